What follows belongs to an exercise in optimizing a design on an open flow for small area, a short achievable clock period and few clock cycles; a production flow would make more cautious choices.
The RTL was checked by simulation tests, not by an equivalence proof against the original design.
Order is by start time. A run may have started before the one above it ended, and the first run may already hold edits.
Not every run is shown, and edits may drop behaviour that the tests do not exercise.
Power is estimated from default activity; no workload was simulated.

$ cat design/flow/design.v
module frp (
    input  wire         clk,
    input  wire         rst,
    input  wire [63:0]  host_time,
    input  wire         cmd_valid,
    output wire         cmd_ready,
    input  wire [79:0]  cmd,
    input  wire         din_valid,
    output wire         din_ready,
    input  wire [7:0]   din,
    output wire         out_valid,
    input  wire         out_ready,
    output wire [1:0]   out_kind,
    output wire [7:0]   out_cid,
    output wire [7:0]   out_op,
    output wire [3:0]   out_code,
    output wire [63:0]  out_val,
    output wire [1:0]   out_rtp_version,
    output wire         out_rtp_padding,
    output wire         out_rtp_extension,
    output wire [3:0]   out_csrc_count,
    output wire         out_marker,
    output wire [6:0]   out_payload_type,
    output wire [15:0]  out_sequence,
    output wire [7:0]   out_channel,
    output wire [3:0]   out_data_type,
    output wire [1:0]   out_subpackage,
    output wire [63:0]  out_timestamp,
    output wire [15:0]  out_last_iframe_interval,
    output wire [15:0]  out_last_frame_interval,
    output wire [15:0]  out_payload_len,
    output wire [31:0]  out_raw_len,
    output wire [4:0]   out_dev_id_len,
    output wire [191:0] out_dev_id_chars
);
    localparam NCONN   = 2;
    localparam [31:0] MAGIC   = 32'h30316364;
    localparam [32:0] BUF_CAP = 33'd131104;
    localparam [1:0] K_FRAME = 2'd0, K_COND = 2'd1, K_BCD = 2'd2, K_RSP = 2'd3;
    localparam [3:0] ST_OK = 4'd0, ST_TOOSHORT = 4'd1, ST_BADMAGIC = 4'd2,
                     ST_MISMATCH = 4'd3, ST_CLOSED = 4'd4, ST_CONNERR = 4'd5,
                     ST_OVERFLOW = 4'd6, ST_NOTOPEN = 4'd7, ST_ALREADY = 4'd8,
                     ST_ILLEGAL = 4'd9, ST_BADOPND = 4'd10;
    localparam [7:0] OP_NOP = 8'h00, OP_OPEN = 8'h01, OP_FEED = 8'h02, OP_CLOSE = 8'h03,
                     OP_DECODE = 8'h04, OP_BCD6 = 8'h05, OP_UNPK = 8'h06, OP_RDSTAT = 8'h07;
    localparam [2:0] S_IDLE = 3'd0, S_EXEC = 3'd1, S_DATA = 3'd2, S_FEND = 3'd3,
                     S_DEND = 3'd4, S_COND = 3'd5, S_FRM = 3'd6, S_RSP = 3'd7;
    reg  [2:0]   state;
    reg  [7:0]   op_r;
    reg  [7:0]   cid_r;
    reg  [63:0]  arg_r;
    reg  [31:0]  taken;        
    reg          rej;          
    reg          drop;         
    reg  [31:0]  drop_cnt;     
    reg  [31:0]  nframes;      
    reg  [3:0]   rsp_status;
    reg  [63:0]  rsp_val;
    reg  [3:0]   cond_code;
    reg  [31:0]  cond_info;
    reg          cond_is_bcd;  
    reg          frm_pending;  
    reg  [NCONN-1:0]     c_open;
    reg  [NCONN-1:0]     c_idset;
    reg  [NCONN*17-1:0]  c_pos;       
    reg  [NCONN*64-1:0]  c_pkt;
    reg  [NCONN*64-1:0]  c_bytes;
    reg  [NCONN*48-1:0]  c_dev;
    reg  [NCONN*8-1:0]   c_chan;
    reg  [NCONN*64-1:0]  c_addr;
    reg  [NCONN*64-1:0]  c_ts;
    reg  [NCONN*272-1:0] c_hdr;       
    reg  [271:0]         d_hdr;       
    reg  [63:0]  g_start;
    reg  [63:0]  g_pkts;
    reg  [63:0]  g_bytes;
    reg  [63:0]  g_iframes;
    reg  [63:0]  g_pframes;
    reg          o_valid;
    reg  [1:0]   o_kind;
    reg  [7:0]   o_cid;
    reg  [7:0]   o_op;
    reg  [3:0]   o_code;
    reg  [63:0]  o_val;
    reg  [7:0]   o_b4;
    reg  [7:0]   o_b5;
    reg  [15:0]  o_seq;
    reg  [47:0]  o_dev;
    reg  [7:0]   o_ch;
    reg  [7:0]   o_b19;
    reg  [63:0]  o_ts;
    reg  [15:0]  o_li;
    reg  [15:0]  o_lf;
    reg  [15:0]  o_n;
    reg  [31:0]  o_rawlen;
    wire out_free = !o_valid || out_ready;
    wire         cid_ok  = (cid_r < NCONN);
    wire         sl      = cid_r[0];             
    wire [31:0]  len     = arg_r[31:0];
    wire         last_byte = (taken + 32'd1 == len);
    wire [16:0]  pos_s   = c_pos[sl*17 +: 17];
    wire [271:0] hdr_s   = c_hdr[sl*272 +: 272];
    wire         open_s  = c_open[sl];
    wire         idset_s = c_idset[sl];
    wire [271:0] hv = (pos_s == 17'd33) ? {din, hdr_s[263:0]} : hdr_s;
    wire [31:0]  hv_magic = {hv[7:0], hv[15:8], hv[23:16], hv[31:24]};
    wire [15:0]  hv_n     = {hv[263:256], hv[271:264]};
    wire [16:0]  fsize    = pos_s + 17'd1;
    wire         magic_ok = (hv_magic == MAGIC);
    wire         frm_done = (pos_s == 17'd33) ? (magic_ok && hv_n == 16'd0)
                                              : (pos_s > 17'd33 && {1'b0, pos_s} == 18'd33 + {2'b0, hv_n});
    wire [31:0]  d_magic = {d_hdr[7:0], d_hdr[15:8], d_hdr[23:16], d_hdr[31:24]};
    wire [15:0]  d_n     = {d_hdr[263:256], d_hdr[271:264]};
    function [47:0] be48;
        input [271:0] h;
        input integer off;
        integer i;
        begin
            for (i = 0; i < 6; i = i + 1)
                be48[47 - 8*i -: 8] = h[(off + i)*8 +: 8];
        end
    endfunction
    function [63:0] be64;
        input [271:0] h;
        input integer off;
        integer i;
        begin
            for (i = 0; i < 8; i = i + 1)
                be64[63 - 8*i -: 8] = h[(off + i)*8 +: 8];
        end
    endfunction
    reg  [63:0]  rd_val;
    reg          rd_ok;
    always @* begin
        rd_ok  = 1'b1;
        rd_val = 64'd0;
        case (arg_r[7:0])
            8'h00: rd_val = g_start;
            8'h01: rd_val = g_pkts;
            8'h02: rd_val = g_bytes;
            8'h03: rd_val = g_iframes;
            8'h04: rd_val = g_pframes;
            8'h10: rd_val = {61'd0, idset_s, 1'b0, open_s};
            8'h11: rd_val = {47'd0, pos_s};
            8'h12: rd_val = c_pkt[sl*64 +: 64];
            8'h13: rd_val = c_bytes[sl*64 +: 64];
            8'h14: rd_val = {16'd0, c_dev[sl*48 +: 48]};
            8'h15: rd_val = {56'd0, c_chan[sl*8 +: 8]};
            8'h16: rd_val = c_addr[sl*64 +: 64];
            8'h17: rd_val = c_ts[sl*64 +: 64];
            default: rd_ok = 1'b0;
        endcase
        if (arg_r[7:4] == 4'h1 && !cid_ok) rd_ok = 1'b0;
        if (!rd_ok) rd_val = 64'd0;
    end
    reg  [191:0] bcd_chars;
    reg  [4:0]   bcd_len;
    reg  [3:0]   nib;
    integer      j;
    always @* begin
        bcd_chars = 192'd0;
        bcd_len   = 5'd0;
        for (j = 0; j < 12; j = j + 1) begin
            nib = o_dev[47 - 4*j -: 4];
            if (nib <= 4'd9) begin
                bcd_chars[bcd_len*8 +: 8] = 8'h30 + {4'd0, nib};
                bcd_len = bcd_len + 5'd1;
            end else begin
                bcd_chars[bcd_len*8 +: 8] = 8'h31;
                bcd_chars[(bcd_len + 5'd1)*8 +: 8] = 8'h30 + {4'd0, nib} - 8'd10;
                bcd_len = bcd_len + 5'd2;
            end
        end
    end
    assign cmd_ready = (state == S_IDLE) && !rst;
    assign din_ready = (state == S_DATA) && out_free && !rst;
    wire cmd_fire = cmd_valid && cmd_ready;
    wire din_fire = din_valid && din_ready;
    wire feed_byte   = din_fire && (op_r == OP_FEED) && !rej && !drop;
    wire feed_bad    = feed_byte && (pos_s == 17'd33) && !magic_ok;
    wire feed_frame  = feed_byte && frm_done;
    task load_frame;
        input [7:0]   cid;
        input [271:0] h;
        input [31:0]  rawlen;
        begin
            o_kind   <= K_FRAME;
            o_cid    <= cid;
            o_b4     <= h[4*8 +: 8];
            o_b5     <= h[5*8 +: 8];
            o_seq    <= {h[6*8 +: 8], h[7*8 +: 8]};
            o_dev    <= be48(h, 12);
            o_ch     <= h[18*8 +: 8];
            o_b19    <= h[19*8 +: 8];
            o_ts     <= be64(h, 20);
            o_li     <= {h[28*8 +: 8], h[29*8 +: 8]};
            o_lf     <= {h[30*8 +: 8], h[31*8 +: 8]};
            o_n      <= {h[32*8 +: 8], h[33*8 +: 8]};
            o_rawlen <= rawlen;
        end
    endtask
    always @(posedge clk) begin
        if (feed_byte && pos_s < 17'd34)
            c_hdr[(sl*34 + pos_s)*8 +: 8] <= din;
        if (din_fire && op_r == OP_DECODE && taken < 32'd34)
            d_hdr[taken*8 +: 8] <= din;
    end
    always @(posedge clk) begin
        if (rst) begin
            state     <= S_IDLE;
            o_valid   <= 1'b0;
            c_open    <= {NCONN{1'b0}};
            c_idset   <= {NCONN{1'b0}};
            c_pos     <= {NCONN*17{1'b0}};
            c_pkt     <= {NCONN*64{1'b0}};
            c_bytes   <= {NCONN*64{1'b0}};
            c_dev     <= {NCONN*48{1'b0}};
            c_chan    <= {NCONN*8{1'b0}};
            c_addr    <= {NCONN*64{1'b0}};
            c_ts      <= {NCONN*64{1'b0}};
            g_start   <= host_time;
            g_pkts    <= 64'd0;
            g_bytes   <= 64'd0;
            g_iframes <= 64'd0;
            g_pframes <= 64'd0;
        end else begin
            if (o_valid && out_ready)
                o_valid <= 1'b0;
            case (state)
            S_IDLE: begin
                if (cmd_fire) begin
                    op_r  <= cmd[79:72];
                    cid_r <= cmd[71:64];
                    arg_r <= cmd[63:0];
                    state <= S_EXEC;
                end
            end
            S_EXEC: begin
                rsp_status  <= ST_OK;
                rsp_val     <= 64'd0;
                frm_pending <= 1'b0;
                cond_is_bcd <= 1'b0;
                taken       <= 32'd0;
                drop        <= 1'b0;
                drop_cnt    <= 32'd0;
                nframes     <= 32'd0;
                rej         <= 1'b0;
                state       <= S_RSP;
                case (op_r)
                OP_NOP: ;
                OP_OPEN: begin
                    if (!cid_ok)       rsp_status <= ST_BADOPND;
                    else if (open_s)   rsp_status <= ST_ALREADY;
                    else begin
                        c_open[sl]            <= 1'b1;
                        c_idset[sl]           <= 1'b0;
                        c_pos[sl*17 +: 17]    <= 17'd0;
                        c_pkt[sl*64 +: 64]    <= 64'd0;
                        c_bytes[sl*64 +: 64]  <= 64'd0;
                        c_dev[sl*48 +: 48]    <= 48'd0;
                        c_chan[sl*8 +: 8]     <= 8'd0;
                        c_addr[sl*64 +: 64]   <= arg_r;
                        c_ts[sl*64 +: 64]     <= host_time;
                    end
                end
                OP_FEED: begin
                    if (!cid_ok) begin
                        rsp_status <= ST_BADOPND; rej <= 1'b1;
                    end else if (!open_s) begin
                        rsp_status <= ST_NOTOPEN; rej <= 1'b1;
                    end else if ({16'd0, pos_s} + {1'b0, len} > BUF_CAP) begin
                        rsp_status <= ST_OVERFLOW; rej <= 1'b1;
                    end
                    state <= (len == 32'd0) ? S_FEND : S_DATA;
                end
                OP_CLOSE: begin
                    if (!cid_ok)       rsp_status <= ST_BADOPND;
                    else if (!open_s)  rsp_status <= ST_NOTOPEN;
                    else begin
                        cond_code <= arg_r[0] ? ST_CONNERR : ST_CLOSED;
                        cond_info <= {15'd0, pos_s};
                        state     <= S_COND;
                        c_open[sl]            <= 1'b0;
                        c_idset[sl]           <= 1'b0;
                        c_pos[sl*17 +: 17]    <= 17'd0;
                        c_pkt[sl*64 +: 64]    <= 64'd0;
                        c_bytes[sl*64 +: 64]  <= 64'd0;
                        c_dev[sl*48 +: 48]    <= 48'd0;
                        c_chan[sl*8 +: 8]     <= 8'd0;
                        c_addr[sl*64 +: 64]   <= 64'd0;
                        c_ts[sl*64 +: 64]     <= 64'd0;
                    end
                end
                OP_DECODE: begin
                    if ({1'b0, len} > BUF_CAP) begin
                        rsp_status <= ST_OVERFLOW; rej <= 1'b1;
                    end
                    state <= (len == 32'd0) ? S_DEND : S_DATA;
                end
                OP_BCD6: begin
                    cond_is_bcd <= 1'b1;
                    state       <= S_COND;
                end
                OP_UNPK: begin
                    case (arg_r[9:8])
                    2'd0: rsp_val <= {32'd0, 4'd0, arg_r[3:0], 7'd0, arg_r[4], 7'd0, arg_r[5], 6'd0, arg_r[7:6]};
                    2'd1: rsp_val <= {48'd0, 1'b0, arg_r[6:0], 7'd0, arg_r[7]};
                    2'd2: rsp_val <= {48'd0, 6'd0, arg_r[5:4], 4'd0, arg_r[3:0]};
                    default: rsp_status <= ST_BADOPND;
                    endcase
                end
                OP_RDSTAT: begin
                    if (rd_ok) rsp_val <= rd_val;
                    else       rsp_status <= ST_BADOPND;
                end
                default: rsp_status <= ST_ILLEGAL;
                endcase
            end
            S_DATA: begin
                if (din_fire) begin
                    taken <= taken + 32'd1;
                    if (op_r == OP_FEED && !rej) begin
                        if (drop) begin
                            drop_cnt <= drop_cnt + 32'd1;
                        end else if (feed_bad) begin
                            drop     <= 1'b1;
                            drop_cnt <= 32'd34;
                            c_pos[sl*17 +: 17] <= 17'd0;
                        end else if (feed_frame) begin
                            c_pos[sl*17 +: 17] <= 17'd0;
                            nframes <= nframes + 32'd1;
                            o_valid <= 1'b1;
                            load_frame(cid_r, hv, {15'd0, fsize});
                            c_pkt[sl*64 +: 64]   <= c_pkt[sl*64 +: 64] + 64'd1;
                            c_bytes[sl*64 +: 64] <= c_bytes[sl*64 +: 64] + {47'd0, fsize};
                            if (!idset_s) begin
                                c_idset[sl]        <= 1'b1;
                                c_dev[sl*48 +: 48] <= be48(hv, 12);
                                c_chan[sl*8 +: 8]  <= hv[18*8 +: 8];
                            end
                            g_pkts  <= g_pkts + 64'd1;
                            g_bytes <= g_bytes + {47'd0, fsize};
                            if (hv[19*8 +: 4] == 4'd0) g_iframes <= g_iframes + 64'd1;
                            if (hv[19*8 +: 4] == 4'd1) g_pframes <= g_pframes + 64'd1;
                        end else begin
                            c_pos[sl*17 +: 17] <= pos_s + 17'd1;
                        end
                    end
                    if (last_byte)
                        state <= (op_r == OP_FEED) ? S_FEND : S_DEND;
                end
            end
            S_FEND: begin
                if (!rej) rsp_val <= {32'd0, nframes};
                if (!rej && drop) begin
                    cond_code <= ST_BADMAGIC;
                    cond_info <= drop_cnt;
                    state     <= S_COND;
                end else begin
                    state     <= S_RSP;
                end
            end
            S_DEND: begin
                state <= S_COND;
                if (rej) begin
                    state <= S_RSP;
                end else if (len < 32'd34) begin
                    cond_code  <= ST_TOOSHORT;
                    cond_info  <= len;
                    rsp_status <= ST_TOOSHORT;
                end else if (d_magic != MAGIC) begin
                    cond_code  <= ST_BADMAGIC;
                    cond_info  <= len;
                    rsp_status <= ST_BADMAGIC;
                end else if (len - 32'd34 != {16'd0, d_n}) begin
                    cond_code   <= ST_MISMATCH;
                    cond_info   <= len - 32'd34;
                    rsp_status  <= ST_MISMATCH;
                    rsp_val     <= 64'd1;
                    frm_pending <= 1'b1;
                end else begin
                    rsp_val     <= 64'd1;
                    state       <= S_FRM;
                end
            end
            S_COND: begin
                if (out_free) begin
                    o_valid <= 1'b1;
                    if (cond_is_bcd) begin
                        o_kind <= K_BCD;
                        o_dev  <= arg_r[47:0];
                        o_val  <= 64'd0;
                    end else begin
                        o_kind <= K_COND;
                        o_cid  <= cid_r;
                        o_code <= cond_code;
                        o_val  <= {32'd0, cond_info};
                    end
                    if (cond_is_bcd) rsp_val <= {59'd0, bcd_len_of(arg_r[47:0])};
                    state <= frm_pending ? S_FRM : S_RSP;
                end
            end
            S_FRM: begin
                if (out_free) begin
                    o_valid <= 1'b1;
                    load_frame(cid_r, d_hdr, len);
                    state <= S_RSP;
                end
            end
            S_RSP: begin
                if (out_free) begin
                    o_valid <= 1'b1;
                    o_kind  <= K_RSP;
                    o_cid   <= cid_r;
                    o_op    <= op_r;
                    o_code  <= rsp_status;
                    o_val   <= rsp_val;
                    state   <= S_IDLE;
                end
            end
            endcase
        end
    end
    function [4:0] bcd_len_of;
        input [47:0] d;
        integer i;
        begin
            bcd_len_of = 5'd12;
            for (i = 0; i < 12; i = i + 1)
                if (d[4*i +: 4] > 4'd9) bcd_len_of = bcd_len_of + 5'd1;
        end
    endfunction
    assign out_valid                = o_valid;
    assign out_kind                 = o_kind;
    assign out_cid                  = o_cid;
    assign out_op                   = o_op;
    assign out_code                 = o_code;
    assign out_val                  = o_val;
    assign out_rtp_version          = o_b4[7:6];
    assign out_rtp_padding          = o_b4[5];
    assign out_rtp_extension        = o_b4[4];
    assign out_csrc_count           = o_b4[3:0];
    assign out_marker               = o_b5[7];
    assign out_payload_type         = o_b5[6:0];
    assign out_sequence             = o_seq;
    assign out_channel              = o_ch;
    assign out_data_type            = o_b19[3:0];
    assign out_subpackage           = o_b19[5:4];
    assign out_timestamp            = o_ts;
    assign out_last_iframe_interval = o_li;
    assign out_last_frame_interval  = o_lf;
    assign out_payload_len          = o_n;
    assign out_raw_len              = o_rawlen;
    assign out_dev_id_len           = bcd_len;
    assign out_dev_id_chars         = bcd_chars;
endmodule
$ cat design/flow/run.sh
#!/bin/bash
# synth_recipe.tcl (not shown) runs the flow's synth.tcl, then flattens the netlist and writes it again
# the make line also repeats each setting of config.mk as NAME=value (left out here)
make -C /OpenROAD-flow-scripts/flow DESIGN_CONFIG=/design/flow/config.mk WORK_HOME=/design/flow/orfs CLKGATE_MAP_FILE= SYNTH_SCRIPT=/design/flow/synth_recipe.tcl finish
$ cat design/flow/config.mk
export PLATFORM = sky130hd
export DESIGN_NAME = frp
export DESIGN_NICKNAME = frp
export VERILOG_FILES = /design/flow/design.v
export SDC_FILE = /design/flow/constraint.sdc
export NUM_CORES = 4
export LEC_CHECK = 0
export CAP_MARGIN = 20
export CORE_MARGIN = 2
export CORE_UTILIZATION = 40
export PLACE_DENSITY = 0.6
export SLEW_MARGIN = 20
$ cat design/flow/constraint.sdc
create_clock -name core_clock -period 15.0 [get_ports {clk}]
set_input_delay 3.0000 -clock core_clock [delete_from_list [all_inputs] [get_ports {clk}]]
set_output_delay 3.0000 -clock core_clock [all_outputs]
set_load 0.01 [all_outputs]
==> flow_summary.yaml, run 1 <==
worst_setup_path:
  crit_top_cell: "buf_4"
  required_ns: 12.00
  r2r_cells: 22
  critPathMaxFanout: 9
  critPathSlowestCell: "clkdlybuf4s50_1"
  max_stage_delay_ns: 0.67
  reg2reg_to: "o_ts[48]$_DFFE_PP_"
  cp-end-kind: "output pin"
  r2r_slack_ns: 5.78
  crit_arrival_ns: 11.71
  timing.rr.start: "cid_r[0]$_DFFE_PP_"
  critPathLaunchType: "flip-flop"
  path_class: "reg -> out"
hold_path:
  hp-start: "c_ts[35]$_SDFFE_PP0P_"
  holdCritPathClass: "reg -> reg"
  holdPathEnd: "c_ts[35]$_SDFFE_PP0P_"
  min_path_cells: 2
drt:
  top_layer: "met5"
  drt_iter0_drc: 17600
  route.met2.wl_mm: 334
  avgRoutedWirePerCell_um: 35.1
  vias: 138000
  wl_mm: 758
  ant_nets: 0
  avgViaCountPerCell: 6.41
  dr_wl_met3_mm: 62.1
  met1_length_mm: 300
  drtPass1Iterations: 10
  drcViolationCount: 0
grt:
  grt_pass1_vias: 130000
  grt_max_degree: 235
  antenna_found_initial: 51
  overflow: 0
  grt_pass1_wl_mm: 1040
  track_usage: 0.406
place:
  dp_slack_ns: -0.395
  routabilityCongestion: 1.03
  portBuffers: 581
  placed_area_mm2: 0.157
  dpl.hpwl_mm: 574
floorplan:
  ioPinCount: 633
  die_h_um: 600
  num_rows: 218
  core_area_mm2: 0.353
  start_util: 0.403
  die_area_mm2: 0.360
  die_w_um: 600
timing:
  finalHoldViolCount: 0
  worst_slew_pin_slew_ns: 1.32
  fin_ws_ns: 0.288
  fin_worst_skew_ns: 0.0864
  timing.fmax_ghz: 0.0680
  slew_viol_final: 0
  setup_viol: 0
  timing.hold.ws_ns: 0.448
  min_period_over_period: 0.981
  slew_headroom: 0.120
  fin_crit_ns: 14.71
cells_and_area:
  drive_gt1_frac: 0.140
  final_common_cell: "nand2_1"
  area_delta_synth_final_pct: 15.9
  num-nets-final: 17000
  mostFrequentLayoutCells: "nand2_1, nor2_1, edfxtp_1, a21oi_1, dfxtp_1"
  multiInputGateArea_mm2: 0.0783
  seqCellArea_mm2: 0.0600
  design_area_mm2: 0.165
  fillers: 34400
logic_synthesis:
  yosysWarnings: 1
  post-synth-top-area-cell: "edfxtp_1"
  synthArstFlopShare: 0
  synth_top_area_share: 0.292
  synth_cells: 16100
  synth-edff-count: 1385
  synthTopCellsByArea: "edfxtp_1, dfxtp_1, nand2_1, mux2_2, a21oi_1"
  ys_types: 116
  syn_area_per_cell_um2: 8.82
  ys_ff_latch: 2307
  synth_ff_type: "edfxtp_1"
  syn_area_mm2: 0.142
  ys_seq_area_frac: 0.422
clock_tree:
  cts_tree: "done"
  path_clk_slew_ns: 0.06
  cts_made_buffers: 227
  clockRootBuffer: "clkbuf_16"
  cts_sinks: 2307
  cts.path.max_buffers: 4
  clock_latency_ns: 0.92
  cts_hold_buf: 0
  htree_levels: 4
run_status:
  status: "finished clean"
run:
  cap_violations: 0
-- state kept, by name (all words and copies together), names as in the netlist, 32 cells and up, named ones only --
signal / cells
c_hdr: 476
d_hdr: 238
c_addr: 128
c_bytes: 128
c_pkt: 128
c_ts: 128
arg_r: 64
g_bytes: 64
g_iframes: 64
g_pframes: 64
g_pkts: 64
g_start: 64
o_ts: 64
o_val: 64
rsp_val: 64
o_dev: 48
cond_info: 32
drop_cnt: 32
nframes: 32
o_rawlen: 32
taken: 32
-- metrics by stage --
step | utilization | std cells | setup TNS [ns]
4_1_cts | 0.465 | 21600 | 0
3_5_place_dp | 0.444 | 21200 | -1.13
3_3_place_gp | 0.443 | 21200 | -2.53
2_1_floorplan | - | 16200 | 0
6_report | 0.467 | 21600 | 0
5_1_grt | 0.466 | 21600 | -0.236
-- cell usage after synthesis, types with 353 or more instances --
master	count
dfxtp_1	922
nand2_1	2496
mux2_2	768
mux2i_1	436
o21ai_0	823
nor2_1	1510
clkbuf_1	918
nand3_1	872
a21oi_1	1326
edfxtp_1	1385
nor3_1	420
xnor2_1	353
-- final cells by class --
type	count	area share
Tap cell	4730	0.0359
Multi-Input combinational cell	12500	0.475
Timing Repair Buffer	1393	0.0751
Inverter	240	0.00548
Clock inverter	105	0.00579
Clock buffer	304	0.0377
Sequential cell	2307	0.364
Antenna cell	29	0.000440
-- worst max-delay path: cells and delay by family, from the launching register on --
family	cells	cell delay, ns
buffers and inverters	11	2.09
and+or+nand+nor	14	1.90
AOI/OAI and AO/OA	12	3.14
muxes	1	0.28
adders and majority gates	10	2.94
DFF	1	0.44
-- what timing repair did --
| item | in CTS | in global routing |
|---|---|---|
| resized for setup | 72 | 90 |
| hold endpoints to repair | 0 | 0 |
| setup buffers | 7 | 14 |
| endpoints found under the setup margin | 140 | 138 |
| cloned | 0 | 0 |
| pin swaps | 9 | 24 |
-- per-layer routing --
layer / vias to the layer above / track usage
met4: 34 / 0.278
li1: 60300 / -
met3: 1701 / 0.0752
met1: 69100 / 0.517
met2: 7338 / 0.626
met5: - / 0.00588
-- cell families (layout without fill, tap and decap cells) --
group,after synthesis,count (layout),synth area share
buf+inv,1370,2042,0.0385
mux,1272,1272,0.102
fa+ha+maj,172,172,0.0154
compound gates,3833,3833,0.170
xor+xnor,691,691,0.0446
other cells,2,85,0.0000528
flops,2307,2307,0.422
simple gates,6483,6483,0.207
-- worst max path at each step --
stage                         from                     to  slack [ns]  cells after the start
6_report       o_dev[45]$_DFFE_PP_    out_dev_id_chars[9]        0.29                     48
3_5_place_dp   o_dev[46]$_DFFE_PP_  out_dev_id_chars[101]       -0.39                     50
2_1_floorplan  o_dev[37]$_DFFE_PP_   out_dev_id_chars[75]        0.02                     52
4_1_cts        o_dev[41]$_DFFE_PP_   out_dev_id_chars[67]     0.00006                     51
5_1_grt        o_dev[41]$_DFFE_PP_  out_dev_id_chars[109]       -0.04                     51
3_3_place_gp   o_dev[47]$_DFFE_PP_  out_dev_id_chars[109]       -0.45                     52
Testbench counts, summed over its fixed seeds: cycles 167,783.
Power of run 1 is not shown: default switching activity piles up to over one toggle a cycle in this logic, so the estimate is an artifact.
==> inputs of run 2 (changes only) <==
==> design/flow/design.v (replaced) <==
module frp (
    input  wire         clk,
    input  wire         rst,
    input  wire [63:0]  host_time,
    input  wire         cmd_valid,
    output wire         cmd_ready,
    input  wire [79:0]  cmd,
    input  wire         din_valid,
    output wire         din_ready,
    input  wire [7:0]   din,
    output wire         out_valid,
    input  wire         out_ready,
    output wire [1:0]   out_kind,
    output wire [7:0]   out_cid,
    output wire [7:0]   out_op,
    output wire [3:0]   out_code,
    output wire [63:0]  out_val,
    output wire [1:0]   out_rtp_version,
    output wire         out_rtp_padding,
    output wire         out_rtp_extension,
    output wire [3:0]   out_csrc_count,
    output wire         out_marker,
    output wire [6:0]   out_payload_type,
    output wire [15:0]  out_sequence,
    output wire [7:0]   out_channel,
    output wire [3:0]   out_data_type,
    output wire [1:0]   out_subpackage,
    output wire [63:0]  out_timestamp,
    output wire [15:0]  out_last_iframe_interval,
    output wire [15:0]  out_last_frame_interval,
    output wire [15:0]  out_payload_len,
    output wire [31:0]  out_raw_len,
    output wire [4:0]   out_dev_id_len,
    output wire [191:0] out_dev_id_chars
);
    localparam [17:0] BUF_CAP = 18'd131104;
    localparam [1:0] K_FRAME = 2'd0, K_COND = 2'd1, K_BCD = 2'd2, K_RSP = 2'd3;
    localparam [3:0] ST_OK = 4'd0, ST_TOOSHORT = 4'd1, ST_BADMAGIC = 4'd2,
                     ST_MISMATCH = 4'd3, ST_CLOSED = 4'd4, ST_CONNERR = 4'd5,
                     ST_OVERFLOW = 4'd6, ST_NOTOPEN = 4'd7, ST_ALREADY = 4'd8,
                     ST_ILLEGAL = 4'd9, ST_BADOPND = 4'd10;
    localparam [7:0] OP_NOP = 8'h00, OP_OPEN = 8'h01, OP_FEED = 8'h02, OP_CLOSE = 8'h03,
                     OP_DECODE = 8'h04, OP_BCD6 = 8'h05, OP_UNPK = 8'h06, OP_RDSTAT = 8'h07;
    localparam [2:0] S_CMD = 3'd0, S_EXEC = 3'd1, S_DATA = 3'd2, S_RSP = 3'd3,
                     S_DEND = 3'd4, S_DFRM = 3'd5;
    localparam HB = 26;
    reg  [2:0]   state;
    reg          crdy;         
    reg          drdy;         
    reg  [7:0]   op_r;
    reg  [7:0]   cid_r;
    reg  [63:0]  arg_r;        
    reg          first;        
    reg          last;         
    reg          rej_r;        
    reg          drop;         
    reg  [3:0]   rcode;        
    reg          pend_f;       
    reg          pend_c;       
    reg          pend_new;     
    reg          dmok;         
    reg  [1:0]     c_open;
    reg  [1:0]     c_idset;
    reg  [1:0]     c_mok;       
    reg  [2*17-1:0]  c_pos;     
    reg  [2*64-1:0]  c_pkt;
    reg  [2*64-1:0]  c_bytes;
    reg  [2*48-1:0]  c_dev;
    reg  [2*8-1:0]   c_chan;
    reg  [2*64-1:0]  c_addr;
    reg  [2*64-1:0]  c_ts;
    reg  [2*HB*8-1:0] c_hdr;
    reg  [63:0]  g_start;
    reg  [63:0]  g_pkts;
    reg  [63:0]  g_bytes;
    reg  [63:0]  g_iframes;
    reg  [63:0]  g_pframes;
    reg          o_valid;
    reg  [1:0]   o_kind;
    reg  [7:0]   o_cid;
    reg  [7:0]   o_op;
    reg  [3:0]   o_code;
    reg  [63:0]  o_val;
    reg  [HB*8-1:0] o_hdr;
    reg  [17:0]  o_rawlen;
    wire out_free = !o_valid || out_ready;
    wire         cid_ok  = (cid_r[7:1] == 7'd0);
    wire         sl      = cid_r[0];
    wire [31:0]  len     = arg_r[31:0];
    wire [17:0]  cnt     = arg_r[49:32];
    wire [16:0]  pos_s   = sl ? c_pos[33:17] : c_pos[16:0];
    wire [HB*8-1:0] hdr_s = sl ? c_hdr[2*HB*8-1:HB*8] : c_hdr[HB*8-1:0];
    wire         open_s  = sl ? c_open[1]  : c_open[0];
    wire         idset_s = sl ? c_idset[1] : c_idset[0];
    wire         mok_s   = sl ? c_mok[1]   : c_mok[0];
    wire [15:0]  n_s     = {hdr_s[24*8 +: 8], hdr_s[25*8 +: 8]};
    wire [16:0]  fsize_s = {1'b0, n_s} + 17'd34;
    function [7:0] magic_byte;
        input [1:0] i;
        begin
            case (i)
            2'd0: magic_byte = 8'h30;
            2'd1: magic_byte = 8'h31;
            2'd2: magic_byte = 8'h63;
            default: magic_byte = 8'h64;
            endcase
        end
    endfunction
    wire        ovf_feed = ({1'b0, pos_s} + {1'b0, len[16:0]} > BUF_CAP) || (len[31:17] != 15'd0);
    wire        ovf_dec  = (len > 32'd131104);
    reg  [63:0]  rd_val;
    reg          rd_ok;
    always @* begin
        rd_ok  = 1'b1;
        rd_val = 64'd0;
        case (arg_r[7:0])
            8'h00: rd_val = g_start;
            8'h01: rd_val = g_pkts;
            8'h02: rd_val = g_bytes;
            8'h03: rd_val = g_iframes;
            8'h04: rd_val = g_pframes;
            8'h10: rd_val = {61'd0, idset_s, 1'b0, open_s};
            8'h11: rd_val = {47'd0, pos_s};
            8'h12: rd_val = sl ? c_pkt[127:64]   : c_pkt[63:0];
            8'h13: rd_val = sl ? c_bytes[127:64] : c_bytes[63:0];
            8'h14: rd_val = {16'd0, sl ? c_dev[95:48] : c_dev[47:0]};
            8'h15: rd_val = {56'd0, sl ? c_chan[15:8] : c_chan[7:0]};
            8'h16: rd_val = sl ? c_addr[127:64]  : c_addr[63:0];
            8'h17: rd_val = sl ? c_ts[127:64]    : c_ts[63:0];
            default: rd_ok = 1'b0;
        endcase
        if (arg_r[7:4] == 4'h1 && !cid_ok) rd_ok = 1'b0;
        if (!rd_ok) rd_val = 64'd0;
    end
    reg  [3:0]   code_x;       
    reg  [63:0]  val_x;
    always @* begin
        code_x = ST_OK;
        val_x  = 64'd0;
        case (op_r)
        OP_NOP: ;
        OP_OPEN:   if (!cid_ok) code_x = ST_BADOPND; else if (open_s) code_x = ST_ALREADY;
        OP_FEED:   if (!cid_ok) code_x = ST_BADOPND; else if (!open_s) code_x = ST_NOTOPEN;
                   else if (ovf_feed) code_x = ST_OVERFLOW;
        OP_CLOSE:  if (!cid_ok) code_x = ST_BADOPND; else if (!open_s) code_x = ST_NOTOPEN;
        OP_DECODE: if (ovf_dec) code_x = ST_OVERFLOW;
        OP_BCD6: ;
        OP_UNPK: begin
            case (arg_r[9:8])
            2'd0: val_x = {32'd0, 4'd0, arg_r[3:0], 7'd0, arg_r[4], 7'd0, arg_r[5], 6'd0, arg_r[7:6]};
            2'd1: val_x = {48'd0, 1'b0, arg_r[6:0], 7'd0, arg_r[7]};
            2'd2: val_x = {48'd0, 6'd0, arg_r[5:4], 4'd0, arg_r[3:0]};
            default: code_x = ST_BADOPND;
            endcase
        end
        OP_RDSTAT: begin
            val_x = rd_val;
            if (!rd_ok) code_x = ST_BADOPND;
        end
        default: code_x = ST_ILLEGAL;
        endcase
    end
    wire rej = first ? (code_x != ST_OK) : rej_r;
    wire din_fire  = din_valid && drdy;
    wire is_feed   = (op_r == OP_FEED);
    wire is_dec    = (op_r == OP_DECODE);
    wire feed_byte = din_fire && is_feed && !rej && !drop;
    wire dec_byte  = din_fire && is_dec && !rej;
    wire         at33     = (pos_s == 17'd33);
    wire         frm_end  = at33 ? (mok_s && hdr_s[24*8 +: 8] == 8'd0 && din == 8'd0)
                                 : (pos_s > 17'd33 && pos_s == {1'b0, n_s} + 17'd33);
    wire         feed_bad = feed_byte && at33 && !mok_s;
    wire         feed_frm = feed_byte && frm_end && !(at33 && !mok_s);
    wire emit_f   = pend_f && out_free;                        
    wire emit_c   = !pend_f && pend_c && out_free;             
    wire in_rsp   = (state == S_RSP) && !pend_f && !pend_c;
    wire emit_rsp = in_rsp && out_free;
    wire [47:0]  o_dev    = {o_hdr[4*8 +: 8], o_hdr[5*8 +: 8], o_hdr[6*8 +: 8],
                             o_hdr[7*8 +: 8], o_hdr[8*8 +: 8], o_hdr[9*8 +: 8]};
    wire [47:0]  dev_s    = {hdr_s[4*8 +: 8], hdr_s[5*8 +: 8], hdr_s[6*8 +: 8],
                             hdr_s[7*8 +: 8], hdr_s[8*8 +: 8], hdr_s[9*8 +: 8]};
    wire         bcd6_x   = (state == S_EXEC) && (op_r == OP_BCD6);
    wire [47:0]  bsrc     = pend_f ? dev_s : bcd6_x ? arg_r[47:0] : o_dev;
    wire         bload    = pend_f ? emit_f : bcd6_x ? out_free : 1'b1;
    reg  [95:0]  b_dig;        
    reg  [23:12] b_val;        
    reg  [4:0]   b_len;
    reg  [95:0]  n_dig;
    reg  [23:12] n_val;
    reg  [4:0]   n_len;
    reg  [3:0]   nb;
    reg  [11:0]  big;
    reg  [13*13-1:0] poh;      
    integer      j, i, c;
    always @* begin
        for (j = 0; j < 12; j = j + 1) begin
            nb     = bsrc[47 - 4*j -: 4];
            big[j] = nb[3] & (nb[2] | nb[1]);
        end
        poh = {13*13{1'b0}};
        poh[0] = 1'b1;
        for (j = 0; j < 12; j = j + 1)
            for (c = 0; c <= j + 1; c = c + 1)
                poh[13*(j+1) + c] = big[j] ? (c > 0 && poh[13*j + c - 1]) : poh[13*j + c];
        n_dig = 96'd0;
        for (i = 0; i < 24; i = i + 1) begin
            for (j = 0; j < 12; j = j + 1) begin
                nb = bsrc[47 - 4*j -: 4];
                c = i - j;
                if (c >= 0 && c <= j && poh[13*j + c])
                    n_dig[4*i +: 4] = n_dig[4*i +: 4] | (big[j] ? 4'd1 : nb);
                c = i - j - 1;
                if (c >= 0 && c <= j && poh[13*j + c] && big[j])
                    n_dig[4*i +: 4] = n_dig[4*i +: 4] | {1'b0, nb[2] & nb[1], nb[2] & ~nb[1], nb[0]};
            end
        end
        for (i = 12; i < 24; i = i + 1) begin
            n_val[i] = 1'b0;
            for (c = i - 11; c <= 12; c = c + 1)
                n_val[i] = n_val[i] | poh[13*12 + c];
        end
        n_len = 5'd0;
        for (c = 0; c <= 12; c = c + 1)
            if (poh[13*12 + c]) n_len = n_len | (5'd12 + c);
    end
    always @(posedge clk) begin
        if (bload) begin
            b_dig <= n_dig;
            b_val <= n_val;
            b_len <= n_len;
        end
    end
    reg  [191:0] bcd_chars;
    always @* begin
        for (i = 0; i < 24; i = i + 1)
            bcd_chars[8*i +: 8] = {2'b00, (i < 12) ? 2'b11 : {2{b_val[i < 12 ? 12 : i]}}, b_dig[4*i +: 4]};
    end
    wire [4:0]   bcd_len = b_len;
    wire         cmd_fire = cmd_valid && crdy;
    wire [7:0]   c_op     = cmd[79:72];
    wire         c_fd     = (c_op == OP_FEED) || (c_op == OP_DECODE);
    wire         c_len0   = (cmd[31:0] == 32'd0);
    wire         c_simple = (c_op == OP_NOP) || (c_op == OP_OPEN) || (c_op == OP_UNPK) ||
                            (c_op == OP_RDSTAT) || (c_op[7:3] != 5'd0) ||
                            ((c_op == OP_FEED) && c_len0);
    reg  [16:0]  pos_nx;
    reg          o_load;       
    function [5:0] slot_off;
        input integer k;
        begin
            slot_off = (k < 4) ? k + 4 : k + 8;
        end
    endfunction
    wire         cnt_lo  = (cnt[17:6] == 12'd0);
    integer      k;
    always @(posedge clk) begin
        for (k = 0; k < HB; k = k + 1) begin
            if (c_pos[16:6] == 11'd0 && c_pos[5:0] == slot_off(k))
                c_hdr[k*8 +: 8] <= din;
            if (c_pos[33:23] == 11'd0 && c_pos[22:17] == slot_off(k))
                c_hdr[(HB + k)*8 +: 8] <= din;
            if (drdy && is_dec && cnt_lo && cnt[5:0] == slot_off(k))
                o_hdr[k*8 +: 8] <= din;
        end
        if (emit_f)
            o_hdr <= hdr_s;
        if ((state == S_EXEC) && (op_r == OP_BCD6) && out_free) begin
            o_hdr[4*8 +: 8] <= arg_r[47:40];
            o_hdr[5*8 +: 8] <= arg_r[39:32];
            o_hdr[6*8 +: 8] <= arg_r[31:24];
            o_hdr[7*8 +: 8] <= arg_r[23:16];
            o_hdr[8*8 +: 8] <= arg_r[15:8];
            o_hdr[9*8 +: 8] <= arg_r[7:0];
        end
    end
    always @(posedge clk) begin
        o_load = 1'b0;
        pos_nx = pos_s;
        if (rst) begin
            state     <= S_CMD;
            crdy      <= 1'b0;
            drdy      <= 1'b0;
            pend_f    <= 1'b0;
            pend_c    <= 1'b0;
            pend_new  <= 1'b0;
            o_valid   <= 1'b0;
            c_open    <= 2'b00;
            c_idset   <= 2'b00;
            c_pos     <= 34'd0;
            c_pkt     <= 128'd0;
            c_bytes   <= 128'd0;
            c_dev     <= 96'd0;
            c_chan    <= 16'd0;
            c_addr    <= 128'd0;
            c_ts      <= 128'd0;
            g_start   <= host_time;
            g_pkts    <= 64'd0;
            g_bytes   <= 64'd0;
            g_iframes <= 64'd0;
            g_pframes <= 64'd0;
        end else begin
            first    <= 1'b0;
            pend_new <= 1'b0;
            if (first) begin
                rej_r <= (code_x != ST_OK);
                rcode <= code_x;
            end
            if (din_fire) begin
                arg_r[31:0] <= len - 32'd1;
                last        <= (len == 32'd2);
                if (feed_byte) begin
                    pos_nx = pos_s + 17'd1;
                    if (pos_s[16:2] == 15'd0) begin
                        if (sl) c_mok[1] <= (pos_s[1:0] == 2'd0 || c_mok[1]) && (din == magic_byte(pos_s[1:0]));
                        else    c_mok[0] <= (pos_s[1:0] == 2'd0 || c_mok[0]) && (din == magic_byte(pos_s[1:0]));
                    end
                    if (feed_bad) begin
                        drop   <= 1'b1;
                        pend_c <= 1'b1;
                        pos_nx = 17'd0;
                    end else if (feed_frm) begin
                        pend_f   <= 1'b1;
                        pend_new <= 1'b1;
                        pos_nx = 17'd0;
                    end
                    c_pos[sl*17 +: 17] <= pos_nx;
                end
                if (dec_byte) begin
                    arg_r[49:32] <= cnt + 18'd1;
                    if (cnt[17:2] == 16'd0)
                        dmok <= (cnt[1:0] == 2'd0 || dmok) && (din == magic_byte(cnt[1:0]));
                end
                if (last)
                    state <= is_feed ? S_RSP : S_DEND;
            end
            if (emit_f) begin
                o_load  = 1'b1;
                pend_f  <= 1'b0;
                o_kind  <= K_FRAME;
                o_cid   <= cid_r;
                o_rawlen <= {1'b0, fsize_s};
            end
            if (pend_new) begin
                arg_r[49:32] <= cnt + 18'd1;
                c_pkt[sl*64 +: 64]   <= (sl ? c_pkt[127:64] : c_pkt[63:0]) + 64'd1;
                c_bytes[sl*64 +: 64] <= (sl ? c_bytes[127:64] : c_bytes[63:0]) + {47'd0, fsize_s};
                if (!idset_s) begin
                    c_idset[sl]        <= 1'b1;
                    c_dev[sl*48 +: 48] <= {hdr_s[4*8 +: 8], hdr_s[5*8 +: 8], hdr_s[6*8 +: 8],
                                           hdr_s[7*8 +: 8], hdr_s[8*8 +: 8], hdr_s[9*8 +: 8]};
                    c_chan[sl*8 +: 8]  <= hdr_s[10*8 +: 8];
                end
                g_pkts  <= g_pkts + 64'd1;
                g_bytes <= g_bytes + {47'd0, fsize_s};
                if (hdr_s[11*8 +: 4] == 4'd0) g_iframes <= g_iframes + 64'd1;
                if (hdr_s[11*8 +: 4] == 4'd1) g_pframes <= g_pframes + 64'd1;
            end
            if (emit_c) begin
                o_load = 1'b1;
                pend_c <= 1'b0;
                o_kind <= K_COND;
                o_cid  <= cid_r;
                o_code <= ST_BADMAGIC;
                o_val  <= {32'd0, len + 32'd34};
            end
            case (state)
            S_EXEC: begin
                if (out_free) begin
                    o_load = 1'b1;
                    o_cid  <= cid_r;
                    o_op   <= op_r;
                    o_code <= code_x;
                    o_val  <= val_x;
                    o_kind <= K_RSP;
                    state  <= S_CMD;
                    case (op_r)
                    OP_OPEN: if (code_x == ST_OK) begin
                        c_open[sl]            <= 1'b1;
                        c_idset[sl]           <= 1'b0;
                        c_pos[sl*17 +: 17]    <= 17'd0;
                        c_pkt[sl*64 +: 64]    <= 64'd0;
                        c_bytes[sl*64 +: 64]  <= 64'd0;
                        c_dev[sl*48 +: 48]    <= 48'd0;
                        c_chan[sl*8 +: 8]     <= 8'd0;
                        c_addr[sl*64 +: 64]   <= arg_r;
                        c_ts[sl*64 +: 64]     <= host_time;
                    end
                    OP_CLOSE: if (code_x == ST_OK) begin
                        o_kind <= K_COND;
                        o_code <= arg_r[0] ? ST_CONNERR : ST_CLOSED;
                        o_val  <= {47'd0, pos_s};
                        state  <= S_RSP;
                        c_open[sl]            <= 1'b0;
                        c_idset[sl]           <= 1'b0;
                        c_pos[sl*17 +: 17]    <= 17'd0;
                        c_pkt[sl*64 +: 64]    <= 64'd0;
                        c_bytes[sl*64 +: 64]  <= 64'd0;
                        c_dev[sl*48 +: 48]    <= 48'd0;
                        c_chan[sl*8 +: 8]     <= 8'd0;
                        c_addr[sl*64 +: 64]   <= 64'd0;
                        c_ts[sl*64 +: 64]     <= 64'd0;
                    end
                    OP_BCD6: begin
                        o_kind <= K_BCD;
                        state  <= S_RSP;
                    end
                    OP_DECODE: begin
                        o_load = 1'b0;
                        state  <= S_DEND;
                    end
                    default: ;
                    endcase
                end
            end
            S_DEND: begin
                if (rej_r) begin
                    state <= S_RSP;
                end else if (out_free) begin
                    o_load = 1'b1;
                    o_cid  <= cid_r;
                    o_kind <= K_COND;
                    o_val  <= {46'd0, cnt};
                    state  <= S_RSP;
                    if (cnt < 18'd34) begin
                        o_code <= ST_TOOSHORT;
                        rcode  <= ST_TOOSHORT;
                    end else if (!dmok) begin
                        o_code <= ST_BADMAGIC;
                        rcode  <= ST_BADMAGIC;
                    end else if (cnt - 18'd34 != {2'd0, o_hdr[24*8 +: 8], o_hdr[25*8 +: 8]}) begin
                        o_code <= ST_MISMATCH;
                        rcode  <= ST_MISMATCH;
                        o_val  <= {46'd0, cnt - 18'd34};
                        state  <= S_DFRM;
                    end else begin
                        o_kind   <= K_FRAME;
                        o_rawlen <= cnt;
                        rcode    <= ST_OK;
                    end
                end
            end
            S_DFRM: begin
                if (out_free) begin
                    o_load   = 1'b1;
                    o_kind   <= K_FRAME;
                    o_rawlen <= cnt;
                    state    <= S_RSP;
                end
            end
            S_RSP: begin
                if (emit_rsp) begin
                    o_load = 1'b1;
                    o_kind <= K_RSP;
                    o_cid  <= cid_r;
                    o_op   <= op_r;
                    o_code <= rcode;
                    state  <= S_CMD;
                    case (op_r)
                    OP_FEED:   o_val <= {46'd0, cnt};
                    OP_DECODE: o_val <= {63'd0, rcode == ST_OK || rcode == ST_MISMATCH};
                    OP_BCD6:   o_val <= {59'd0, bcd_len};
                    default:   o_val <= 64'd0;
                    endcase
                end
            end
            default: ;
            endcase
            if (o_load)        o_valid <= 1'b1;
            else if (out_ready) o_valid <= 1'b0;
            if (cmd_fire) begin
                op_r         <= c_op;
                cid_r        <= cmd[71:64];
                arg_r[31:0]  <= cmd[31:0];
                arg_r[63:32] <= c_fd ? 32'd0 : cmd[63:32];
                first        <= 1'b1;
                last         <= (cmd[31:0] == 32'd1);
                drop         <= 1'b0;
                dmok         <= 1'b0;
                if (c_fd && !c_len0) begin
                    state <= S_DATA;
                    drdy  <= 1'b1;
                end else begin
                    state <= S_EXEC;
                    drdy  <= 1'b0;
                end
                crdy <= c_simple && !(o_load || (o_valid && !out_ready));
            end else begin
                if (state == S_DATA) begin
                    if (din_fire && last)
                        drdy <= 1'b0;
                    else if (is_feed)
                        drdy <= !((pend_c && !emit_c) || (din_fire && feed_bad) || (pend_f && !emit_f));
                    else
                        drdy <= !((o_load || (o_valid && !out_ready)) &&
                                  ((din_fire ? cnt + 18'd1 : cnt) >= 18'd4));
                end
                case (state)
                S_CMD:  crdy <= 1'b1;
                S_EXEC: crdy <= out_free && !(op_r == OP_CLOSE && code_x == ST_OK) &&
                                op_r != OP_BCD6 && op_r != OP_DECODE;
                S_DATA: crdy <= din_fire && last && is_feed &&
                                !(pend_c || feed_bad || pend_f || feed_frm) &&
                                !(o_load || (o_valid && !out_ready));
                S_RSP:  crdy <= emit_rsp ||
                                (!((pend_f && !emit_f) || (pend_c && !emit_c) ||
                                   o_load || (o_valid && !out_ready)));
                default: crdy <= 1'b0;
                endcase
            end
        end
    end
    assign cmd_ready                = crdy;
    assign din_ready                = drdy;
    assign out_valid                = o_valid;
    assign out_kind                 = o_kind;
    assign out_cid                  = o_cid;
    assign out_op                   = o_op;
    assign out_code                 = o_code;
    assign out_val                  = o_val;
    assign out_rtp_version          = o_hdr[0*8+6 +: 2];
    assign out_rtp_padding          = o_hdr[0*8+5];
    assign out_rtp_extension        = o_hdr[0*8+4];
    assign out_csrc_count           = o_hdr[0*8 +: 4];
    assign out_marker               = o_hdr[1*8+7];
    assign out_payload_type         = o_hdr[1*8 +: 7];
    assign out_sequence             = {o_hdr[2*8 +: 8], o_hdr[3*8 +: 8]};
    assign out_channel              = o_hdr[10*8 +: 8];
    assign out_data_type            = o_hdr[11*8 +: 4];
    assign out_subpackage           = o_hdr[11*8+4 +: 2];
    assign out_timestamp            = {o_hdr[12*8 +: 8], o_hdr[13*8 +: 8], o_hdr[14*8 +: 8], o_hdr[15*8 +: 8],
                                       o_hdr[16*8 +: 8], o_hdr[17*8 +: 8], o_hdr[18*8 +: 8], o_hdr[19*8 +: 8]};
    assign out_last_iframe_interval = {o_hdr[20*8 +: 8], o_hdr[21*8 +: 8]};
    assign out_last_frame_interval  = {o_hdr[22*8 +: 8], o_hdr[23*8 +: 8]};
    assign out_payload_len          = {o_hdr[24*8 +: 8], o_hdr[25*8 +: 8]};
    assign out_raw_len              = {14'd0, o_rawlen};
    assign out_dev_id_len           = bcd_len;
    assign out_dev_id_chars         = bcd_chars;
endmodule
==> run 2 against run 1 <==
Compared with the run above:
- critical endpoint is now b_dig[70]$_DFFE_PP_
- worst setup slack better by 7.2 ns
- via count is 37% lower
- non-clock buffer count is 544 lower
- wire length is 43% lower
==> flow_summary.yaml, run 2 <==
run_status:
  status: "finished clean"
clock_tree:
  cts_setup_buffers: 0
  cts_hold_buf: 0
  cts_made_buffers: 205
  cts_tree: "done"
  clockRootBuffer: "clkbuf_16"
  htree_levels: 4
  ctsResizeCount: 0
  path_clk_slew_ns: 0.06
  cts.path.max_buffers: 3
  clock_latency_ns: 0.92
  cts_sinks: 1916
worst_setup_path:
  crit_arrival_ns: 8.16
  required_ns: 15.66
  critPathLaunchType: "flip-flop"
  path_class: "reg -> reg"
  cp-end-kind: "flip-flop"
  critPathMaxFanout: 14
place:
  placed_area_mm2: 0.106
  dp_slack_ns: 7.12
  dp.cells: 13300
  dpl.hpwl_mm: 310
  routabilityCongestion: 1.01
  portBuffers: 545
cells_and_area:
  design_area_mm2: 0.113
  mostFrequentLayoutCells: "nand2_1, edfxtp_1, nor2_1, dfxtp_1, a21oi_1"
  fillers: 22500
  largestRegisters: "c_hdr x412, o_hdr x206"
  final_common_cell: "nand2_1"
  drive_gt1_frac: 0.0914
  area_delta_synth_final_pct: 16.5
  largest_reg_flops: 412
  largest-register: "c_hdr"
  num-nets-final: 10500
  final_cells: 13700
logic_synthesis:
  synth.most_common_cell: "nand2_1"
  synth_top_area_share: 0.307
  synth-edff-count: 989
  synth_cells: 9939
  ys_seq_area_frac: 0.498
  yosysWarnings: 2
  post-synth-top-area-cell: "edfxtp_1"
  syn_area_mm2: 0.0968
  synth_commonest_cells: "nand2_1, nor2_1, edfxtp_1"
  syn_area_per_cell_um2: 9.74
  synthTopCellsByArea: "edfxtp_1, dfxtp_1, a21oi_1, nand2_1, nor2_1"
  synth_ff_type: "edfxtp_1"
  ys_ff_latch: 1916
  ys_types: 125
  synthArstFlopShare: 0
timing:
  timing.setup.tns_ns: 0
  fin_worst_skew_ns: 0.0779
  worst_slew_pin_slew_ns: 1.29
  slew_headroom: 0.126
  fin_crit_ns: 7.50
  setup_viol: 0
  finalHoldViolCount: 0
  rsz0062_at_grt: "false"
  slew_viol_final: 0
  min_period_over_period: 0.500
  timing.hold.ws_ns: 0.450
  timing.fmax_ghz: 0.133
  fin_ws_ns: 7.50
drt:
  ant_nets: 0
  wl_mm: 433
  avgViaCountPerCell: 6.35
  drt_iter0_drc: 11200
  drtPass1Iterations: 8
  avgRoutedWirePerCell_um: 31.7
  vias: 86800
  drcViolationCount: 0
floorplan:
  die_area_mm2: 0.246
  start_util: 0.402
  die_w_um: 496
  ioPinCount: 633
  core_area_mm2: 0.241
  die_h_um: 496
  num_rows: 180
power_and_ir_drop:
  leakage_nw: 38.2
  peakVddDrop_uv: 123
  powerDensity_mw_per_mm2: 104
grt:
  overflow: 0
  track_usage: 0.339
  grt_max_degree: 171
  grt_pass1_vias: 82100
  antenna_found_initial: 22
  grt_pass1_wl_mm: 608
run:
  cap_violations: 0
hold_path:
  holdCritPathClass: "reg -> reg"
run 2: changes by cell type after synthesis, sizes merged, moves of 356 or more:
cell    delta
a21oi    -494
clkbuf   -428
nand3    -603
nor2     -499
edfxtp   -396
o21ai    -356
nand2   -1452
mux2     -636
run 2: worst paths after layout:
| check | startpoint | to | slack [ns] | depth (start not counted) |
|---|---|---|---|---|
| max | op_r[1]$_DFFE_PP_ | b_dig[70]$_DFFE_PP_ | 7.50 | 19 |
| min | c_bytes[13]$_SDFF_PP0_ | c_bytes[13]$_SDFF_PP0_ | 0.45 | 2 |
| max reg2reg | op_r[1]$_DFFE_PP_ | b_dig[70]$_DFFE_PP_ | 7.50 | 19 |
| min reg2reg | c_bytes[13]$_SDFF_PP0_ | c_bytes[13]$_SDFF_PP0_ | 0.45 | 2 |
run 2: routing by layer:
metal / track usage / up-vias / wire length (um) / share of wire
li1: - / 37600 / - / -
met1: 0.434 / 42900 / 167000 / 0.39
met2: 0.517 / 5196 / 189000 / 0.44
met3: 0.0829 / 1075 / 45600 / 0.11
met4: 0.207 / 12 / 31200 / 0.072
met5: 0 / - / 73 / 0.00017
run 2: layout make-up:
type,instances,area [um^2],area share
antenna,9,22.5,0.000200
clock buffer,267,5610,0.0497
clock inverter,118,1390,0.0123
inverter,132,500,0.00444
multi-input combinational,7196,45300,0.401
sequential,1916,48300,0.428
tap,3185,3990,0.0353
timing repair buffer,849,7780,0.0690
run 2: kinds of logic (layout without fill, tap and decap cells):
family                     after synthesis  in the layout  synth area share
xor gates and xnor gates               518            518            0.0468
buffers and inverters                  912           1366            0.0420
adders and majority gates               82             82            0.0108
muxes                                  485            485            0.0523
other                                    2             96         0.0000775
DFF                                   1916           1916             0.498
AOI/OAI and AO/OA                     2724           2724             0.192
and+or+nand+nor                       3300           3300             0.158
run 2: worst max-delay path, stage by stage (launching register included):
cell and delay [ns]:
edfxtp_1 0.58, or4b_1 0.94, nor3_2 0.22, buf_4 0.29, nand2_1 0.08, a31oi_1 0.59, nor2_1 0.13, nor2_1 0.29
inv_1 0.08, ha_1 0.72, nand3_2 0.33, a211oi_1 0.48, a211oi_1 0.12, a21oi_2 0.58, o22ai_1 0.16, nor3_2 0.61
nor2_1 0.09, nor3_1 0.40, nor2_1 0.26, o221ai_1 0.31
run 2: power breakdown:
part | total (mW) | internal [mW] | switching [mW]
sequential | 5.65 | 5.58 | 0.0707
clock | 5.32 | 3.00 | 2.32
combinational | 0.758 | 0.240 | 0.518
total | 11.7 | 8.82 | 2.91
run 2: per-stage QoR:
step	util	total power, mW
floorplan	-	6.09
global placement	0.439	6.49
detailed placement	0.439	6.50
CTS	0.468	11.7
global route	0.468	12.0
finish	0.469	11.7
Testbench counts for the RTL of run 2, summed over its fixed seeds: cycles 160,603.
==> inputs of run 3 (changes only) <==
==> design/flow/design.v (replaced) <==
module frp (
    input  wire         clk,
    input  wire         rst,
    input  wire [63:0]  host_time,
    input  wire         cmd_valid,
    output wire         cmd_ready,
    input  wire [79:0]  cmd,
    input  wire         din_valid,
    output wire         din_ready,
    input  wire [7:0]   din,
    output wire         out_valid,
    input  wire         out_ready,
    output wire [1:0]   out_kind,
    output wire [7:0]   out_cid,
    output wire [7:0]   out_op,
    output wire [3:0]   out_code,
    output wire [63:0]  out_val,
    output wire [1:0]   out_rtp_version,
    output wire         out_rtp_padding,
    output wire         out_rtp_extension,
    output wire [3:0]   out_csrc_count,
    output wire         out_marker,
    output wire [6:0]   out_payload_type,
    output wire [15:0]  out_sequence,
    output wire [7:0]   out_channel,
    output wire [3:0]   out_data_type,
    output wire [1:0]   out_subpackage,
    output wire [63:0]  out_timestamp,
    output wire [15:0]  out_last_iframe_interval,
    output wire [15:0]  out_last_frame_interval,
    output wire [15:0]  out_payload_len,
    output wire [31:0]  out_raw_len,
    output wire [4:0]   out_dev_id_len,
    output wire [191:0] out_dev_id_chars
);
    localparam [1:0] K_FRAME = 2'd0, K_COND = 2'd1, K_BCD = 2'd2, K_RSP = 2'd3;
    localparam [3:0] ST_OK = 4'd0, ST_TOOSHORT = 4'd1, ST_BADMAGIC = 4'd2,
                     ST_MISMATCH = 4'd3, ST_CLOSED = 4'd4, ST_CONNERR = 4'd5,
                     ST_OVERFLOW = 4'd6, ST_NOTOPEN = 4'd7, ST_ALREADY = 4'd8,
                     ST_ILLEGAL = 4'd9, ST_BADOPND = 4'd10;
    localparam [7:0] OP_NOP = 8'h00, OP_OPEN = 8'h01, OP_FEED = 8'h02, OP_CLOSE = 8'h03,
                     OP_DECODE = 8'h04, OP_BCD6 = 8'h05, OP_UNPK = 8'h06, OP_RDSTAT = 8'h07;
    localparam [2:0] S_CMD = 3'd0, S_EXEC = 3'd1, S_DATA = 3'd2, S_RSP = 3'd3,
                     S_DEND = 3'd4, S_DFRM = 3'd5, S_BCD = 3'd6;
    localparam HB = 26;
    reg  [2:0]   state;
    reg          crdy;         
    reg          drdy;         
    reg  [7:0]   op_r;
    reg  [7:0]   cid_r;
    reg  [63:0]  arg_r;        
    reg          f_nop, f_open, f_feed, f_close, f_dec, f_bcd6, f_unpk, f_rd;
    reg          cok;          
    reg          k0, k1;       
    reg          fs0, fs1;     
    reg  [4:0]   gsel;         
    reg  [7:0]   psel;         
    reg          rsel_ok;      
    reg          len_big;      
    reg          first;        
    reg          last;         
    reg          rej_r;        
    reg          drop;         
    reg  [3:0]   rcode;        
    reg          pend_f;       
    reg          pend_c;       
    reg          pend_new;     
    reg          dmok;         
    reg          u0, u1;
    reg  [16:0]  u_size;
    reg          u_i, u_p;
    reg          c_open0, c_open1;
    reg          c_idset0, c_idset1;
    reg          c_mok0, c_mok1;        
    reg  [16:0]  c_pos0, c_pos1;        
    reg  [63:0]  c_pkt0, c_pkt1;
    reg  [63:0]  c_bytes0, c_bytes1;
    reg  [47:0]  c_dev0, c_dev1;
    reg  [7:0]   c_chan0, c_chan1;
    reg  [63:0]  c_addr0, c_addr1;
    reg  [63:0]  c_ts0, c_ts1;
    reg  [HB*8-1:0] c_hdr0, c_hdr1;
    reg  [63:0]  g_start;
    reg  [63:0]  g_pkts;
    reg  [63:0]  g_bytes;
    reg  [63:0]  g_iframes;
    reg  [63:0]  g_pframes;
    reg          o_valid;
    reg  [1:0]   o_kind;
    reg  [7:0]   o_cid;
    reg  [7:0]   o_op;
    reg  [3:0]   o_code;
    reg  [63:0]  o_val;
    reg  [HB*8-1:0] o_hdr;
    reg  [17:0]  o_rawlen;
    reg  [47:0]  bin_r;        
    reg  [95:0]  b_dig;        
    reg  [23:12] b_val;        
    reg  [4:0]   b_len;
    wire out_free = !o_valid || out_ready;
    wire [31:0]  len     = arg_r[31:0];
    wire [17:0]  cnt     = arg_r[49:32];
    wire         open_s  = (k0 && c_open0) || (k1 && c_open1);
    wire         idset_s = (k0 && c_idset0) || (k1 && c_idset1);
    wire [16:0]  pos_s   = k1 ? c_pos1 : c_pos0;
    wire [15:0]  n0      = {c_hdr0[24*8 +: 8], c_hdr0[25*8 +: 8]};
    wire [15:0]  n1      = {c_hdr1[24*8 +: 8], c_hdr1[25*8 +: 8]};
    wire [HB*8-1:0] hdr_s = k1 ? c_hdr1 : c_hdr0;
    wire [16:0]  fsize_s = {1'b0, k1 ? n1 : n0} + 17'd34;
    function [7:0] magic_byte;
        input [1:0] i;
        begin
            case (i)
            2'd0: magic_byte = 8'h30;
            2'd1: magic_byte = 8'h31;
            2'd2: magic_byte = 8'h63;
            default: magic_byte = 8'h64;
            endcase
        end
    endfunction
    function [47:0] dev_of;
        input [HB*8-1:0] h;
        begin
            dev_of = {h[4*8 +: 8], h[5*8 +: 8], h[6*8 +: 8], h[7*8 +: 8], h[8*8 +: 8], h[9*8 +: 8]};
        end
    endfunction
    function [5:0] slot_off;
        input integer k;
        begin
            slot_off = (k < 4) ? k + 4 : k + 8;
        end
    endfunction
    wire [17:0]  room    = {1'b0, pos_s} + {1'b0, len[16:0]};
    wire         ovf_feed = (room > 18'd131104) || len_big;
    wire         ovf_dec  = (len > 32'd131104);
    reg  [63:0]  rd_val;
    always @* begin
        rd_val = ({64{gsel[0]}} & g_start) | ({64{gsel[1]}} & g_pkts) | ({64{gsel[2]}} & g_bytes) |
                 ({64{gsel[3]}} & g_iframes) | ({64{gsel[4]}} & g_pframes) |
                 ({64{psel[0]}} & {61'd0, idset_s, 1'b0, open_s}) |
                 ({64{psel[1] & k0}} & {47'd0, c_pos0}) | ({64{psel[1] & k1}} & {47'd0, c_pos1}) |
                 ({64{psel[2] & k0}} & c_pkt0)   | ({64{psel[2] & k1}} & c_pkt1) |
                 ({64{psel[3] & k0}} & c_bytes0) | ({64{psel[3] & k1}} & c_bytes1) |
                 ({64{psel[4] & k0}} & {16'd0, c_dev0})  | ({64{psel[4] & k1}} & {16'd0, c_dev1}) |
                 ({64{psel[5] & k0}} & {56'd0, c_chan0}) | ({64{psel[5] & k1}} & {56'd0, c_chan1}) |
                 ({64{psel[6] & k0}} & c_addr0)  | ({64{psel[6] & k1}} & c_addr1) |
                 ({64{psel[7] & k0}} & c_ts0)    | ({64{psel[7] & k1}} & c_ts1);
    end
    wire [63:0] unpk_val = (arg_r[9:8] == 2'd0) ? {32'd0, 4'd0, arg_r[3:0], 7'd0, arg_r[4], 7'd0, arg_r[5], 6'd0, arg_r[7:6]} :
                           (arg_r[9:8] == 2'd1) ? {48'd0, 1'b0, arg_r[6:0], 7'd0, arg_r[7]} :
                           (arg_r[9:8] == 2'd2) ? {48'd0, 6'd0, arg_r[5:4], 4'd0, arg_r[3:0]} : 64'd0;
    reg  [3:0]   code_x;       
    always @* begin
        code_x = ST_OK;
        if (f_open) begin
            if (!cok) code_x = ST_BADOPND; else if (open_s) code_x = ST_ALREADY;
        end else if (f_feed) begin
            if (!cok) code_x = ST_BADOPND; else if (!open_s) code_x = ST_NOTOPEN;
        end else if (f_close) begin
            if (!cok) code_x = ST_BADOPND; else if (!open_s) code_x = ST_NOTOPEN;
        end else if (f_dec) begin
            if (ovf_dec) code_x = ST_OVERFLOW;
        end else if (f_unpk) begin
            if (arg_r[9:8] == 2'd3) code_x = ST_BADOPND;
        end else if (f_rd) begin
            if (!rsel_ok) code_x = ST_BADOPND;
        end else if (!f_nop && !f_bcd6) begin
            code_x = ST_ILLEGAL;
        end
    end
    wire [3:0]   code_f = (f_feed && code_x == ST_OK && ovf_feed) ? ST_OVERFLOW : code_x;
    wire [63:0]  val_x = f_rd ? rd_val : f_unpk ? unpk_val : 64'd0;
    wire         open_ok0  = f_open && k0 && !c_open0;
    wire         open_ok1  = f_open && k1 && !c_open1;
    wire         close_ok0 = f_close && k0 && c_open0;
    wire         close_ok1 = f_close && k1 && c_open1;
    reg  [95:0]  n_dig;
    reg  [23:12] n_val;
    reg  [4:0]   n_len;
    reg  [3:0]   nb;
    reg  [11:0]  big;
    reg  [13*13-1:0] poh;      
    integer      j, i, c;
    always @* begin
        for (j = 0; j < 12; j = j + 1) begin
            nb     = bin_r[47 - 4*j -: 4];
            big[j] = nb[3] & (nb[2] | nb[1]);
        end
        poh = {13*13{1'b0}};
        poh[0] = 1'b1;
        for (j = 0; j < 12; j = j + 1)
            for (c = 0; c <= j + 1; c = c + 1)
                poh[13*(j+1) + c] = big[j] ? (c > 0 && poh[13*j + c - 1]) : poh[13*j + c];
        n_dig = 96'd0;
        for (i = 0; i < 24; i = i + 1) begin
            for (j = 0; j < 12; j = j + 1) begin
                nb = bin_r[47 - 4*j -: 4];
                c = i - j;
                if (c >= 0 && c <= j && poh[13*j + c])
                    n_dig[4*i +: 4] = n_dig[4*i +: 4] | (big[j] ? 4'd1 : nb);
                c = i - j - 1;
                if (c >= 0 && c <= j && poh[13*j + c] && big[j])
                    n_dig[4*i +: 4] = n_dig[4*i +: 4] | {1'b0, nb[2] & nb[1], nb[2] & ~nb[1], nb[0]};
            end
        end
        for (i = 12; i < 24; i = i + 1) begin
            n_val[i] = 1'b0;
            for (c = i - 11; c <= 12; c = c + 1)
                n_val[i] = n_val[i] | poh[13*12 + c];
        end
        n_len = 5'd0;
        for (c = 0; c <= 12; c = c + 1)
            if (poh[13*12 + c]) n_len = n_len | (5'd12 + c);
    end
    wire din_fire  = din_valid && drdy;
    wire byte0     = din_valid && (drdy && fs0 && !rej_r && !drop);
    wire byte1     = din_valid && (drdy && fs1 && !rej_r && !drop);
    wire dec_byte  = din_valid && (drdy && f_dec && !rej_r);
    wire at33_0    = (c_pos0 == 17'd33);
    wire at33_1    = (c_pos1 == 17'd33);
    wire end0      = at33_0 ? (c_mok0 && c_hdr0[24*8 +: 8] == 8'd0 && din == 8'd0)
                            : (c_pos0[16:5] != 12'd0 && c_pos0 == {1'b0, n0} + 17'd33);
    wire end1      = at33_1 ? (c_mok1 && c_hdr1[24*8 +: 8] == 8'd0 && din == 8'd0)
                            : (c_pos1[16:5] != 12'd0 && c_pos1 == {1'b0, n1} + 17'd33);
    wire bad0      = byte0 && at33_0 && !c_mok0;
    wire bad1      = byte1 && at33_1 && !c_mok1;
    wire frm0      = byte0 && end0;
    wire frm1      = byte1 && end1;
    wire feed_bad  = bad0 || bad1;
    wire feed_frm  = frm0 || frm1;
    wire [3:0]   code_e   = first ? code_x : rcode;        
    wire         x_ok     = (code_e == ST_OK);
    wire         emit_f   = pend_f && !o_valid;                        
    wire         emit_bcd = (state == S_BCD) && !o_valid;
    wire         dec_mis  = (cnt - 18'd34 != {2'd0, o_hdr[24*8 +: 8], o_hdr[25*8 +: 8]});
    reg          r_ld;         
    reg  [1:0]   r_kind;
    reg  [3:0]   r_code;
    reg  [63:0]  r_val;
    reg          r_raw;        
    always @* begin
        r_ld   = 1'b0;
        r_kind = K_RSP;
        r_code = rcode;
        r_val  = 64'd0;
        r_raw  = 1'b0;
        if (pend_c && !pend_f) begin
            r_ld   = 1'b1;
            r_kind = K_COND;
            r_code = ST_BADMAGIC;
            r_val  = {32'd0, len + 32'd34};
        end else if (state == S_EXEC) begin
            r_ld   = !f_bcd6 && !f_dec;
            r_code = code_e;
            r_val  = val_x;
            if (f_close && x_ok) begin
                r_kind = K_COND;
                r_code = arg_r[0] ? ST_CONNERR : ST_CLOSED;
                r_val  = first ? {47'd0, pos_s} : {46'd0, cnt};
            end
        end else if (state == S_DEND) begin
            r_ld   = !rej_r;
            r_kind = K_COND;
            r_val  = {46'd0, cnt};
            if (cnt < 18'd34) begin
                r_code = ST_TOOSHORT;
            end else if (!dmok) begin
                r_code = ST_BADMAGIC;
            end else if (dec_mis) begin
                r_code = ST_MISMATCH;
                r_val  = {46'd0, cnt - 18'd34};
            end else begin
                r_kind = K_FRAME;
                r_raw  = 1'b1;
            end
        end else if (state == S_DFRM) begin
            r_ld   = 1'b1;
            r_kind = K_FRAME;
            r_raw  = 1'b1;
        end else if (state == S_RSP && !pend_f && !pend_c) begin
            r_ld   = 1'b1;
            r_val  = f_feed ? {46'd0, cnt} :
                     f_dec  ? {63'd0, rcode == ST_OK || rcode == ST_MISMATCH} :
                     f_bcd6 ? {59'd0, b_len} : 64'd0;
        end
    end
    wire         ld_small = r_ld && out_free;
    wire         emit_c   = ld_small && pend_c && !pend_f;
    wire         emit_rsp = ld_small && (state == S_RSP) && !pend_f && !pend_c;
    wire         cmd_fire = cmd_valid && crdy;
    wire [7:0]   c_op     = cmd[79:72];
    wire         c_cok    = (cmd[71:65] == 7'd0);
    wire         c_fd     = (c_op == OP_FEED) || (c_op == OP_DECODE);
    wire         c_len0   = (cmd[31:0] == 32'd0);
    wire         c_simple = (c_op == OP_NOP) || (c_op == OP_OPEN) || (c_op == OP_UNPK) ||
                            (c_op == OP_RDSTAT) || (c_op[7:3] != 5'd0) ||
                            ((c_op == OP_FEED) && c_len0);
    wire         cnt_lo   = (cnt[17:6] == 12'd0);
    integer      k;
    always @(posedge clk) begin
        for (k = 0; k < HB; k = k + 1) begin
            if (c_pos0[16:6] == 11'd0 && c_pos0[5:0] == slot_off(k))
                c_hdr0[k*8 +: 8] <= din;
            if (c_pos1[16:6] == 11'd0 && c_pos1[5:0] == slot_off(k))
                c_hdr1[k*8 +: 8] <= din;
            if (k < 4 || k > 9)
                if (drdy && f_dec && cnt_lo && cnt[5:0] == slot_off(k))
                    o_hdr[k*8 +: 8] <= din;
        end
        if (emit_f)
            o_hdr <= hdr_s;
        if ((fs0 || fs1) && !pend_f)
            bin_r <= dev_of(hdr_s);
        if (f_bcd6)
            bin_r <= arg_r[47:0];
        for (k = 0; k < 6; k = k + 1)
            if (drdy && f_dec && cnt_lo && cnt[5:0] == 12 + k)
                bin_r[47 - 8*k -: 8] <= din;
        if (emit_f || emit_bcd || f_dec) begin
            b_dig <= n_dig;
            b_val <= n_val;
            b_len <= n_len;
        end
        u0 <= pend_new && fs0;
        u1 <= pend_new && fs1;
        if (pend_new) begin
            u_size <= fsize_s;
            u_i    <= (hdr_s[11*8 +: 4] == 4'd0);
            u_p    <= (hdr_s[11*8 +: 4] == 4'd1);
        end
    end
    wire         c_sel1   = cmd[64];
    wire [16:0]  c_posc   = c_sel1 ? c_pos1 : c_pos0;
    wire         open0_nx = first ? ((c_open0 || open_ok0) && !close_ok0) : c_open0;
    wire         open1_nx = first ? ((c_open1 || open_ok1) && !close_ok1) : c_open1;
    wire         c_openc  = c_sel1 ? open1_nx : open0_nx;
    wire         c_quick  = (cmd[31:16] == 16'd0) && !c_posc[16];
    wire         c_slow   = (c_op == OP_FEED) && c_cok && c_openc && !c_quick;
    wire         o_busy   = o_valid && !out_ready;     
    reg          slow;         
    reg          o_load;       
    reg          rst_r;
    always @(posedge clk) begin
        o_load = 1'b0;
        rst_r  <= rst;
        begin
            first    <= 1'b0;
            pend_new <= 1'b0;
            if (first) begin
                rcode <= code_f;
                if (slow) begin
                    rej_r <= (code_f != ST_OK);
                    drdy  <= 1'b1;
                end
                if (open_ok0) begin
                    c_open0 <= 1'b1; c_idset0 <= 1'b0; c_pos0 <= 17'd0;
                    c_pkt0 <= 64'd0; c_bytes0 <= 64'd0; c_dev0 <= 48'd0; c_chan0 <= 8'd0;
                    c_addr0 <= arg_r; c_ts0 <= host_time;
                end
                if (open_ok1) begin
                    c_open1 <= 1'b1; c_idset1 <= 1'b0; c_pos1 <= 17'd0;
                    c_pkt1 <= 64'd0; c_bytes1 <= 64'd0; c_dev1 <= 48'd0; c_chan1 <= 8'd0;
                    c_addr1 <= arg_r; c_ts1 <= host_time;
                end
                if (f_close)
                    arg_r[49:32] <= {1'b0, pos_s};
                if (close_ok0) begin
                    c_open0 <= 1'b0; c_idset0 <= 1'b0; c_pos0 <= 17'd0;
                    c_pkt0 <= 64'd0; c_bytes0 <= 64'd0; c_dev0 <= 48'd0; c_chan0 <= 8'd0;
                    c_addr0 <= 64'd0; c_ts0 <= 64'd0;
                end
                if (close_ok1) begin
                    c_open1 <= 1'b0; c_idset1 <= 1'b0; c_pos1 <= 17'd0;
                    c_pkt1 <= 64'd0; c_bytes1 <= 64'd0; c_dev1 <= 48'd0; c_chan1 <= 8'd0;
                    c_addr1 <= 64'd0; c_ts1 <= 64'd0;
                end
            end
            if (din_fire) begin
                arg_r[31:0] <= len - 32'd1;
                last        <= (len == 32'd2);
                if (last)
                    state <= f_feed ? S_RSP : S_DEND;
            end
            if (byte0) begin
                if (c_pos0[16:2] == 15'd0)
                    c_mok0 <= (c_pos0[1:0] == 2'd0 || c_mok0) && (din == magic_byte(c_pos0[1:0]));
                c_pos0 <= (at33_0 && !c_mok0) || end0 ? 17'd0 : c_pos0 + 17'd1;
            end
            if (byte1) begin
                if (c_pos1[16:2] == 15'd0)
                    c_mok1 <= (c_pos1[1:0] == 2'd0 || c_mok1) && (din == magic_byte(c_pos1[1:0]));
                c_pos1 <= (at33_1 && !c_mok1) || end1 ? 17'd0 : c_pos1 + 17'd1;
            end
            if (feed_bad) begin
                drop   <= 1'b1;
                pend_c <= 1'b1;
            end
            if (feed_frm) begin
                pend_f   <= 1'b1;
                pend_new <= 1'b1;
            end
            if (dec_byte) begin
                arg_r[49:32] <= cnt + 18'd1;
                if (cnt[17:2] == 16'd0)
                    dmok <= (cnt[1:0] == 2'd0 || dmok) && (din == magic_byte(cnt[1:0]));
            end
            if (pend_new) begin
                arg_r[49:32] <= cnt + 18'd1;
                if (fs0 && !c_idset0) begin
                    c_idset0 <= 1'b1;
                    c_dev0   <= dev_of(c_hdr0);
                    c_chan0  <= c_hdr0[10*8 +: 8];
                end
                if (fs1 && !c_idset1) begin
                    c_idset1 <= 1'b1;
                    c_dev1   <= dev_of(c_hdr1);
                    c_chan1  <= c_hdr1[10*8 +: 8];
                end
            end
            if (u0) begin
                c_pkt0   <= c_pkt0 + 64'd1;
                c_bytes0 <= c_bytes0 + {47'd0, u_size};
            end
            if (u1) begin
                c_pkt1   <= c_pkt1 + 64'd1;
                c_bytes1 <= c_bytes1 + {47'd0, u_size};
            end
            if (u0 || u1) begin
                g_pkts  <= g_pkts + 64'd1;
                g_bytes <= g_bytes + {47'd0, u_size};
                if (u_i) g_iframes <= g_iframes + 64'd1;
                if (u_p) g_pframes <= g_pframes + 64'd1;
            end
            if (emit_f) begin
                o_load   = 1'b1;
                pend_f   <= 1'b0;
                o_kind   <= K_FRAME;
                o_cid    <= cid_r;
                o_rawlen <= {1'b0, fsize_s};
            end else if (emit_bcd) begin
                o_load = 1'b1;
                o_kind <= K_BCD;
                state  <= S_RSP;
            end else if (ld_small) begin
                o_load = 1'b1;
                o_kind <= r_kind;
                o_cid  <= cid_r;
                o_op   <= op_r;
                o_code <= r_code;
                o_val  <= r_val;
                if (r_raw) o_rawlen <= cnt;
                if (pend_c && !pend_f) pend_c <= 1'b0;
            end
            case (state)
            S_EXEC: begin
                if (f_bcd6)
                    state <= S_BCD;       
                else if (f_dec)
                    state <= S_DEND;      
                else if (ld_small)
                    state <= (f_close && x_ok) ? S_RSP : S_CMD;
            end
            S_DEND: begin
                if (rej_r)
                    state <= S_RSP;
                else if (ld_small)
                    state <= (r_kind == K_COND && r_code == ST_MISMATCH) ? S_DFRM : S_RSP;
                if (ld_small) rcode <= (r_kind == K_FRAME) ? ST_OK : r_code;
            end
            S_DFRM: if (ld_small) state <= S_RSP;
            S_RSP:  if (emit_rsp) state <= S_CMD;
            default: ;
            endcase
            if (o_load)         o_valid <= 1'b1;
            else if (out_ready) o_valid <= 1'b0;
            if (cmd_fire) begin
                op_r         <= c_op;
                cid_r        <= cmd[71:64];
                arg_r[31:0]  <= cmd[31:0];
                arg_r[63:32] <= c_fd ? 32'd0 : cmd[63:32];
                f_nop   <= (c_op == OP_NOP);
                f_open  <= (c_op == OP_OPEN);
                f_feed  <= (c_op == OP_FEED);
                f_close <= (c_op == OP_CLOSE);
                f_dec   <= (c_op == OP_DECODE);
                f_bcd6  <= (c_op == OP_BCD6);
                f_unpk  <= (c_op == OP_UNPK);
                f_rd    <= (c_op == OP_RDSTAT);
                cok     <= c_cok;
                len_big <= (cmd[31:17] != 15'd0);
                k0      <= c_cok && !c_sel1;
                k1      <= c_cok && c_sel1;
                fs0     <= (c_op == OP_FEED) && c_cok && !c_sel1;
                fs1     <= (c_op == OP_FEED) && c_cok && c_sel1;
                for (k = 0; k < 5; k = k + 1)
                    gsel[k] <= (c_op == OP_RDSTAT) && (cmd[7:0] == k);
                for (k = 0; k < 8; k = k + 1)
                    psel[k] <= (c_op == OP_RDSTAT) && c_cok && (cmd[7:0] == 8'h10 + k);
                rsel_ok <= (cmd[7:0] <= 8'h04) || (c_cok && cmd[7:3] == 5'b00010);
                first   <= 1'b1;
                slow    <= c_slow;
                rej_r   <= (c_op == OP_DECODE) ? (cmd[31:0] > 32'd131104) :
                           !(c_cok && c_openc);
                last    <= (cmd[31:0] == 32'd1);
                drop    <= 1'b0;
                dmok    <= 1'b0;
                if (c_fd && !c_len0) begin
                    state <= S_DATA;
                    drdy  <= !c_slow;
                end else begin
                    state <= S_EXEC;
                    drdy  <= 1'b0;
                end
                crdy <= c_simple && !(o_load || o_busy);
            end else begin
                if (state == S_DATA && !(first && slow)) begin
                    if (din_fire && last)
                        drdy <= 1'b0;
                    else if (f_feed)
                        drdy <= !((pend_c && !emit_c) || feed_bad || (pend_f && !emit_f));
                    else
                        drdy <= !((o_load || o_busy) && cnt >= 18'd3);
                end
                case (state)
                S_CMD:  crdy <= 1'b1;
                S_EXEC: crdy <= ld_small && !(f_close && x_ok) && !f_bcd6 && !f_dec;
                S_DATA: crdy <= din_fire && last && f_feed &&
                                !(pend_c || feed_bad || pend_f || feed_frm) &&
                                !(o_load || o_busy);
                S_RSP:  crdy <= emit_rsp ||
                                (!((pend_f && !emit_f) || (pend_c && !emit_c) || o_load || o_busy));
                default: crdy <= 1'b0;
                endcase
            end
        end
        if (rst || rst_r) begin
            state     <= S_CMD;
            crdy      <= 1'b0;
            drdy      <= 1'b0;
            pend_f    <= 1'b0;
            pend_c    <= 1'b0;
            pend_new  <= 1'b0;
            first     <= 1'b0;
            o_valid   <= 1'b0;
            f_nop <= 1'b0; f_open <= 1'b0; f_feed <= 1'b0; f_close <= 1'b0;
            f_dec <= 1'b0; f_bcd6 <= 1'b0; f_unpk <= 1'b0; f_rd <= 1'b0;
            fs0 <= 1'b0; fs1 <= 1'b0;
        end
        if (rst_r) begin
            c_open0 <= 1'b0;  c_open1 <= 1'b0;
            c_idset0 <= 1'b0; c_idset1 <= 1'b0;
            c_pos0 <= 17'd0;  c_pos1 <= 17'd0;
            c_pkt0 <= 64'd0;  c_pkt1 <= 64'd0;
            c_bytes0 <= 64'd0; c_bytes1 <= 64'd0;
            c_dev0 <= 48'd0;  c_dev1 <= 48'd0;
            c_chan0 <= 8'd0;  c_chan1 <= 8'd0;
            c_addr0 <= 64'd0; c_addr1 <= 64'd0;
            c_ts0 <= 64'd0;   c_ts1 <= 64'd0;
            g_start   <= host_time;
            g_pkts    <= 64'd0;
            g_bytes   <= 64'd0;
            g_iframes <= 64'd0;
            g_pframes <= 64'd0;
        end
    end
    assign cmd_ready                = crdy;
    assign din_ready                = drdy;
    assign out_valid                = o_valid;
    assign out_kind                 = o_kind;
    assign out_cid                  = o_cid;
    assign out_op                   = o_op;
    assign out_code                 = o_code;
    assign out_val                  = o_val;
    assign out_rtp_version          = o_hdr[0*8+6 +: 2];
    assign out_rtp_padding          = o_hdr[0*8+5];
    assign out_rtp_extension        = o_hdr[0*8+4];
    assign out_csrc_count           = o_hdr[0*8 +: 4];
    assign out_marker               = o_hdr[1*8+7];
    assign out_payload_type         = o_hdr[1*8 +: 7];
    assign out_sequence             = {o_hdr[2*8 +: 8], o_hdr[3*8 +: 8]};
    assign out_channel              = o_hdr[10*8 +: 8];
    assign out_data_type            = o_hdr[11*8 +: 4];
    assign out_subpackage           = o_hdr[11*8+4 +: 2];
    assign out_timestamp            = {o_hdr[12*8 +: 8], o_hdr[13*8 +: 8], o_hdr[14*8 +: 8], o_hdr[15*8 +: 8],
                                       o_hdr[16*8 +: 8], o_hdr[17*8 +: 8], o_hdr[18*8 +: 8], o_hdr[19*8 +: 8]};
    assign out_last_iframe_interval = {o_hdr[20*8 +: 8], o_hdr[21*8 +: 8]};
    assign out_last_frame_interval  = {o_hdr[22*8 +: 8], o_hdr[23*8 +: 8]};
    assign out_payload_len          = {o_hdr[24*8 +: 8], o_hdr[25*8 +: 8]};
    assign out_raw_len              = {14'd0, o_rawlen};
    assign out_dev_id_len           = b_len;
    genvar gi;
    generate
        for (gi = 0; gi < 24; gi = gi + 1) begin : g_chars
            if (gi < 12) begin : g_fix
                assign out_dev_id_chars[8*gi +: 8] = {4'h3, b_dig[4*gi +: 4]};
            end else begin : g_var
                assign out_dev_id_chars[8*gi +: 8] = {2'b00, b_val[gi], b_val[gi], b_dig[4*gi +: 4]};
            end
        end
    endgenerate
endmodule
==> run 3 against run 2 <==
Compared with the run above:
- largest power group unchanged
- critical endpoint is now b_val[12]$_DFFE_PP_
- worst setup slack better by 1.5 ns
- worst hold slack got worse by 0.035 ns
- critical path depth decreased by 7
==> flow_summary.yaml, run 3 <==
drt:
  drtPass1Iterations: 10
  avgViaCountPerCell: 6.43
  ant_nets: 0
  drcViolationCount: 0
  drt_iter0_drc: 13400
  avgRoutedWirePerCell_um: 31.4
  wl_mm: 430
  vias: 88200
grt:
  track_usage: 0.336
  overflow: 0
  grt_pass1_vias: 81100
  grt_pass1_wl_mm: 602
  antenna_found_initial: 38
  grt_max_degree: 161
logic_synthesis:
  synth.most_common_cell: "nor2_1"
  ys_ff_latch: 1967
  synth_top_area_share: 0.315
  synth_compound_area_frac: 0.185
  synth-edff-count: 1017
  synth_xor_area_frac: 0.0375
  yosys.area_share.simple: 0.180
  synthTopCellsByArea: "edfxtp_1, dfxtp_1, nor2_1, a21oi_1, nand2_1"
  yosysWarnings: 2
  syn_area_per_cell_um2: 9.62
  ys_seq_area_frac: 0.511
  synth_comb_area_leader: "compound AO/OA/AOI/OAI gates"
  post-synth-top-area-cell: "edfxtp_1"
  synth_commonest_cells: "nor2_1, edfxtp_1, dfxtp_1"
  synth.area.mux_share: 0.0298
  synthArstFlopShare: 0
  syn_area_mm2: 0.0970
  synth_cells: 10100
  ys_types: 116
  synthAdderAreaFrac: 0.0138
  synth_ff_type: "edfxtp_1"
cells_and_area:
  fillers: 22400
  drive_gt1_frac: 0.0780
  num-nets-final: 10600
  final_common_cell: "nor2_1"
  largestRegisters: "c_hdr0 x206, c_hdr1 x206, o_hdr x158"
  area_delta_synth_final_pct: 16.2
  design_area_mm2: 0.113
  mostFrequentLayoutCells: "nor2_1, edfxtp_1, dfxtp_1, nand2_1, a21oi_1"
  final_util: 0.468
floorplan:
  die_area_mm2: 0.247
  ioPinCount: 633
  die_h_um: 497
  die_w_um: 497
  core_area_mm2: 0.241
  num_rows: 180
  start_util: 0.403
worst_setup_path:
  critPathLaunchType: "flip-flop"
  startpoint: "bin_r[46]$_DFFE_PP_"
  critPathMaxFanout: 13
  crit_arrival_ns: 6.55
  cp-end-kind: "flip-flop"
  r2r_cells: 12
  required_ns: 15.60
  timing.rr.start: "bin_r[46]$_DFFE_PP_"
  r2r_slack_ns: 9.05
  reg2reg_to: "b_val[12]$_DFFE_PP_"
  path_class: "reg -> reg"
clock_tree:
  path_clk_slew_ns: 0.06
  cts_setup_buffers: 0
  clock_latency_ns: 0.90
  cts.path.max_buffers: 3
  cts_tree: "done"
  clockRootBuffer: "clkbuf_16"
  cts_made_buffers: 211
  htree_levels: 4
  ctsResizeCount: 0
  cts_hold_buf: 0
  cts_sinks: 1967
hold_path:
  min_path_cells: 0
  holdCritPathClass: "reg -> reg"
  holdPathEnd: "o_op[3]$_DFFE_PP_"
  hp-start: "op_r[3]$_DFFE_PP_"
timing:
  slew_headroom: 0.190
  worst_slew_pin_slew_ns: 1.21
  rsz0062_at_grt: "false"
  fin_worst_skew_ns: 0.0507
  fin_crit_ns: 5.95
  min_period_over_period: 0.397
  finalHoldViolCount: 0
  timing.setup.tns_ns: 0
  slew_viol_final: 0
  timing.fmax_ghz: 0.168
  setup_viol: 0
  fin_ws_ns: 9.05
place:
  placed_area_mm2: 0.105
  portBuffers: 545
  dp_slack_ns: 8.64
  routabilityCongestion: 0.967
  dpl.hpwl_mm: 308
run_status:
  status: "finished clean"
power_and_ir_drop:
  powerDensity_mw_per_mm2: 105
  fin_total_pwr_mw: 11.8
  peakVddDrop_uv: 102
  leakage_nw: 38.2
run:
  cap_violations: 0
-- run 3: cell count changes after synthesis, moves of 76 or more --
cell / change
a22oi_1: +386
a22o_1: -226
nand3_1: +217
nand2_1: -144
clkbuf_1: +134
mux2i_1: -119
a222oi_1: +109
nor2_1: +109
mux2_2: -84
o21ai_0: -83
and3_1: +78
buf_2: -76
-- run 3: routing by layer --
metal,part of all wire,GRT usage
met5,0.00085,0
met1,0.40,0.448
met2,0.43,0.502
met3,0.11,0.0775
met4,0.064,0.187
-- run 3: worst max-delay path, cell delays in order (launching register included) --
cell,delay (ns)
edfxtp_1,0.43
o21ai_1,0.52
ha_1,0.51
o211a_1,0.23
a21oi_2,0.38
o32ai_2,0.24
nor3_4,0.44
o31ai_1,0.19
a2111oi_4,0.97
a32oi_1,0.29
a21oi_2,0.58
and4_1,0.40
or4b_1,0.47
-- run 3: layout make-up --
cell class                      count  area (um^2)  area share
Tap cell                         3185         3990      0.0353
Inverter                          156          591     0.00524
Antenna cell                       17         42.5    0.000377
Clock buffer                      277         5710      0.0506
Timing Repair Buffer              798         7360      0.0653
Multi-Input combinational cell   7198        43800       0.389
Clock inverter                    126         1670      0.0148
Sequential cell                  1967        49600       0.440
-- run 3: kinds of logic (layout without fill, tap and decap cells) --
kind of cell | Yosys count | count (layout)
other | 2 | 104
multiplexers | 280 | 280
buffers and inverters | 1010 | 1357
AO/OA/AOI/OAI | 2656 | 2656
flip-flops | 1967 | 1967
AND/OR/NAND/NOR | 3655 | 3655
XOR/XNOR | 415 | 415
adder cells (fa/ha/maj) | 105 | 105
-- run 3: how the worst max path moves through the flow --
stage,end,cells after the start
floorplan,o_code[0]$_DFFE_PP_,3
global placement,state[1]$_SDFF_PP0_,9
finish,b_val[12]$_DFFE_PP_,12
CTS,b_val[12]$_DFFE_PP_,12
detailed placement,state[1]$_SDFF_PP0_,9
global route,b_val[12]$_DFFE_PP_,12
-- run 3: power breakdown --
| part | switching (mW) | internal, mW | total, mW |
|---|---|---|---|
| clock | 2.37 | 3.21 | 5.58 |
| combinational | 0.416 | 0.140 | 0.556 |
| sequential | 0.0334 | 5.67 | 5.71 |
-- run 3: metrics by stage --
stage | cells | hold WS (ns)
after floorplan | 10200 | 0.400
after global placement | 13300 | 0.402
after detailed placement | 13300 | 0.405
after CTS | 13700 | 0.415
after global routing | 13700 | 0.423
final | 13700 | 0.415
Testbench counts for the RTL of run 3, summed over its fixed seeds: cycles 160,709.
==> inputs of run 4 (changes only) <==
--- a/design/flow/design.v
+++ b/design/flow/design.v
@@ -103,3 +103,3 @@
     wire         open_s  = (k0 && c_open0) || (k1 && c_open1);
-    wire         idset_s = (k0 && c_idset0) || (k1 && c_idset1);
+    wire         idset_s = (k0 && c_open0 && c_idset0) || (k1 && c_open1 && c_idset1);
     wire [16:0]  pos_s   = k1 ? c_pos1 : c_pos0;
@@ -135,2 +135,4 @@
     wire         ovf_dec  = (len > 32'd131104);
+    wire         r0 = k0 && c_open0, r1 = k1 && c_open1;
+    wire         i0 = r0 && c_idset0, i1 = r1 && c_idset1;
     reg  [63:0]  rd_val;
@@ -140,9 +142,9 @@
                  ({64{psel[0]}} & {61'd0, idset_s, 1'b0, open_s}) |
-                 ({64{psel[1] & k0}} & {47'd0, c_pos0}) | ({64{psel[1] & k1}} & {47'd0, c_pos1}) |
-                 ({64{psel[2] & k0}} & c_pkt0)   | ({64{psel[2] & k1}} & c_pkt1) |
-                 ({64{psel[3] & k0}} & c_bytes0) | ({64{psel[3] & k1}} & c_bytes1) |
-                 ({64{psel[4] & k0}} & {16'd0, c_dev0})  | ({64{psel[4] & k1}} & {16'd0, c_dev1}) |
-                 ({64{psel[5] & k0}} & {56'd0, c_chan0}) | ({64{psel[5] & k1}} & {56'd0, c_chan1}) |
-                 ({64{psel[6] & k0}} & c_addr0)  | ({64{psel[6] & k1}} & c_addr1) |
-                 ({64{psel[7] & k0}} & c_ts0)    | ({64{psel[7] & k1}} & c_ts1);
+                 ({64{psel[1] & r0}} & {47'd0, c_pos0}) | ({64{psel[1] & r1}} & {47'd0, c_pos1}) |
+                 ({64{psel[2] & r0}} & c_pkt0)   | ({64{psel[2] & r1}} & c_pkt1) |
+                 ({64{psel[3] & r0}} & c_bytes0) | ({64{psel[3] & r1}} & c_bytes1) |
+                 ({64{psel[4] & i0}} & {16'd0, c_dev0})  | ({64{psel[4] & i1}} & {16'd0, c_dev1}) |
+                 ({64{psel[5] & i0}} & {56'd0, c_chan0}) | ({64{psel[5] & i1}} & {56'd0, c_chan1}) |
+                 ({64{psel[6] & r0}} & c_addr0)  | ({64{psel[6] & r1}} & c_addr1) |
+                 ({64{psel[7] & r0}} & c_ts0)    | ({64{psel[7] & r1}} & c_ts1);
     end
@@ -356,3 +358,3 @@
                     c_open0 <= 1'b1; c_idset0 <= 1'b0; c_pos0 <= 17'd0;
-                    c_pkt0 <= 64'd0; c_bytes0 <= 64'd0; c_dev0 <= 48'd0; c_chan0 <= 8'd0;
+                    c_pkt0 <= 64'd0; c_bytes0 <= 64'd0;
                     c_addr0 <= arg_r; c_ts0 <= host_time;
@@ -361,3 +363,3 @@
                     c_open1 <= 1'b1; c_idset1 <= 1'b0; c_pos1 <= 17'd0;
-                    c_pkt1 <= 64'd0; c_bytes1 <= 64'd0; c_dev1 <= 48'd0; c_chan1 <= 8'd0;
+                    c_pkt1 <= 64'd0; c_bytes1 <= 64'd0;
                     c_addr1 <= arg_r; c_ts1 <= host_time;
@@ -367,10 +369,6 @@
                 if (close_ok0) begin
-                    c_open0 <= 1'b0; c_idset0 <= 1'b0; c_pos0 <= 17'd0;
-                    c_pkt0 <= 64'd0; c_bytes0 <= 64'd0; c_dev0 <= 48'd0; c_chan0 <= 8'd0;
-                    c_addr0 <= 64'd0; c_ts0 <= 64'd0;
+                    c_open0 <= 1'b0;
                 end
                 if (close_ok1) begin
-                    c_open1 <= 1'b0; c_idset1 <= 1'b0; c_pos1 <= 17'd0;
-                    c_pkt1 <= 64'd0; c_bytes1 <= 64'd0; c_dev1 <= 48'd0; c_chan1 <= 8'd0;
-                    c_addr1 <= 64'd0; c_ts1 <= 64'd0;
+                    c_open1 <= 1'b0;
                 end
@@ -550,10 +548,3 @@
             c_open0 <= 1'b0;  c_open1 <= 1'b0;
-            c_idset0 <= 1'b0; c_idset1 <= 1'b0;
-            c_pos0 <= 17'd0;  c_pos1 <= 17'd0;
-            c_pkt0 <= 64'd0;  c_pkt1 <= 64'd0;
-            c_bytes0 <= 64'd0; c_bytes1 <= 64'd0;
-            c_dev0 <= 48'd0;  c_dev1 <= 48'd0;
-            c_chan0 <= 8'd0;  c_chan1 <= 8'd0;
-            c_addr0 <= 64'd0; c_addr1 <= 64'd0;
-            c_ts0 <= 64'd0;   c_ts1 <= 64'd0;
+            c_pos0  <= 17'd0; c_pos1  <= 17'd0;
             g_start   <= host_time;
==> design/flow/flow/run.sh (new file) <==
#!/bin/bash
cd "$(dirname "${BASH_SOURCE[0]}")/.." || exit 1
echo "export SETUP_SLACK_MARGIN = 10.5" >> config.mk
export SETUP_SLACK_MARGIN=10.5
cp standard.sh standard_sh_copy.log
bash standard.sh > standard.log 2>&1
status=$?
echo "standard.sh exit $status" >> standard.log
exit $status
==> design/flow/standard.sh (new file) <==
#!/bin/bash
# synth_recipe.tcl (not shown) runs the flow's synth.tcl, then flattens the netlist and writes it again
# the make line also repeats each setting of config.mk as NAME=value (left out here)
make -C /OpenROAD-flow-scripts/flow DESIGN_CONFIG=/design/flow/config.mk WORK_HOME=/design/flow/orfs CLKGATE_MAP_FILE= SYNTH_SCRIPT=/design/flow/synth_recipe.tcl "${@:-finish}"
--- a/design/flow/config.mk
+++ b/design/flow/config.mk
@@ -12 +12,2 @@
 export SLEW_MARGIN = 20
+export SETUP_SLACK_MARGIN = 10.5
removed: design/flow/run.sh
==> run 4 against run 3 <==
Compared with the run above:
- cell area is 0.65% higher
- via count is 11% lower
- clock-buffer cell count is 19 lower
- combinational power is 21% lower
- sequential share of layout area is 5.2 points higher
- clock skew is 0.037 ns higher
- die area is 0.27% lower
- global-route usage is 2.4 points lower
- synthesized cell count is 13% lower
==> flow_summary.yaml, run 4 <==
run_status:
  status: "finished clean"
power_and_ir_drop:
  leakage_nw: 40.5
  peakVddDrop_uv: 118
  fin_total_pwr_mw: 12.1
  powerDensity_mw_per_mm2: 106
worst_setup_path:
  path_cells: "buf_6"
  required_ns: 12.00
  r2r_cells: 13
  crit_arrival_ns: 1.69
  reg2reg_to: "o_val[55]$_SDFFCE_PP0P_"
  crit_buf_inv: 1
  cp-end-kind: "output pin"
  critPathMaxFanout: 2
  critPathSlowestCell: "edfxtp_1"
  timing.rr.start: "arg_r[12]$_DFFE_PP_"
  r2r_slack_ns: 10.47
  path_class: "reg -> out"
  crit_family: "flip-flops"
  critPathLaunchType: "flip-flop"
  max_stage_delay_ns: 0.56
hold_path:
  min_path_cells: 0
  holdPathEnd: "c_dev1[11]$_DFFE_PP_"
  holdCritPathClass: "reg -> reg"
  hp-start: "c_hdr1[67]$_DFFE_PP_"
clock_tree:
  cts.path.max_buffers: 3
  cts_sinks: 1967
  htree_levels: 4
  path_clk_slew_ns: 0.06
  clock_latency_ns: 0.91
  cts_tree: "done"
  cts_made_buffers: 212
  clockRootBuffer: "clkbuf_16"
  cts_hold_buf: 0
grt:
  grt_pass1_wl_mm: 551
  grt_max_degree: 209
  grt_pass1_vias: 73300
  overflow: 0
  track_usage: 0.312
  antenna_found_initial: 23
logic_synthesis:
  post-synth-top-area-cell: "edfxtp_1"
  synth_comb_area_leader: "simple AND/OR/NAND/NOR gates"
  syn_area_mm2: 0.0968
  synthArstFlopShare: 0
  synth_cells: 8747
  synth_xor_area_frac: 0.0524
  ys_types: 112
  synth_commonest_cells: "edfxtp_1, nand2_1, nor2_1"
  syn_area_per_cell_um2: 11.1
  synth.most_common_cell: "edfxtp_1"
  synthAdderAreaFrac: 0.0139
  yosysWarnings: 2
  synth_compound_area_frac: 0.142
  ys_seq_area_frac: 0.577
  ys_ff_latch: 1967
  synth.area.mux_share: 0.0261
  synth-edff-count: 1641
  synthTopCellsByArea: "edfxtp_1, dfxtp_1, nand2_1, nor2_1, xnor2_1"
  yosys.area_share.simple: 0.155
  synth_top_area_share: 0.509
  synth_ff_type: "edfxtp_1"
timing:
  slew_headroom: 0.150
  finalHoldViolCount: 0
  rsz0062_at_grt: "true"
  fin_worst_skew_ns: 0.0880
  fin_crit_ns: 4.69
  min_period_over_period: 0.312
  timing.setup.tns_ns: 0
  setup_viol: 0
  worst_slew_pin_slew_ns: 1.28
  timing.fmax_ghz: 0.213
  slew_viol_final: 0
cells_and_area:
  largestRegisters: "c_hdr0 x206, c_hdr1 x206, o_hdr x158"
  final_util: 0.472
  final_common_cell: "edfxtp_1"
  area_delta_synth_final_pct: 17.3
  num-nets-final: 9520
  drive_gt1_frac: 0.141
  mostFrequentLayoutCells: "edfxtp_1, nand2_1, nor2_1, a21oi_1, o21ai_0"
drt:
  wl_mm: 398
  ant_nets: 0
  drtPass1Iterations: 9
  drcViolationCount: 0
  vias: 78300
  avgRoutedWirePerCell_um: 31.5
  drt_iter0_drc: 11400
  avgViaCountPerCell: 6.20
floorplan:
  start_util: 0.402
  die_w_um: 496
  core_area_mm2: 0.241
  die_h_um: 496
  ioPinCount: 633
  num_rows: 180
  die_area_mm2: 0.246
place:
  routabilityCongestion: 1.02
  portBuffers: 545
  dpl.hpwl_mm: 284
run:
  cap_violations: 0
-- run 4: changes by cell type in the layout (fill, tap and decap cells not counted), moves of 178 or more --
cell | previous run | this run
dfxtp_1 | 947 | 318
a21oi_1 | 804 | 469
buf_2 | 10 | 339
clkdlybuf4s50_1 | 537 | 128
nand3_1 | 484 | 306
a22oi_1 | 432 | 201
and2_1 | 56 | 273
edfxtp_1 | 1017 | 1641
nor2_1 | 1104 | 683
-- run 4: where the power goes --
part           total, mW  switching (mW)  internal, mW  leakage (nW)
logic              0.441           0.316         0.125          19.9
registers           5.95          0.0346          5.91          17.0
clock network       5.67            2.40          3.27          3.66
-- run 4: kinds of logic after synthesis --
family | count (synthesis)
muxes | 250
AOI/OAI and AO/OA | 2021
xor gates and xnor gates | 579
buffers and inverters | 777
other | 2
DFF | 1967
and+or+nand+nor | 3046
adders and majority gates | 105
-- run 4: repair_timing --
action,in CTS,in global routing
hold endpoints to repair,0,0
setup buffers,55,34
pin swaps,25,24
setup endpoints to repair,726,370
cloned,2,6
gates resized for setup,1672,155
-- run 4: cell type report --
type	count	area [um^2]
clock buffers	258	5650
inverters	128	497
diodes	6	15.0
multi-input cells	6095	39200
well taps	3185	3990
clock inverters	142	1930
flip-flops and latches	1967	55800
fillers	22000	127000
repair buffers	854	6420
-- run 4: how the worst max path moves through the flow --
stage / start / end / slack [ns] / depth (start not counted)
final: o_hdr[198]$_DFFE_PP_ / out_payload_len[14] / 10.31 / 1
after global routing: o_hdr[199]$_DFFE_PP_ / out_payload_len[15] / 10.28 / 1
after CTS: o_hdr[196]$_DFFE_PP_ / out_payload_len[12] / 10.29 / 1
after detailed placement: cmd[19] / state[1]$_SDFF_PP0_ / 8.68 / 10
after global placement: cmd[27] / state[1]$_SDFF_PP0_ / 8.59 / 10
after floorplan: k1$_DFFE_PP_ / c_bytes1[0]$_SDFFCE_PN0P_ / 10.11 / 5
-- run 4: layer usage --
layer / wire length [um] / share of wire / track usage
met5: 128 / 0.00032 / 0
met4: 27100 / 0.068 / 0.175
met3: 39700 / 0.10 / 0.0667
met2: 176000 / 0.44 / 0.479
met1: 154000 / 0.39 / 0.408
-- run 4: stage by stage --
step / area (um^2) / worst slack, ns / instances / hold WS, ns
floorplan: 97500 / 10.11 / 8832 / 0.400
global placement: 106000 / 8.59 / 12100 / 0.401
detailed placement: 106000 / 8.68 / 12100 / 0.408
CTS: 113000 / 10.29 / 12600 / 0.403
global route: 113000 / 10.28 / 12600 / 0.406
finish: 113000 / 10.31 / 12600 / 0.409
Testbench counts for the RTL of run 4, summed over its fixed seeds: cycles 160,709.
==> inputs of run 5 (changes only) <==
==> design/flow/flow/run.sh (replaced) <==
#!/bin/bash
cd "$(dirname "${BASH_SOURCE[0]}")/.." || exit 1
{
  echo "export SETUP_SLACK_MARGIN = 10.5"
  echo "export BUFFER_PORTS_ARGS = -buffer_cell sky130_fd_sc_hd__buf_2"
} >> config.mk
export SETUP_SLACK_MARGIN=10.5
export BUFFER_PORTS_ARGS="-buffer_cell sky130_fd_sc_hd__buf_2"
bash standard.sh > standard.log 2>&1
status=$?
echo "standard.sh exit $status" >> standard.log
exit $status
--- a/design/flow/config.mk
+++ b/design/flow/config.mk
@@ -9,5 +9,8 @@
 export CORE_MARGIN = 2
-export CORE_UTILIZATION = 40
-export PLACE_DENSITY = 0.6
+export CORE_UTILIZATION = 65
+export CTS_CLUSTER_DIAMETER = 60
+export CTS_CLUSTER_SIZE = 30
+export PLACE_DENSITY = 0.8
 export SLEW_MARGIN = 20
 export SETUP_SLACK_MARGIN = 10.5
+export BUFFER_PORTS_ARGS = -buffer_cell sky130_fd_sc_hd__buf_2
==> run 5 against run 4 <==
Compared with the run above:
- register-to-register slack improved by 0.04 ns
- worst hold slack improved by 0.020 ns
- total power decreased by 13%
- clock-buffer cell count decreased by 116
- non-clock buffer count decreased by 52
- synthesized cell count unchanged
- die area decreased by 38%
- maximum frequency increased by 1.8%
- critical endpoint is now out_val[18]
- largest cell class unchanged
==> flow_summary.yaml, run 5 <==
worst_setup_path:
  critPathMaxFanout: 1
  path_class: "reg -> out"
  crit_family: "flip-flops"
  required_ns: 12.00
  critPathSlowestCell: "edfxtp_1"
  crit_buf_inv: 1
  critPathLaunchType: "flip-flop"
  crit_arrival_ns: 1.60
  cp-end-kind: "output pin"
  max_stage_delay_ns: 0.57
  path_cells: "buf_2"
floorplan:
  die_h_um: 390
  core_area_mm2: 0.148
  die_w_um: 390
  num_rows: 141
  start_util: 0.655
  ioPinCount: 633
  die_area_mm2: 0.152
logic_synthesis:
  synth.most_common_cell: "edfxtp_1"
  synth_top_area_share: 0.509
  syn_area_mm2: 0.0968
  synth-edff-count: 1641
  synth_cells: 8747
  synth_commonest_cells: "edfxtp_1, nand2_1, nor2_1"
  synthArstFlopShare: 0
  synth_ff_type: "edfxtp_1"
  ys_types: 112
  post-synth-top-area-cell: "edfxtp_1"
  synthTopCellsByArea: "edfxtp_1, dfxtp_1, nand2_1, nor2_1, xnor2_1"
  ys_ff_latch: 1967
  syn_area_per_cell_um2: 11.1
  ys_seq_area_frac: 0.577
  yosysWarnings: 2
grt:
  grt_max_degree: 213
  antenna_found_initial: 43
  gr-usage-met3: 0.133
  use_met2: 0.697
  grt-busiest-layer: "met2"
  grt_pass1_vias: 74500
  use_met1: 0.570
  grt_pass1_wl_mm: 513
  track_usage: 0.466
  overflow: 0
power_and_ir_drop:
  powerDensity_mw_per_mm2: 97.3
  peakVddDrop_uv: 120
  leakage_nw: 38.7
timing:
  timing.hold.ws_ns: 0.428
  fin_crit_ns: 4.60
  setup_viol: 0
  fin_worst_skew_ns: 0.0497
  min_period_over_period: 0.307
  finalHoldViolCount: 0
  worst_slew_pin_slew_ns: 1.41
  slew_headroom: 0.0593
  timing.fmax_ghz: 0.217
  timing.setup.tns_ns: 0
  slew_viol_final: 0
  rsz0062_at_grt: "true"
clock_tree:
  path_clk_slew_ns: 0.09
  cts.path.max_buffers: 3
  clock_latency_ns: 0.82
  cts_made_buffers: 132
  clockRootBuffer: "clkbuf_16"
  cts_tree: "done"
  htree_levels: 4
  cts_sinks: 1967
place:
  dp.cells: 10900
  routabilityCongestion: 1.08
  dpl.hpwl_mm: 259
  portBuffers: 545
run_status:
  status: "finished clean"
cells_and_area:
  num-nets-final: 9383
  multiInputGateArea_mm2: 0.0389
  fillers: 10100
  mostFrequentLayoutCells: "edfxtp_1, nand2_1, nor2_1, buf_2, a21oi_1"
  largestRegisters: "c_hdr0 x206, c_hdr1 x206, o_hdr x158"
  final_common_cell: "edfxtp_1"
  seqCellArea_mm2: 0.0558
  final_cells: 11200
  drive_gt1_frac: 0.140
  final_util: 0.726
  area_delta_synth_final_pct: 11.0
run:
  cap_violations: 0
drt:
  drtPass1Iterations: 18
  avgViaCountPerCell: 7.16
  vias: 80200
  wl_mm: 364
  drt_iter0_drc: 13200
  avgRoutedWirePerCell_um: 32.5
  ant_nets: 0
  drcViolationCount: 0
hold_path:
  holdCritPathClass: "reg -> reg"
## run 5: cell families after synthesis
kind of cell	count (synthesis)	synth area share
and+or+nand+nor	3046	0.155
AOI/OAI and AO/OA	2021	0.142
DFF	1967	0.577
buffers and inverters	777	0.0347
xor gates and xnor gates	579	0.0524
muxes	250	0.0261
adders and majority gates	105	0.0139
other	2	0.0000776
## run 5: where the power goes
group / total [mW] / switching, mW / internal (mW) / leakage, nW
logic: 0.416 / 0.312 / 0.104 / 19.4
clock network: 4.10 / 2.19 / 1.91 / 2.33
registers: 5.93 / 0.0289 / 5.91 / 17.0
## run 5: repair_timing
item | 4_1_cts | 5_1_grt
setup endpoints to repair | 312 | 188
setup buffers | 23 | 35
hold buffers | 0 | 0
cloned | 1 | 3
gates resized for setup | 89 | 55
hold endpoints to repair | 0 | 0
pin swaps | 11 | 20
## run 5: layout make-up
cell class / instances / share of cell area
antenna: 32 / 0.000746
tap: 1930 / 0.0225
timing repair buffer: 802 / 0.0454
multi-input combinational: 6090 / 0.362
sequential: 1967 / 0.520
clock buffer: 142 / 0.0325
clock inverter: 100 / 0.0125
inverter: 128 / 0.00452
## run 5: through the flow
stage	area (um^2)	total power, mW	worst slack (ns)
detailed placement	101000	6.44	8.93
finish	107000	10.4	10.40
CTS	107000	10.4	10.19
global route	107000	10.6	10.41
floorplan	97500	6.25	10.11
global placement	101000	6.43	8.94
## run 5: per-layer routing
layer | share of wire | vias up
li1 | - | 33400
met1 | 0.33 | 38200
met2 | 0.44 | 6919
met3 | 0.14 | 1600
met4 | 0.096 | 26
met5 | 0.00048 | -
## run 5: path summary, 6_finish.rpt
kind,startpoint,end,slack [ns],cells after the start
worst max-delay path,o_val[18]$_DFFE_PP_,out_val[18],10.40,1
worst min-delay path,op_r[6]$_DFFE_PP_,o_op[6]$_DFFE_PP_,0.43,0
worst max register to register,bin_r[9]$_DFFE_PP_,b_dig[58]$_DFFE_PP_,10.51,12
worst min register to register,op_r[6]$_DFFE_PP_,o_op[6]$_DFFE_PP_,0.43,0
==> inputs of run 6 (changes only) <==
--- a/design/flow/config.mk
+++ b/design/flow/config.mk
@@ -9,6 +9,6 @@
 export CORE_MARGIN = 2
-export CORE_UTILIZATION = 65
+export CORE_UTILIZATION = 68
 export CTS_CLUSTER_DIAMETER = 60
 export CTS_CLUSTER_SIZE = 30
-export PLACE_DENSITY = 0.8
+export PLACE_DENSITY = 0.82
 export SLEW_MARGIN = 20
==> run 6 against run 5 <==
Compared with the run above:
- utilization up 3.0 points
- die area down 4.4%
- combinational power about the same
- register-to-register slack worse by 0.11 ns
- wire length up 1.9%
- clock skew up 0.033 ns
- global-route usage up 3.0 points
- total power down 2.5%
- first-iteration DRC count up 17%
- via count up 2.0%
- largest power group unchanged
- highest routed layer unchanged
==> flow_summary.yaml, run 6 <==
logic_synthesis:
  yosysWarnings: 2
  synth.most_common_cell: "edfxtp_1"
  synth_top_area_share: 0.509
  synthTopCellsByArea: "edfxtp_1, dfxtp_1, nand2_1, nor2_1, xnor2_1"
  ys_seq_area_frac: 0.577
  ys_ff_latch: 1967
  post-synth-top-area-cell: "edfxtp_1"
  synthArstFlopShare: 0
  synth_ff_type: "edfxtp_1"
  synth_cells: 8747
  ys_types: 112
  syn_area_per_cell_um2: 11.1
  syn_area_mm2: 0.0968
  synth-edff-count: 1641
  synth_commonest_cells: "edfxtp_1, nand2_1, nor2_1"
worst_setup_path:
  path_class: "reg -> reg"
  required_ns: 15.54
  critPathMaxFanout: 47
  crit_arrival_ns: 5.14
  r2r_slack_ns: 10.40
  r2r_cells: 8
  critPathLaunchType: "flip-flop"
  cp-end-kind: "flip-flop"
clock_tree:
  cts_tree: "done"
  htree_levels: 3
  cts_hold_buf: 0
  path_clk_slew_ns: 0.10
  cts_made_buffers: 118
  clockRootBuffer: "clkbuf_16"
  clock_latency_ns: 0.84
  cts_sinks: 1967
  cts.path.max_buffers: 3
cells_and_area:
  final_util: 0.756
  mostFrequentLayoutCells: "edfxtp_1, nand2_1, nor2_1, buf_2, a21oi_1"
  area_delta_synth_final_pct: 10.5
  fillers: 8896
  multiInputGateArea_mm2: 0.0390
  seqCellArea_mm2: 0.0558
  num-nets-final: 9359
  largestRegisters: "c_hdr0 x206, c_hdr1 x206, o_hdr x158"
  final_cells: 11100
  drive_gt1_frac: 0.139
  final_common_cell: "edfxtp_1"
timing:
  worst_slew_pin_slew_ns: 1.38
  finalHoldViolCount: 0
  timing.setup.tns_ns: 0
  fin_worst_skew_ns: 0.0828
  slew_headroom: 0.0822
  fin_crit_ns: 4.60
  timing.hold.ws_ns: 0.415
  timing.fmax_ghz: 0.217
  rsz0062_at_grt: "true"
  setup_viol: 0
  slew_viol_final: 0
  min_period_over_period: 0.307
drt:
  drtPass1Iterations: 12
  drt_iter0_drc: 15500
  wl_mm: 371
  avgRoutedWirePerCell_um: 33.4
  drcViolationCount: 0
  vias: 81800
  avgViaCountPerCell: 7.35
  ant_nets: 0
floorplan:
  die_w_um: 381
  die_area_mm2: 0.145
  num_rows: 138
  die_h_um: 381
  ioPinCount: 633
  core_area_mm2: 0.141
  start_util: 0.684
hold_path:
  holdCritPathClass: "reg -> reg"
  min_path_cells: 0
power_and_ir_drop:
  p_sw_frac: 0.245
  leakage_nw: 38.4
  power.switching_mw: 2.50
  peakVddDrop_uv: 118
  intPower_mw: 7.69
  fin_total_pwr_mw: 10.2
  combPwrFrac: 0.041
  power_frac_clock: 0.377
  power_frac_seq: 0.583
  powerDensity_mw_per_mm2: 95.2
grt:
  grt_pass1_wl_mm: 526
  grt_max_degree: 207
  antenna_found_initial: 34
  track_usage: 0.496
  grt_pass1_vias: 76500
  overflow: 0
run:
  cap_violations: 0
place:
  routabilityCongestion: 1.06
  portBuffers: 545
  dp.cells: 10800
  dpl.hpwl_mm: 259
run_status:
  status: "finished clean"
[run 6: final cells by class]
| cell class | instances | area share |
|---|---|---|
| multi-input combinational | 6092 | 0.365 |
| sequential | 1967 | 0.522 |
| clock buffer | 125 | 0.0280 |
| timing repair buffer | 790 | 0.0450 |
| clock inverter | 100 | 0.0132 |
| inverter | 128 | 0.00454 |
| tap | 1890 | 0.0221 |
| antenna | 29 | 0.000678 |
[run 6: cells by family (layout without fill, tap and decap cells)]
kind of cell,Yosys count,count (layout),synth area share
simple gates,3046,3050,0.155
compound gates,2021,2021,0.142
flops,1967,1967,0.577
buf+inv,777,1143,0.0347
xor+xnor,579,579,0.0524
mux,250,250,0.0261
fa+ha+maj,105,105,0.0139
other cells,2,116,0.0000776
[run 6: critical path, stage by stage (launching register included)]
cell,delay [ns]
edfxtp_1,0.56
and3_1,0.53
and2_2,0.72
a22oi_2,0.58
nand4_1,0.19
o21ai_0,0.57
o21ai_0,0.23
o21ai_0,0.62
a221oi_1,0.28
[run 6: path summary, 6_finish.rpt]
path | from | endpoint
min | c_hdr1[67]$_DFFE_PP_ | c_dev1[11]$_DFFE_PP_
max reg2reg | k0$_DFFE_PP_ | o_val[8]$_DFFE_PP_
max | k0$_DFFE_PP_ | o_val[8]$_DFFE_PP_
min reg2reg | c_hdr1[67]$_DFFE_PP_ | c_dev1[11]$_DFFE_PP_
[run 6: power by group through the flow]
stage	Sequential [mW]	Clock [mW]	Combinational (mW)
after CTS	5.93	3.79	0.378
after global placement	6.06	0	0.366
after floorplan	6.05	0	0.203
final	5.94	3.84	0.413
after detailed placement	6.06	0	0.372
after global routing	5.94	3.96	0.414
[run 6: timing repair]
action / in CTS / in global routing
resized for setup: 77 / 89
pin swaps: 15 / 20
cloned: 1 / 5
setup buffers: 35 / 24
setup endpoints to repair: 221 / 254
[run 6: layer usage]
metal	wire, um	share of wire	up-vias	GRT usage
met4	39600	0.11	20	0.397
li1	-	-	33300	-
met1	116000	0.31	38700	0.604
met3	55900	0.15	1956	0.149
met2	159000	0.43	7783	0.737
met5	200	0.00054	-	0
[run 6: stage by stage]
stage	instance area, um^2	setup WS [ns]
after global routing	107000	10.42
after CTS	106000	10.28
after detailed placement	101000	9.02
after floorplan	97500	10.11
after global placement	101000	8.99
final	107000	10.40

[afterwards: timing with drivers on the ports]
How much do the figures lean on ideal ports? The routed layouts below were timed once more, with nothing changed but the port constraints.
Step 1 assumes that a clkbuf_16 drives the clock port and a buf_2 every other input.
Step 2 moves the port delays by t, midway between the first and last clock arrival at a register: inputs arrive t later, outputs are due t later. That takes back most of the time a late clock gives input paths.
Slacks: ideal ports / drivers / drivers and shift; pairs: ideal ports / drivers.
run | t (ns) | setup slack, ns | worst data-port slew with drivers (ns)
run 1 | 0.973 | 0.288 / 0.187 / 1.160 | 0.16
run 2 | 0.987 | 7.502 / 7.502 / 7.086 | 0.18
run 3 | 0.977 | 9.048 / 9.048 / 8.388 | 0.25
run 4 | 0.972 | 10.313 / 10.211 / 9.619 | 0.17
run 5 | 0.885 | 10.398 / 10.301 / 9.640 | 0.16
run 6 | 0.900 | 10.398 / 10.345 / 9.705 | 0.16
After both steps setup and hold are still met in every run listed. The setup slack of run 5, which loses most, moves by -0.097 ns with the drivers and by -0.758 ns with both steps.
